Background: an optimization exercise with open tools, aiming at small area, a short achievable clock period and few clock cycles per item. Do not read the settings as production practice. Where RTL was checked, it was by simulation tests only, not by an equivalence proof against the original. Runs are listed by start time; runs that overlapped did not see each other's results, and the first one shown may already differ from the original design. The series may have gaps, and a smaller design here may also do less where the tests do not look. No functional check of the RTL was part of run 1. Power is estimated from default activity; no workload was simulated.

===== design/flow/design.v =====
module frips_fp_add (
    input  wire [31:0] a,
    input  wire [31:0] b,
    output reg  [31:0] y
);
    reg        a_big;
    reg        sl, ss;
    reg [7:0]  el, es, d;
    reg [23:0] ml, ms;
    reg [49:0] ms_sh;
    reg [26:0] ml_x, ms_x;      
    reg [27:0] sum;
    reg [26:0] norm;
    reg [4:0]  lz;
    reg [9:0]  e;
    reg [24:0] mr;
    reg        up;
    integer    i;
    always @* begin
        a_big = (a[30:0] >= b[30:0]);
        sl    = a_big ? a[31] : b[31];
        ss    = a_big ? b[31] : a[31];
        el    = a_big ? a[30:23] : b[30:23];
        es    = a_big ? b[30:23] : a[30:23];
        ml    = a_big ? {1'b1, a[22:0]} : {1'b1, b[22:0]};
        ms    = a_big ? {1'b1, b[22:0]} : {1'b1, a[22:0]};
        d     = el - es;
        ms_sh = (d >= 8'd50) ? 50'd0 : ({ms, 26'd0} >> d);
        ms_x  = (d >= 8'd50) ? 27'd1 : {ms_sh[49:24], |ms_sh[23:0]};
        ml_x  = {ml, 3'b000};
        lz   = 5'd0;
        sum  = 28'd0;
        norm = 27'd0;
        e    = {2'b00, el};
        if (sl == ss) begin
            sum = {1'b0, ml_x} + {1'b0, ms_x};
            if (sum[27]) begin
                norm = {sum[27:2], sum[1] | sum[0]};
                e    = e + 10'd1;
            end else begin
                norm = sum[26:0];
            end
        end else begin
            norm = ml_x - ms_x;
            for (i = 0; i < 27; i = i + 1)
                if (norm[i]) lz = 5'd26 - i[4:0];
            norm = norm << lz;
            e    = e - {5'd0, lz};
        end
        up = norm[2] & (norm[1] | norm[0] | norm[3]);
        mr = {1'b0, norm[26:3]} + {24'd0, up};
        if (mr[24]) begin
            mr = mr >> 1;
            e  = e + 10'd1;
        end
        if (a[30:23] == 8'd0 && b[30:23] == 8'd0)
            y = {a[31] & b[31], 31'd0};
        else if (b[30:23] == 8'd0)
            y = a;
        else if (a[30:23] == 8'd0)
            y = b;
        else if (sl != ss && ml_x == ms_x && d == 8'd0)
            y = 32'd0;
        else if (e[9] || e == 10'd0)
            y = 32'd0;
        else if (e >= 10'd255)
            y = {sl, 8'hFF, 23'd0};
        else
            y = {sl, e[7:0], mr[22:0]};
    end
endmodule
module frips_fp_mul (
    input  wire [31:0] a,
    input  wire [31:0] b,
    output reg  [31:0] y
);
    reg        s;
    reg [47:0] prod;
    reg [23:0] m;
    reg        g, st, up;
    reg [24:0] mr;
    reg [9:0]  e;
    always @* begin
        s    = a[31] ^ b[31];
        prod = {1'b1, a[22:0]} * {1'b1, b[22:0]};
        e    = {2'b00, a[30:23]} + {2'b00, b[30:23]} - 10'd127;
        if (prod[47]) begin
            m  = prod[47:24];
            g  = prod[23];
            st = |prod[22:0];
            e  = e + 10'd1;
        end else begin
            m  = prod[46:23];
            g  = prod[22];
            st = |prod[21:0];
        end
        up = g & (st | m[0]);
        mr = {1'b0, m} + {24'd0, up};
        if (mr[24]) begin
            mr = mr >> 1;
            e  = e + 10'd1;
        end
        if (a[30:23] == 8'd0 || b[30:23] == 8'd0)
            y = {s, 31'd0};
        else if (e[9] || e == 10'd0)
            y = {s, 31'd0};
        else if (e >= 10'd255)
            y = {s, 8'hFF, 23'd0};
        else
            y = {s, e[7:0], mr[22:0]};
    end
endmodule
module frips_fp_div (
    input  wire        clk,
    input  wire        rst,
    input  wire        start,
    input  wire [31:0] a,
    input  wire [31:0] b,
    output reg         busy,
    output reg  [31:0] y
);
    reg        s;
    reg        a_zero;
    reg [9:0]  e0;
    reg [23:0] mb;
    reg [25:0] rem;
    reg [26:0] q;
    reg [4:0]  cnt;
    wire [25:0] diff = rem - {2'b00, mb};
    wire        qbit = ~diff[25];
    always @(posedge clk) begin
        if (rst) begin
            busy <= 1'b0;
        end else if (start && !busy) begin
            s      <= a[31] ^ b[31];
            a_zero <= (a[30:23] == 8'd0);
            e0     <= {2'b00, a[30:23]} - {2'b00, b[30:23]} + 10'd127;
            mb     <= {1'b1, b[22:0]};
            rem    <= {2'b00, 1'b1, a[22:0]};
            q      <= 27'd0;
            cnt    <= 5'd26;
            busy   <= 1'b1;
        end else if (busy) begin
            q   <= {q[25:0], qbit};
            rem <= {(qbit ? diff[24:0] : rem[24:0]), 1'b0};
            cnt <= cnt - 5'd1;
            if (cnt == 5'd0) busy <= 1'b0;
        end
    end
    reg [23:0] m;
    reg        g, st, up;
    reg [24:0] mr;
    reg [9:0]  e;
    always @* begin
        e = e0;
        if (q[26]) begin
            m  = q[26:3];
            g  = q[2];
            st = q[1] | q[0] | (rem != 26'd0);
        end else begin
            m  = q[25:2];
            g  = q[1];
            st = q[0] | (rem != 26'd0);
            e  = e - 10'd1;
        end
        up = g & (st | m[0]);
        mr = {1'b0, m} + {24'd0, up};
        if (mr[24]) begin
            mr = mr >> 1;
            e  = e + 10'd1;
        end
        if (a_zero)
            y = {s, 31'd0};
        else if (e[9] || e == 10'd0)
            y = {s, 31'd0};
        else if (e >= 10'd255)
            y = {s, 8'hFF, 23'd0};
        else
            y = {s, e[7:0], mr[22:0]};
    end
endmodule
module frips_fp_lt (
    input  wire [31:0] a,
    input  wire [31:0] b,
    output reg         lt
);
    always @* begin
        if (a[30:23] == 8'd0 && b[30:23] == 8'd0)
            lt = 1'b0;
        else if (a[30:23] == 8'd0)
            lt = ~b[31];
        else if (b[30:23] == 8'd0)
            lt = a[31];
        else if (a[31] != b[31])
            lt = a[31];
        else if (!a[31])
            lt = (a[30:0] < b[30:0]);
        else
            lt = (a[30:0] > b[30:0]);
    end
endmodule
module frips_u32_to_f32 (
    input  wire [31:0] n,
    output reg  [31:0] y
);
    reg [4:0]  lz;
    reg [31:0] norm;
    reg        up;
    reg [24:0] mr;
    reg [8:0]  e;
    integer    i;
    always @* begin
        lz = 5'd0;
        for (i = 0; i < 32; i = i + 1)
            if (n[i]) lz = 5'd31 - i[4:0];
        norm = n << lz;
        e    = 9'd158 - {4'd0, lz};           
        up   = norm[7] & ((|norm[6:0]) | norm[8]);
        mr   = {1'b0, norm[31:8]} + {24'd0, up};
        if (mr[24]) begin
            mr = mr >> 1;
            e  = e + 9'd1;
        end
        if (n == 32'd0)
            y = 32'd0;
        else
            y = {1'b0, e[7:0], mr[22:0]};
    end
endmodule
module frips_f32_round8 (
    input  wire [31:0] z,
    output reg  [7:0]  n
);
    reg [23:0] m;
    reg [31:0] fix;      
    reg [8:0]  r;
    always @* begin
        m   = {1'b1, z[22:0]};
        fix = 32'd0;
        if (z[30:23] >= 8'd111 && z[30:23] <= 8'd134)
            fix = {8'd0, m} >> (8'd142 - z[30:23]);
        r = {1'b0, fix[15:8]} + {8'd0, fix[7]};
        n = r[7:0];
    end
endmodule
module frips_core (
    input  wire        clk,
    input  wire        rst,
    input  wire        ev_valid,
    input  wire [19:0] ev,
    output wire        ev_ready,
    output wire [7:0]  ocr0,
    output wire [7:0]  ocr1,
    output wire [3:0]  dir,
    output wire        halt,
    output reg         pwm_clr,
    output wire [31:0] rps0,         
    output wire [31:0] rps1,         
    output wire [31:0] pi_acc0,      
    output wire [31:0] pi_acc1       
);
    localparam [31:0] F_CLK     = 32'h4B742400;   
    localparam [31:0] PPR       = 32'h43750000;   
    localparam [31:0] T_MIN     = 32'h3F666666;   
    localparam [31:0] RPS_MAX   = 32'h42C80000;   
    localparam [31:0] ALPHA     = 32'h3F000000;   
    localparam [31:0] ALPHA_C   = 32'h3F000000;   
    localparam [31:0] T_S       = 32'h3C83126F;   
    localparam [31:0] RPS_ON    = 32'h40000000;   
    localparam [31:0] KP        = 32'h41A00000;   
    localparam [31:0] KI        = 32'h42480000;   
    localparam [31:0] OUT_MIN   = 32'h00000000;   
    localparam [31:0] OUT_MAX   = 32'h42C80000;   
    localparam [31:0] HUNDRED   = 32'h42C80000;   
    localparam [31:0] MAXC_F    = 32'h437F0000;   
    localparam [7:0]  MAXC      = 8'd255;
    localparam [31:0] DURATION  = 32'd376;
    localparam [3:0] OP_IDLE = 4'h0, OP_OVF = 4'h1, OP_EDGE0 = 4'h2, OP_EDGE1 = 4'h3,
                     OP_SAMPLE = 4'h4, OP_RX = 4'h5, OP_STEP = 4'h6, OP_RESET = 4'hF;
    localparam [4:0] S_IDLE    = 5'd0,
                     S_R_CVT   = 5'd1,
                     S_R_MUL   = 5'd2,
                     S_R_DIVS  = 5'd3,
                     S_R_DIVW  = 5'd4,
                     S_R_CMP   = 5'd5,
                     S_R_MULB  = 5'd6,
                     S_R_ADD   = 5'd7,
                     S_P_ERR   = 5'd8,
                     S_P_P     = 5'd9,
                     S_P_D     = 5'd10,
                     S_P_ACC   = 5'd11,
                     S_P_I     = 5'd12,
                     S_P_U     = 5'd13,
                     S_P_CLAMP = 5'd14,
                     S_P_X     = 5'd15,
                     S_P_Y     = 5'd16,
                     S_P_DIVS  = 5'd17,
                     S_P_DIVW  = 5'd18;
    reg [15:0] roll;
    reg [31:0] raw_tick [0:1];
    reg [31:0] buf_tick [0:1];
    reg [31:0] frps     [0:1];
    reg [31:0] setpoint [0:1];
    reg [31:0] acc      [0:1];    
    reg [7:0]  ocr      [0:1];
    reg [1:0]  meas_ready;
    reg        tick_ready;
    reg        cmd_ready;
    reg [7:0]  pending;
    reg        running;
    reg [31:0] elapsed;
    reg [2:0]  phase;
    reg [3:0]  dir_r;
    reg        halted;
    reg [4:0]  state;
    reg        mot;                  
    reg [31:0] ta, tb, te, tp;       
    assign ev_ready = (state == S_IDLE);
    assign ocr0     = ocr[0];
    assign ocr1     = ocr[1];
    assign dir      = dir_r;
    assign halt     = halted;
    assign rps0     = frps[0];
    assign rps1     = frps[1];
    assign pi_acc0  = acc[0];
    assign pi_acc1  = acc[1];
    wire [3:0] op   = ev[19:16];
    wire       take = ev_valid && ev_ready;
    reg  [31:0] add_a, add_b, mul_a, mul_b, div_a, div_b;
    reg         div_start;
    wire [31:0] add_y, mul_y, div_y, cvt_y;
    wire [7:0]  rnd_y;
    wire        div_busy;
    wire        lt_tmin, gt_rpsmax, lt_outmin, gt_outmax;
    frips_fp_add     u_add (.a(add_a), .b(add_b), .y(add_y));
    frips_fp_mul     u_mul (.a(mul_a), .b(mul_b), .y(mul_y));
    frips_fp_div     u_div (.clk(clk), .rst(rst), .start(div_start), .a(div_a), .b(div_b),
                            .busy(div_busy), .y(div_y));
    frips_u32_to_f32 u_cvt (.n(raw_tick[mot] - buf_tick[mot]), .y(cvt_y));
    frips_f32_round8 u_rnd (.z(div_y), .n(rnd_y));
    frips_fp_lt      u_lt0 (.a(ta), .b(T_MIN), .lt(lt_tmin));
    frips_fp_lt      u_lt1 (.a(RPS_MAX), .b(tb), .lt(gt_rpsmax));
    frips_fp_lt      u_lt2 (.a(ta), .b(OUT_MIN), .lt(lt_outmin));
    frips_fp_lt      u_lt3 (.a(OUT_MAX), .b(ta), .lt(gt_outmax));
    always @* begin
        add_a     = ta;
        add_b     = tb;
        mul_a     = ta;
        mul_b     = tb;
        div_a     = ta;
        div_b     = HUNDRED;
        div_start = 1'b0;
        case (state)
            S_R_MUL:  begin mul_a = ta;    mul_b = PPR;                           end
            S_R_DIVS: begin div_a = F_CLK; div_b = ta;     div_start = 1'b1;      end
            S_R_CMP:  begin mul_a = ALPHA; mul_b = frps[mot];                     end
            S_R_MULB: begin mul_a = ALPHA_C; mul_b = tb;                          end
            S_R_ADD:  begin add_a = ta;    add_b = tb;                            end
            S_P_ERR:  begin add_a = setpoint[mot]; add_b = {~frps[mot][31], frps[mot][30:0]}; end
            S_P_P:    begin mul_a = KP;    mul_b = te;                            end
            S_P_D:    begin mul_a = te;    mul_b = T_S;                           end
            S_P_ACC:  begin add_a = acc[mot]; add_b = ta;                         end
            S_P_I:    begin mul_a = KI;    mul_b = acc[mot];                      end
            S_P_U:    begin add_a = tp;    add_b = ta;                            end
            S_P_X:    begin add_a = HUNDRED; add_b = {~ta[31], ta[30:0]};         end
            S_P_Y:    begin mul_a = MAXC_F; mul_b = ta;                           end
            S_P_DIVS: begin div_a = ta;    div_b = HUNDRED; div_start = 1'b1;     end
            default: ;
        endcase
    end
    wire [6:0] code = pending[6:0];
    always @(posedge clk) begin
        pwm_clr <= 1'b0;
        if (rst || (take && op == OP_RESET)) begin
            roll        <= 16'd0;
            raw_tick[0] <= 32'd0;
            raw_tick[1] <= 32'd0;
            buf_tick[0] <= 32'd0;
            buf_tick[1] <= 32'd0;
            frps[0]     <= 32'd0;
            frps[1]     <= 32'd0;
            setpoint[0] <= 32'd0;
            setpoint[1] <= 32'd0;
            acc[0]      <= 32'd0;
            acc[1]      <= 32'd0;
            ocr[0]      <= MAXC;
            ocr[1]      <= MAXC;
            meas_ready  <= 2'b00;
            tick_ready  <= 1'b0;
            cmd_ready   <= 1'b0;
            pending     <= 8'd0;
            running     <= 1'b0;
            elapsed     <= 32'd0;
            phase       <= 3'd0;
            dir_r       <= 4'b0000;
            halted      <= 1'b0;
            state       <= S_IDLE;
            mot         <= 1'b0;
        end else begin
            case (state)
                S_IDLE: if (take && !halted) begin
                    case (op)
                        OP_IDLE: ;
                        OP_OVF: roll <= roll + 16'd1;
                        OP_EDGE0, OP_EDGE1: begin
                            buf_tick[op[0]]   <= raw_tick[op[0]];
                            raw_tick[op[0]]   <= {roll, ev[15:0]};
                            meas_ready[op[0]] <= 1'b1;
                        end
                        OP_SAMPLE: begin
                            tick_ready <= 1'b1;
                            if (running) elapsed <= elapsed + 32'd1;
                        end
                        OP_RX: begin
                            pending   <= ev[7:0];
                            cmd_ready <= 1'b1;
                        end
                        OP_STEP: begin
                            phase <= (phase == 3'd4) ? 3'd0 : phase + 3'd1;
                            case (phase)
                                3'd0, 3'd1: if (meas_ready[phase[0]]) begin
                                    mot   <= phase[0];
                                    state <= S_R_CVT;
                                end
                                3'd2: if (tick_ready) begin
                                    tick_ready <= 1'b0;
                                    if (running) begin
                                        mot   <= 1'b0;
                                        state <= S_P_ERR;
                                    end
                                end
                                3'd3: if (cmd_ready && !running) begin
                                    case (code)
                                        7'h77: dir_r <= 4'b0101;    
                                        7'h73: dir_r <= 4'b1010;    
                                        7'h61: dir_r <= 4'b0110;    
                                        7'h64: dir_r <= 4'b1001;    
                                        7'h78: dir_r <= 4'b0000;    
                                        default: ;                  
                                    endcase
                                    setpoint[0] <= RPS_ON;
                                    setpoint[1] <= RPS_ON;
                                    elapsed     <= 32'd0;
                                    running     <= 1'b1;
                                    cmd_ready   <= 1'b0;
                                end
                                default: if (running && elapsed >= DURATION) begin
                                    setpoint[0] <= 32'd0;
                                    setpoint[1] <= 32'd0;
                                    ocr[0]      <= MAXC;
                                    ocr[1]      <= MAXC;
                                    acc[0]      <= 32'd0;
                                    acc[1]      <= 32'd0;
                                    running     <= 1'b0;
                                    cmd_ready   <= 1'b0;
                                end
                            endcase
                        end
                        default: halted <= 1'b1;         
                    endcase
                end
                S_R_CVT: begin
                    ta    <= cvt_y;
                    state <= S_R_MUL;
                end
                S_R_MUL: begin
                    if (lt_tmin) begin                   
                        meas_ready[mot] <= 1'b0;
                        state           <= S_IDLE;
                    end else begin
                        ta    <= mul_y;
                        state <= S_R_DIVS;
                    end
                end
                S_R_DIVS: state <= S_R_DIVW;
                S_R_DIVW: if (!div_busy) begin
                    tb    <= div_y;
                    state <= S_R_CMP;
                end
                S_R_CMP: begin
                    if (gt_rpsmax) begin                 
                        meas_ready[mot] <= 1'b0;
                        state           <= S_IDLE;
                    end else begin
                        ta    <= mul_y;
                        state <= S_R_MULB;
                    end
                end
                S_R_MULB: begin
                    tb    <= mul_y;
                    state <= S_R_ADD;
                end
                S_R_ADD: begin
                    frps[mot]       <= add_y;
                    meas_ready[mot] <= 1'b0;
                    state           <= S_IDLE;
                end
                S_P_ERR: begin
                    te    <= add_y;
                    state <= S_P_P;
                end
                S_P_P: begin
                    tp    <= mul_y;
                    state <= S_P_D;
                end
                S_P_D: begin
                    ta    <= mul_y;
                    state <= S_P_ACC;
                end
                S_P_ACC: begin
                    acc[mot] <= add_y;
                    state    <= S_P_I;
                end
                S_P_I: begin
                    ta    <= mul_y;
                    state <= S_P_U;
                end
                S_P_U: begin
                    ta    <= add_y;
                    state <= S_P_CLAMP;
                end
                S_P_CLAMP: begin
                    if (lt_outmin)      ta <= OUT_MIN;
                    else if (gt_outmax) ta <= OUT_MAX;
                    state <= S_P_X;
                end
                S_P_X: begin
                    ta    <= add_y;
                    state <= S_P_Y;
                end
                S_P_Y: begin
                    ta    <= mul_y;
                    state <= S_P_DIVS;
                end
                S_P_DIVS: state <= S_P_DIVW;
                S_P_DIVW: if (!div_busy) begin
                    ocr[mot] <= rnd_y;
                    if (mot == 1'b0) begin
                        mot   <= 1'b1;
                        state <= S_P_ERR;
                    end else begin
                        pwm_clr <= 1'b1;
                        state   <= S_IDLE;
                    end
                end
                default: state <= S_IDLE;
            endcase
        end
    end
endmodule

===== design/flow/run.sh =====
#!/bin/bash
# synth_recipe.tcl (not shown) runs the flow's synth.tcl, then flattens the netlist and writes it again
# the make line also repeats each setting of config.mk as NAME=value (left out here)
make -C /OpenROAD-flow-scripts/flow DESIGN_CONFIG=/design/flow/config.mk WORK_HOME=/design/flow/orfs CLKGATE_MAP_FILE= SYNTH_SCRIPT=/design/flow/synth_recipe.tcl finish

===== design/flow/config.mk =====
export PLATFORM = sky130hd
export DESIGN_NAME = frips_core
export DESIGN_NICKNAME = frips_core
export VERILOG_FILES = /design/flow/design.v
export SDC_FILE = /design/flow/constraint.sdc
export NUM_CORES = 4
export LEC_CHECK = 0
export CAP_MARGIN = 20
export CORE_MARGIN = 2
export CORE_UTILIZATION = 40
export PLACE_DENSITY = 0.6
export SLEW_MARGIN = 20

===== design/flow/constraint.sdc =====
create_clock -name core_clock -period 22.0 [get_ports {clk}]
set_input_delay 4.4000 -clock core_clock [delete_from_list [all_inputs] [get_ports {clk}]]
set_output_delay 4.4000 -clock core_clock [all_outputs]
set_load 0.01 [all_outputs]

==> results.cfg, run 1 <==
[outcome]
outcome = finished clean

[flow_run]
max_cap_violations = 0

[layout]
stdcell_area_um2 = 75760
syn_to_final_growth_pct = 9.716
diodes = 0
final_common_cell = nor2_1
final_layout_size_suffix_gt1_share_pct = 6.806
final_cell_mix = nor2_1, nand2_1, inv_1
fill_cells = 17042
finalNetCount = 9013

[pwr]
power_leakage_nw = 30.97
powerDensity_nw_per_um2 = 102.2
ir_worst_vdd_mv = 0.3361

[yosys]
syn_area_um2 = 69050
synth_seq_area_share_pct = 23.67
yosysTopAreaCell = edfxtp_1
yosysWarnings = 8
synth_area_leaders = edfxtp_1, fa_1, ha_1
syn_area_per_cell_um2 = 8.414
ys_seq_elements = 570
synth.distinct_cells = 124
yosysTopAreaCellShare_pct = 21.44
syn-instance-count = 8206
synth_flop_cell = edfxtp_1
async_reset_ff_share_pct = 0
synth_edf_count = 493

[timing]
hold_viol_final = 0
post-route-period-util_pct = 90.68
setup_violations = 0
fin_tns_setup_ps = 0
max-slew-margin-rel_pct = 11.67
grt_setup_unrepaired = no
final_max_slew_viol_count = 0
clock_skew_ps = 40.39
tightest_slew_ps = 1316
fmax_mhz = 50.13
period_needed_ps = 19950

[route]
ant_nets = 0
drc_errors = 0
detail_route.wl_per_cell_um = 27.65
drt_iter0_drc = 7360
viasPerCell = 6.242
drt-total-wl_mm = 290.6
via_count = 65592
drt-pass1-iter-count = 9

[hold_path]
min_path_cells = 2
worstHoldEndpoint = tick_ready
holdCritPathClass = register to register
hp-start = tick_ready

[setup_path]
end_kind = register
start_kind = register
reg2reg_slack_ps = 2050
crit_type = register to register
slowest_delay_ps = 970
crit_fanout = 34
rr_endpoint = ta[20]
cp.required_ps = 22500
cpLargestDelayFamily = compound AO/OA/AOI/OAI gates
crit_buf_inv = 8
cpMaxStageDelayCell = nor4b_1
reg2reg_depth = 50
crit_arrival_ps = 20450
worstReg2RegStart = state[2]

[global_routing]
grtUsageTotal_pct = 32.29
grt_pass1_vias = 63483
antenna_found_initial = 5
grt_pass1_wl_mm = 425.6
grt_max_degree = 73
grt_overflow = 0

[die]
die_w_um = 419.5
die_area_um2 = 176000
rows = 152
initial_core_util_pct = 40.25
io_pins = 174
coreArea_um2 = 171500
die_h_um = 419.5

[clock_tree]
cts_made_buffers = 66
cts_tree = built
clk_latency_ps = 680
post_cts_buffers = 0
cts_num_sinks = 570
cts_resized = 0
htreeDepth = 3
holdBufCountCts = 0
root_buffer = clkbuf_16
cts_buffer_depth = 3
clkTransAtPathRegs_ps = 70

[place]
port_buffers = 173
dp_hpwl_mm = 226.4
gp_congestion = 1.089
dpl_cell_area_um2 = 73390
-- layer usage --
metal	track usage (%)	vias to the layer above	wire, µm
li1	-	29020	-
met1	40.77	32387	114900
met2	50.83	3368	130100
met3	6.288	809	24030
met4	19.94	8	21550
met5	0	-	61
-- area by class of cell --
type	count	area, µm²	area share, %
Multi-Input combinational cell	6357	48130	63.53
Sequential cell	570	16350	21.58
Timing Repair Buffer	347	3049	4.025
Inverter	805	3022	3.989
Tap cell	2310	2890	3.815
Clock buffer	81	1769	2.335
Clock inverter	39	548.0	0.7234
-- registers in the layout, summed over array words and instances, names as in the netlist, 7 cells and up, named ones only --
signal,count
tb,32
buf_tick,64
frps,64
u_div.mb,23
te,32
ta,32
pending,7
raw_tick,64
u_div.rem,26
elapsed,32
ocr,16
u_div.e0,10
roll,16
tp,32
acc,64
u_div.q,27
-- stage by stage --
stage / util [%] / hold slack, ps / power (mW) / cells / setup WS, ps
after floorplan: - / 449.7 / 4.871 / 8206 / 6527
after global placement: 42.77 / 469.9 / 6.342 / 10386 / 2973
after detailed placement: 42.78 / 472.4 / 6.409 / 10388 / 2861
after CTS: 44.14 / 480.9 / 7.631 / 10508 / 2795
after global routing: 44.16 / 529.5 / 8.275 / 10509 / 1265
final: 44.16 / 483.1 / 7.744 / 10509 / 2050
-- worst max path at each step --
stage                        start          to  slack [ps]  cells after the start
after floorplan           register  acc[0][16]        6530                     64
after global placement    state[2]       ta[4]        2970                     53
after detailed placement  state[2]       ta[4]        2860                     50
after CTS                 state[2]       ta[4]        2790                     50
after global routing      state[2]       ta[4]        1270                     58
final                     state[2]      ta[20]        2050                     50
-- logic make-up after synthesis --
| logic type | synth area share [%] |
|---|---|
| AND/OR/NAND/NOR | 20.71 |
| buffers and inverters | 7.096 |
| flip-flops | 23.67 |
| adder cells (fa/ha/maj) | 20.57 |
| XOR/XNOR | 3.856 |
| AO/OA/AOI/OAI | 18.71 |
| multiplexers | 5.382 |
-- synth_stat cells, drive strengths merged, types with 94 or more instances --
library cell  instances
inv                 801
mux2                 99
fa                  487
ha                  356
a21oi               468
xnor2               194
xor2                110
nand3               187
o21ai               322
nand2               820
mux2i               237
buf                 102
and3                196
edfxtp              493
nor2                890
nor3                238
and2                145
clkbuf              372
a211oi               94
-- power by group --
group	switching, mW	total, mW	internal, mW
logic	3.45	5.31	1.86
registers	0.0173	1.24	1.23
clock network	0.500	1.19	0.690
total	3.97	7.74	3.78
-- tightest hold or removal path, stage by stage, from the launching register on --
cell and delay, ps:
dfxtp_1 310, o21ai_0 70, a21oi_1 60
==> inputs of run 2 (changes only) <==
==> design/flow/design.v (replaced) <==
module frips_rps_cvt (
    input  wire [31:0] raw,
    input  wire [31:0] bt,
    output wire [23:0] t_m,      
    output wire        t_rb,     
    output wire [4:0]  t_e,      
    output wire        upd
);
    wire [31:0] ticks = raw - bt;
    assign upd = (ticks >= 32'd654);
    reg [4:0]  lz;
    integer    i;
    always @* begin
        lz = 5'd0;
        for (i = 0; i < 32; i = i + 1)
            if (ticks[i]) lz = 5'd31 - i[4:0];
    end
    wire [31:0] tn = ticks << lz;
    assign t_m  = tn[31:8];
    assign t_rb = tn[7] & ((|tn[6:0]) | tn[8]);
    assign t_e  = 5'd31 - lz;
endmodule
module frips_rps_den (
    input  wire [23:0] t_m,
    input  wire        t_rb,
    input  wire [4:0]  t_e,
    output wire [23:0] md,
    output wire [5:0]  ed
);
    wire [31:0] p = {t_m, 8'd0} - {5'd0, t_m, 3'd0} - {7'd0, t_m, 1'b0} - {8'd0, t_m}
                  + (t_rb ? 32'd245 : 32'd0);
    wire        hi   = p[31];
    wire [23:0] mant = hi ? p[31:8] : p[30:7];
    wire        g    = hi ? p[7] : p[6];
    wire        s    = hi ? (|p[6:0]) : (|p[5:0]);
    wire        up   = g & (s | mant[0]);
    wire [24:0] mr   = {1'b0, mant} + {24'd0, up};
    assign md = mr[24] ? 24'h800000 : mr[23:0];
    assign ed = {1'b0, t_e} + 6'd7 + {5'd0, hi} + {5'd0, mr[24]};
endmodule
module frips_div_step (
    input  wire [25:0] r,
    input  wire [25:0] d,
    output wire [25:0] ro,
    output wire [1:0]  q
);
    wire [27:0] r4 = {r, 2'b00};
    wire [28:0] s1 = {1'b0, r4} - {3'b0, d};
    wire [28:0] s2 = {1'b0, r4} - {2'b0, d, 1'b0};
    wire [28:0] s3 = {1'b0, r4} - {2'b0, d, 1'b0} - {3'b0, d};
    assign q  = !s3[28] ? 2'd3 : !s2[28] ? 2'd2 : !s1[28] ? 2'd1 : 2'd0;
    assign ro = !s3[28] ? s3[25:0] : !s2[28] ? s2[25:0] : !s1[28] ? s1[25:0] : r4[25:0];
endmodule
module frips_rps_raw (
    input  wire [25:0] q,
    input  wire        remnz,
    input  wire [5:0]  ed,
    output wire [30:0] raw       
);
    wire        hi   = q[25];
    wire [23:0] mant = hi ? q[25:2] : q[24:1];
    wire        g    = hi ? q[1] : q[0];
    wire        s    = hi ? (q[0] | remnz) : remnz;
    wire        up   = g & (s | mant[0]);
    wire [24:0] mr   = {1'b0, mant} + {24'd0, up};
    wire [7:0]  e    = 8'd149 - {2'd0, ed} + {7'd0, hi} + {7'd0, mr[24]};
    assign raw = {e, mr[24] ? 23'd0 : mr[22:0]};
endmodule
module frips_rps_avg (
    input  wire [30:0] f,
    input  wire [30:0] r,
    output wire [30:0] y
);
    wire        fz   = (f[30:23] == 8'd0);
    wire        f_big = (f[30:23] >= r[30:23]);
    wire [7:0]  el   = f_big ? f[30:23] : r[30:23];
    wire [7:0]  es   = f_big ? r[30:23] : f[30:23];
    wire [23:0] ml   = f_big ? {1'b1, f[22:0]} : {1'b1, r[22:0]};
    wire [23:0] ms   = f_big ? {1'b1, r[22:0]} : {1'b1, f[22:0]};
    wire [7:0]  d    = el - es;
    wire [49:0] sh   = {ms, 26'd0} >> d;
    wire [26:0] msx  = (d >= 8'd27) ? 27'd1 : {sh[49:24], |sh[23:0]};
    wire [27:0] sum  = {1'b0, ml, 3'b000} + {1'b0, msx};
    wire [26:0] n    = sum[27] ? {sum[27:2], sum[1] | sum[0]} : sum[26:0];
    wire        up   = n[2] & (n[1] | n[0] | n[3]);
    wire [24:0] mr   = {1'b0, n[26:3]} + {24'd0, up};
    wire [7:0]  e    = el + {7'd0, sum[27]} + {7'd0, mr[24]} - 8'd1;
    wire [30:0] yn   = {e, mr[24] ? 23'd0 : mr[22:0]};
    assign y = fz ? {r[30:23] - 8'd1, r[22:0]} : yn;
endmodule
module frips_pi_err (
    input  wire [30:0] f,
    output reg  [31:0] e
);
    wire [7:0]  ef = f[30:23];
    wire [23:0] mf = {1'b1, f[22:0]};
    wire [23:0] dn = (ef == 8'd127) ? (24'h000000 - mf) : (mf - 24'h800000);   
    reg  [4:0]  lz;
    integer     i;
    always @* begin
        lz = 5'd0;
        for (i = 0; i < 24; i = i + 1)
            if (dn[i]) lz = 5'd23 - i[4:0];
    end
    wire [23:0] dnn = dn << lz;
    wire [23:0] two = 24'h800000 >> (ef - 8'd128);
    wire [23:0] dh  = mf - two;
    wire [7:0]  r   = 8'd126 - ef;
    wire [48:0] fs  = {1'b0, mf, 24'd0} >> ((ef == 8'd0) ? 8'd49 : (r > 8'd48 ? 8'd48 : r));
    wire [24:0] fi  = fs[48:24];
    wire        st  = |fs[23:0];
    wire [25:0] w   = 26'h2000000 - {1'b0, fi} - {25'd0, st};
    wire        up  = w[0] & (st | w[1]);
    wire [24:0] ml  = {1'b0, w[24:1]} + {24'd0, up};    
    always @* begin
        if (ef < 8'd127) begin
            if (w[25] || ml[24])
                e = 32'h40000000;                       
            else
                e = {1'b0, 8'd127, ml[22:0]};
        end else if (ef == 8'd127 || ef == 8'd128) begin
            if (dn == 24'd0)
                e = 32'h00000000;
            else
                e = {ef == 8'd128, ((ef == 8'd127) ? 8'd127 : 8'd128) - {3'd0, lz}, dnn[22:0]};
        end else begin
            if (dh[23])
                e = {1'b1, ef, dh[22:0]};
            else
                e = {1'b1, ef - 8'd1, dh[21:0], 1'b0};
        end
    end
endmodule
module frips_pi_pd (
    input  wire [31:0] e,
    output wire [31:0] p,
    output wire [31:0] d
);
    wire        ez = (e[30:23] == 8'd0);
    wire [23:0] m  = {1'b1, e[22:0]};
    wire [7:0]  ee = e[30:23];
    wire [26:0] x   = {1'b0, m, 2'b00} + {3'b000, m};
    wire        xh  = x[26];
    wire [23:0] xm  = xh ? x[26:3] : x[25:2];
    wire        xg  = xh ? x[2] : x[1];
    wire        xs  = xh ? (|x[1:0]) : x[0];
    wire        xu  = xg & (xs | xm[0]);
    wire [24:0] xr  = {1'b0, xm} + {24'd0, xu};
    wire [7:0]  pe  = ee + 8'd4 + {7'd0, xh} + {7'd0, xr[24]};
    assign p = ez ? {e[31], 31'd0} : {e[31], pe, xr[24] ? 23'd0 : xr[22:0]};
    wire [47:0] y = {m, 23'd0} + {7'd0, m, 17'd0} + {8'd0, m, 16'd0} + {12'd0, m, 12'd0}
                  + {15'd0, m, 9'd0} + {17'd0, m, 7'd0} - {20'd0, m, 4'd0} - {24'd0, m};
    wire        yh  = y[47];
    wire [23:0] ym  = yh ? y[47:24] : y[46:23];
    wire        yg  = yh ? y[23] : y[22];
    wire        ys  = yh ? (|m[22:0]) : (|m[21:0]);
    wire        yu  = yg & (ys | ym[0]);
    wire [24:0] yr  = {1'b0, ym} + {24'd0, yu};
    wire [7:0]  de  = ee - 8'd6 + {7'd0, yh} + {7'd0, yr[24]};
    assign d = ez ? {e[31], 31'd0} : {e[31], de, yr[24] ? 23'd0 : yr[22:0]};
endmodule
module frips_add1 (
    input  wire [31:0] a,
    input  wire [31:0] b,
    output wire [27:0] sum,
    output wire [7:0]  el,
    output wire        sl,
    output wire        spec,      
    output wire [31:0] ys
);
    wire        az    = (a[30:23] == 8'd0);
    wire        bz    = (b[30:23] == 8'd0);
    wire        a_big = (a[30:0] >= b[30:0]);
    assign      sl    = a_big ? a[31] : b[31];
    wire        ss    = a_big ? b[31] : a[31];
    assign      el    = a_big ? a[30:23] : b[30:23];
    wire [7:0]  es    = a_big ? b[30:23] : a[30:23];
    wire [23:0] ml    = a_big ? {1'b1, a[22:0]} : {1'b1, b[22:0]};
    wire [23:0] ms    = a_big ? {1'b1, b[22:0]} : {1'b1, a[22:0]};
    wire [7:0]  dd    = el - es;
    wire [49:0] sh    = {ms, 26'd0} >> dd;
    wire [26:0] msx   = (dd >= 8'd27) ? 27'd1 : {sh[49:24], |sh[23:0]};
    wire [26:0] mlx   = {ml, 3'b000};
    assign sum  = (sl == ss) ? ({1'b0, mlx} + {1'b0, msx}) : ({1'b0, mlx} - {1'b0, msx});
    assign spec = az | bz | ((sl != ss) && (mlx == msx) && (dd == 8'd0));
    assign ys   = (az & bz) ? {a[31] & b[31], 31'd0} : bz ? a : az ? b : 32'd0;
endmodule
module frips_add2 (
    input  wire [27:0] sum,
    input  wire [7:0]  el,
    input  wire        sl,
    input  wire        spec,
    input  wire [31:0] ys,
    output wire [31:0] y
);
    reg  [4:0]  lz;
    integer     i;
    always @* begin
        lz = 5'd0;
        for (i = 0; i < 27; i = i + 1)
            if (sum[i]) lz = 5'd26 - i[4:0];
    end
    wire [26:0] nl  = sum[26:0] << lz;
    wire [26:0] n   = sum[27] ? {sum[27:2], sum[1] | sum[0]} : nl;
    wire [8:0]  e0  = sum[27] ? {1'b0, el} + 9'd1 : {1'b0, el} - {4'd0, lz};
    wire        up  = n[2] & (n[1] | n[0] | n[3]);
    wire [24:0] mr  = {1'b0, n[26:3]} + {24'd0, up};
    wire [8:0]  e   = e0 + {8'd0, mr[24]};
    assign y = spec ? ys : {sl, e[7:0], mr[24] ? 23'd0 : mr[22:0]};
endmodule
module frips_pi_i (
    input  wire [31:0] a,
    output wire [31:0] i
);
    wire        az = (a[30:23] == 8'd0);
    wire [23:0] m  = {1'b1, a[22:0]};
    wire [28:0] x  = {1'b0, m, 4'd0} + {2'b0, m, 3'd0} + {5'd0, m};
    wire        xh = x[28];
    wire [23:0] xm = xh ? x[28:5] : x[27:4];
    wire        xg = xh ? x[4] : x[3];
    wire        xs = xh ? (|x[3:0]) : (|x[2:0]);
    wire        xu = xg & (xs | xm[0]);
    wire [24:0] xr = {1'b0, xm} + {24'd0, xu};
    wire [7:0]  ie = a[30:23] + 8'd5 + {7'd0, xh} + {7'd0, xr[24]};
    assign i = az ? {a[31], 31'd0} : {a[31], ie, xr[24] ? 23'd0 : xr[22:0]};
endmodule
module frips_pi_x (
    input  wire [31:0] u,
    output wire [26:0] xr
);
    wire        uz   = (u[30:23] == 8'd0);
    wire        lt0  = u[31] & !uz;
    wire        gt   = !u[31] & (u[30:0] > 31'h42C80000);
    wire [31:0] o    = lt0 ? 32'd0 : gt ? 32'h42C80000 : u;
    wire        oz   = (o[30:23] == 8'd0);
    wire [7:0]  eo   = o[30:23];
    wire [23:0] mo   = {1'b1, o[22:0]};
    wire [26:0] ohi  = {3'b0, mo} << (eo - 8'd131);             
    wire [7:0]  rsh  = 8'd131 - eo;
    wire [4:0]  rs   = (rsh > 8'd30) ? 5'd30 : rsh[4:0];
    wire [55:0] olo  = {mo, 32'd0} >> rs;
    wire        lo   = !oz && (eo < 8'd131);
    wire [26:0] oi   = oz ? 27'd0 : lo ? {3'b0, olo[55:32]} : ohi;
    wire        st   = lo && (|olo[31:0]);
    wire [26:0] w    = 27'd52428800 - oi - {26'd0, st};    
    wire        b25  = w[25] | w[26];
    wire        b24  = w[24];
    wire        up2  = w[1] & (w[0] | st | w[2]);             
    wire        up1  = w[0] & (st | w[1]);                    
    assign xr = b25 ? ({w[26:2], 2'b00} + {24'd0, up2, 2'b00}) :
                b24 ? ({w[26:1], 1'b0} + {25'd0, up1, 1'b0}) : w;
endmodule
module frips_pi_y (
    input  wire [26:0] xr,
    output wire [14:0] v
);
    wire [34:0] z   = {xr, 8'd0} - {8'd0, xr};
    wire [14:0] zi  = z[33:19];
    wire [18:0] fr  = z[18:0];
    reg         c;
    integer     k;
    always @* begin
        c = 1'b0;
        for (k = 5; k < 15; k = k + 1)
            if (zi[k] && (zi >> (k + 1)) == 15'd0)
                c = &(fr | ((19'd1 << (k - 5)) - 19'd1));
    end
    assign v = zi + {14'd0, c} + 15'd50;
endmodule
module frips_pi_ocr (
    input  wire [14:0] v,
    output wire [7:0]  ocr
);
    wire [27:0] t = v * 13'd5243;
    assign ocr = t[26:19];
endmodule
module frips_core (
    input  wire        clk,
    input  wire        rst,
    input  wire        ev_valid,
    input  wire [19:0] ev,
    output wire        ev_ready,
    output wire [7:0]  ocr0,
    output wire [7:0]  ocr1,
    output wire [3:0]  dir,
    output wire        halt,
    output reg         pwm_clr,
    output wire [31:0] rps0,         
    output wire [31:0] rps1,         
    output wire [31:0] pi_acc0,      
    output wire [31:0] pi_acc1       
);
    localparam [31:0] DURATION = 32'd376;
    localparam [23:0] MF       = 24'hF42400;    
    localparam [3:0]  PI_LAT   = 4'd11;          
    localparam [3:0] OP_IDLE = 4'h0, OP_OVF = 4'h1, OP_EDGE0 = 4'h2, OP_EDGE1 = 4'h3,
                     OP_SAMPLE = 4'h4, OP_RX = 4'h5, OP_STEP = 4'h6, OP_RESET = 4'hF;
    reg [15:0] roll;
    reg [31:0] raw_tick [0:1];
    reg [31:0] buf_tick [0:1];
    reg [30:0] frps     [0:1];      
    reg [31:0] acc      [0:1];
    reg [7:0]  ocr      [0:1];
    reg [1:0]  meas_ready;
    reg        tick_ready;
    reg        cmd_ready;
    reg [6:0]  pending;
    reg        running;             
    reg [31:0] elapsed;
    reg [2:0]  phase;
    reg [3:0]  dir_r;
    reg        halted;
    reg        rdy;                 
    reg        wait_r;              
    reg        wait_p;              
    reg        wm;
    assign ev_ready = rdy;
    assign ocr0     = ocr[0];
    assign ocr1     = ocr[1];
    assign dir      = dir_r;
    assign halt     = halted;
    assign rps0     = {1'b0, frps[0]};
    assign rps1     = {1'b0, frps[1]};
    assign pi_acc0  = acc[0];
    assign pi_acc1  = acc[1];
    wire [3:0] op    = ev[19:16];
    wire       take  = ev_valid && rdy;
    wire       act   = take && !halted;
    wire       do_rs = rst || (take && op == OP_RESET);
    wire       edge0 = act && op == OP_EDGE0;
    wire       edge1 = act && op == OP_EDGE1;
    wire       step  = act && op == OP_STEP;
    reg        r_busy;
    reg        r_m;
    reg [3:0]  r_cnt;
    reg [1:0]  r_req;               
    reg [1:0]  r_val;               
    reg [1:0]  r_upd;               
    reg [30:0] rn [0:1];
    reg [23:0] s_tm;
    reg        s_trb;
    reg [4:0]  s_te;
    reg [23:0] s_md;
    reg [5:0]  s_ed;
    reg [25:0] s_d2;
    reg [25:0] s_r;
    reg [25:0] s_q;
    reg [30:0] s_raw;
    wire       r_pref  = (phase == 3'd1);
    wire       r_sm    = (r_req[0] && r_req[1]) ? r_pref : r_req[1];
    wire       r_start = !r_busy && (r_req != 2'b00);
    wire       r_cm    = r_busy ? r_m : r_sm;
    wire       r_hit   = r_cm ? edge1 : edge0;
    wire [23:0] c_tm;
    wire        c_trb;
    wire [4:0]  c_te;
    wire        c_upd;
    frips_rps_cvt u_cvt (.raw(raw_tick[r_cm]), .bt(buf_tick[r_cm]),
                         .t_m(c_tm), .t_rb(c_trb), .t_e(c_te), .upd(c_upd));
    wire [23:0] c_md;
    wire [5:0]  c_ed;
    frips_rps_den u_den (.t_m(s_tm), .t_rb(s_trb), .t_e(s_te), .md(c_md), .ed(c_ed));
    wire [25:0] dv_r0 = (r_cnt == 4'd2) ? {2'b00, MF} : s_r;
    wire [25:0] dv_r1, dv_r2;
    wire [1:0]  dv_q1, dv_q2;
    frips_div_step u_ds1 (.r(dv_r0), .d(s_d2), .ro(dv_r1), .q(dv_q1));
    frips_div_step u_ds2 (.r(dv_r1), .d(s_d2), .ro(dv_r2), .q(dv_q2));
    wire [30:0] c_raw;
    frips_rps_raw u_raw (.q({s_q[23:0], dv_q1}), .remnz(dv_r1 != 26'd0), .ed(s_ed), .raw(c_raw));
    wire [30:0] c_avg;
    frips_rps_avg u_avg (.f(frps[r_m]), .r(s_raw), .y(c_avg));
    reg        pa_m;
    reg        pb_m, pc1_m, pc2_m, pd_m, pe1_m, pe2_m, pf_m, pg_m, ph_m;
    reg [31:0] pb_e;
    reg [31:0] pc1_p, pc1_d;
    reg [31:0] pc2_p;
    reg [27:0] pc2_sum; reg [7:0] pc2_el; reg pc2_sl, pc2_spec; reg [31:0] pc2_ys;
    reg [31:0] pd_p, pd_a;
    reg [31:0] pe1_p, pe1_i;
    reg [27:0] pe2_sum; reg [7:0] pe2_el; reg pe2_sl, pe2_spec; reg [31:0] pe2_ys;
    reg [31:0] pf_u;
    reg [26:0] pg_x;
    reg [14:0] ph_v;
    reg [31:0] na [0:1];
    reg [7:0]  no [0:1];
    reg [3:0]  pcnt [0:1];          
    wire [31:0] a_e;
    frips_pi_err u_err (.f(frps[pa_m]), .e(a_e));
    wire [31:0] b_p, b_d;
    frips_pi_pd u_pd (.e(pb_e), .p(b_p), .d(b_d));
    wire [27:0] c_sum; wire [7:0] c_el; wire c_sl, c_spec; wire [31:0] c_ys;
    frips_add1 u_c1 (.a(acc[pc1_m]), .b(pc1_d), .sum(c_sum), .el(c_el), .sl(c_sl),
                     .spec(c_spec), .ys(c_ys));
    wire [31:0] c_a;
    frips_add2 u_c2 (.sum(pc2_sum), .el(pc2_el), .sl(pc2_sl), .spec(pc2_spec), .ys(pc2_ys),
                     .y(c_a));
    wire [31:0] d_i;
    frips_pi_i u_i (.a(pd_a), .i(d_i));
    wire [27:0] e_sum; wire [7:0] e_el; wire e_sl, e_spec; wire [31:0] e_ys;
    frips_add1 u_e1 (.a(pe1_p), .b(pe1_i), .sum(e_sum), .el(e_el), .sl(e_sl),
                     .spec(e_spec), .ys(e_ys));
    wire [31:0] e_u;
    frips_add2 u_e2 (.sum(pe2_sum), .el(pe2_el), .sl(pe2_sl), .spec(pe2_spec), .ys(pe2_ys),
                     .y(e_u));
    wire [26:0] f_x;
    frips_pi_x u_x (.u(pf_u), .xr(f_x));
    wire [14:0] g_v;
    frips_pi_y u_y (.xr(pg_x), .v(g_v));
    wire [7:0]  h_ocr;
    frips_pi_ocr u_ocr (.v(ph_v), .ocr(h_ocr));
    always @(posedge clk) begin
        pa_m  <= do_rs ? 1'b0 : ~pa_m;
        pb_m  <= pa_m;   pb_e <= a_e;
        pc1_m <= pb_m;   pc1_p <= b_p; pc1_d <= b_d;
        pc2_m <= pc1_m;  pc2_p <= pc1_p;
        pc2_sum <= c_sum; pc2_el <= c_el; pc2_sl <= c_sl; pc2_spec <= c_spec; pc2_ys <= c_ys;
        pd_m  <= pc2_m;  pd_p <= pc2_p; pd_a <= c_a;
        pe1_m <= pd_m;   pe1_p <= pd_p; pe1_i <= d_i;
        pe2_m <= pe1_m;
        pe2_sum <= e_sum; pe2_el <= e_el; pe2_sl <= e_sl; pe2_spec <= e_spec; pe2_ys <= e_ys;
        pf_m  <= pe2_m;  pf_u <= e_u;
        pg_m  <= pf_m;   pg_x <= f_x;
        ph_m  <= pg_m;   ph_v <= g_v;
        na[pd_m] <= pd_a;
        no[ph_m] <= h_ocr;
    end
    wire pi_ok = (pcnt[0] >= PI_LAT) && (pcnt[1] >= PI_LAT);
    wire [6:0] code = pending;
    wire       sm   = phase[0];
    reg        f_com;
    reg        f_m;
    reg        p_com;
    reg        p_clr;               
    always @(posedge clk) begin
        pwm_clr <= 1'b0;
        if (do_rs) begin
            roll        <= 16'd0;
            raw_tick[0] <= 32'd0;
            raw_tick[1] <= 32'd0;
            buf_tick[0] <= 32'd0;
            buf_tick[1] <= 32'd0;
            frps[0]     <= 31'd0;
            frps[1]     <= 31'd0;
            acc[0]      <= 32'd0;
            acc[1]      <= 32'd0;
            ocr[0]      <= 8'hFF;
            ocr[1]      <= 8'hFF;
            meas_ready  <= 2'b00;
            tick_ready  <= 1'b0;
            cmd_ready   <= 1'b0;
            pending     <= 7'd0;
            running     <= 1'b0;
            elapsed     <= 32'd0;
            phase       <= 3'd0;
            dir_r       <= 4'b0000;
            halted      <= 1'b0;
            rdy         <= 1'b1;
            wait_r      <= 1'b0;
            wait_p      <= 1'b0;
            wm          <= 1'b0;
            r_busy      <= 1'b0;
            r_req       <= 2'b00;
            r_val       <= 2'b00;
            r_cnt       <= 4'd0;
            pcnt[0]     <= 4'd0;
            pcnt[1]     <= 4'd0;
        end else begin
            if (pcnt[0] != 4'd15) pcnt[0] <= pcnt[0] + 4'd1;
            if (pcnt[1] != 4'd15) pcnt[1] <= pcnt[1] + 4'd1;
            if (r_busy || r_start) begin
                if (r_hit) begin
                    r_busy <= 1'b0;                        
                end else begin
                    case (r_busy ? r_cnt : 4'd0)
                        4'd0: begin
                            r_m   <= r_sm;
                            r_req[r_sm] <= 1'b0;
                            s_tm  <= c_tm; s_trb <= c_trb; s_te <= c_te;
                            if (c_upd) begin
                                r_busy <= 1'b1;
                                r_cnt  <= 4'd1;
                            end else begin
                                r_val[r_sm] <= 1'b1;
                                r_upd[r_sm] <= 1'b0;
                            end
                        end
                        4'd1: begin
                            s_md  <= c_md; s_ed <= c_ed;
                            s_d2  <= {1'b0, c_md, 1'b0};
                            r_cnt <= 4'd2;
                        end
                        4'd8: begin                        
                            s_raw <= c_raw;
                            r_cnt <= 4'd9;
                        end
                        4'd9: begin
                            rn[r_m]    <= c_avg;
                            r_val[r_m] <= 1'b1;
                            r_upd[r_m] <= 1'b1;
                            r_busy     <= 1'b0;
                            r_cnt      <= 4'd0;
                        end
                        default: begin                     
                            s_r   <= dv_r2;
                            s_q   <= {s_q[21:0], dv_q1, dv_q2};
                            r_cnt <= r_cnt + 4'd1;
                        end
                    endcase
                end
            end
            if (wait_r && r_val[wm]) begin
                if (r_upd[wm]) begin
                    frps[wm] <= rn[wm];
                    pcnt[wm] <= 4'd0;
                end
                meas_ready[wm] <= 1'b0;
                wait_r <= 1'b0;
                rdy    <= 1'b1;
            end
            if (wait_p && pi_ok) begin
                acc[0]  <= na[0];
                acc[1]  <= na[1];
                ocr[0]  <= no[0];
                ocr[1]  <= no[1];
                pcnt[0] <= 4'd0;
                pcnt[1] <= 4'd0;
                pwm_clr <= 1'b1;
                wait_p  <= 1'b0;
                rdy     <= 1'b1;
            end
            if (act) begin
                case (op)
                    OP_IDLE: ;
                    OP_OVF: roll <= roll + 16'd1;
                    OP_EDGE0, OP_EDGE1: begin
                        buf_tick[op[0]]   <= raw_tick[op[0]];
                        raw_tick[op[0]]   <= {roll, ev[15:0]};
                        meas_ready[op[0]] <= 1'b1;
                        r_req[op[0]]      <= 1'b1;
                        r_val[op[0]]      <= 1'b0;
                    end
                    OP_SAMPLE: begin
                        tick_ready <= 1'b1;
                        if (running) elapsed <= elapsed + 32'd1;
                    end
                    OP_RX: begin
                        pending   <= ev[6:0];
                        cmd_ready <= 1'b1;
                    end
                    OP_STEP: begin
                        phase <= (phase == 3'd4) ? 3'd0 : phase + 3'd1;
                        case (phase)
                            3'd0, 3'd1: if (meas_ready[sm]) begin
                                if (r_val[sm]) begin
                                    if (r_upd[sm]) begin
                                        frps[sm] <= rn[sm];
                                        pcnt[sm] <= 4'd0;
                                    end
                                    meas_ready[sm] <= 1'b0;
                                end else begin
                                    wm     <= sm;
                                    wait_r <= 1'b1;
                                    rdy    <= 1'b0;
                                end
                            end
                            3'd2: if (tick_ready) begin
                                tick_ready <= 1'b0;
                                if (running) begin
                                    if (pi_ok) begin
                                        acc[0]  <= na[0];
                                        acc[1]  <= na[1];
                                        ocr[0]  <= no[0];
                                        ocr[1]  <= no[1];
                                        pcnt[0] <= 4'd0;
                                        pcnt[1] <= 4'd0;
                                        pwm_clr <= 1'b1;
                                    end else begin
                                        wait_p <= 1'b1;
                                        rdy    <= 1'b0;
                                    end
                                end
                            end
                            3'd3: if (cmd_ready && !running) begin
                                case (code)
                                    7'h77: dir_r <= 4'b0101;
                                    7'h73: dir_r <= 4'b1010;
                                    7'h61: dir_r <= 4'b0110;
                                    7'h64: dir_r <= 4'b1001;
                                    7'h78: dir_r <= 4'b0000;
                                    default: ;
                                endcase
                                elapsed   <= 32'd0;
                                running   <= 1'b1;
                                cmd_ready <= 1'b0;
                            end
                            default: if (running && elapsed >= DURATION) begin
                                ocr[0]    <= 8'hFF;
                                ocr[1]    <= 8'hFF;
                                acc[0]    <= 32'd0;
                                acc[1]    <= 32'd0;
                                pcnt[0]   <= 4'd0;
                                pcnt[1]   <= 4'd0;
                                running   <= 1'b0;
                                cmd_ready <= 1'b0;
                            end
                        endcase
                    end
                    default: halted <= 1'b1;
                endcase
            end
        end
    end
endmodule
==> results.cfg, run 2 <==
[yosys]
synth.distinct_cells = 120
async_reset_ff_share_pct = 0
yosysWarnings = 9
synth_area_leaders = edfxtp_1, dfxtp_1, ha_1
synth_seq_area_share_pct = 25.61
yosysTopAreaCell = edfxtp_1
ys_top_cells_by_count = nor2_1, nand2_1, inv_1
syn_area_per_cell_um2 = 8.272
synth_most_common_cell = nor2_1
ys_seq_elements = 1127
syn-instance-count = 12894
synth_edf_count = 475
synth_flop_cell = dfxtp_1
yosysTopAreaCellShare_pct = 13.37
syn_area_um2 = 106700

[route]
drt-total-wl_mm = 347.2
drc_errors = 0
ant_nets = 0
via_count = 95950
viasPerCell = 5.834
drt_iter0_drc = 8955
drt-pass1-iter-count = 6
detail_route.wl_per_cell_um = 21.11

[clock_tree]
cts_made_buffers = 139
cts_tree = built
clkTransAtPathRegs_ps = 60
cts_buffer_depth = 4
clk_latency_ps = 810
post_cts_buffers = 0
htreeDepth = 4
cts_resized = 0
cts_num_sinks = 1127
root_buffer = clkbuf_16
holdBufCountCts = 0

[setup_path]
crit_arrival_ps = 18140
cp-endpoint = rn[1][30]
cp.required_ps = 22510
end_kind = register
cpMaxStageDelayCell = mux4_2
rr_endpoint = rn[1][30]
start_kind = register
reg2reg_slack_ps = 4370
reg2reg_depth = 66
crit_fanout = 44
slowest_delay_ps = 670
crit_type = register to register

[place]
gp_congestion = 0.9890
dp_hpwl_mm = 269.0
port_buffers = 171

[layout]
final_layout_size_suffix_gt1_share_pct = 6.575
final_common_cell = nor2_1
final_cell_mix = nor2_1, nand2_1, inv_1
syn_to_final_growth_pct = 9.620
finalNetCount = 13938
fill_cells = 26393

[global_routing]
grt_max_degree = 67
antenna_found_initial = 12
grt_pass1_wl_mm = 536.3
grt_overflow = 0
grt_pass1_vias = 90193
grtUsageTotal_pct = 24.75

[outcome]
outcome = finished clean

[die]
rows = 189
die_w_um = 520.4
die_area_um2 = 270800
io_pins = 174
coreArea_um2 = 265100
initial_core_util_pct = 40.23
die_h_um = 520.4

[timing]
final_max_slew_viol_count = 0
tightest_slew_ps = 1074
period_needed_ps = 17630
max-slew-margin-rel_pct = 26.36
hold_viol_final = 0
post-route-period-util_pct = 80.13
grt_setup_unrepaired = no
setup_violations = 0
fin_tns_setup_ps = 0
clock_skew_ps = 39.43
fmax_mhz = 56.73

[hold_path]
holdCritPathClass = register to register
hp-start = pd_p[1]

[flow_run]
max_cap_violations = 0
==> run 2: kinds of logic (layout without fill, tap and decap cells) <==
family | after synthesis | count (layout) | share of synthesized area (%)
fa+ha+maj | 1110 | 1110 | 14.80
mux | 695 | 695 | 7.628
other cells | 1 | 4 | 0.003516
buf+inv | 1575 | 1593 | 5.703
simple gates | 4109 | 4109 | 18.30
xor+xnor | 789 | 789 | 6.486
flops | 1127 | 1127 | 25.61
compound gates | 3488 | 3488 | 21.47
==> run 2: area by class of cell <==
| type | instances | area [µm²] | share of cell area [%] |
|---|---|---|---|
| repair buffers | 353 | 3118 | 2.667 |
| clock inverters | 65 | 773.2 | 0.6614 |
| inverters | 991 | 3720 | 3.182 |
| well taps | 3533 | 4420 | 3.781 |
| diodes | 2 | 5.005 | 0.004281 |
| flip-flops and latches | 1127 | 27320 | 23.37 |
| clock buffers | 184 | 3915 | 3.349 |
| multi-input cells | 10193 | 73640 | 62.99 |
==> run 2: critical path: cells and delay by family (launching register included) <==
family	cells	cell delay, ps
xor+xnor	2	230
compound gates	32	7990
flops	1	320
buf+inv	8	2160
mux	2	1210
fa+ha+maj	7	1730
simple gates	15	3620
==> run 2: worst min-delay path by stage <==
stage,endpoint,slack (ps),depth (start not counted)
final,pe1_p[1],310,0
after global routing,pd_m,310,0
after CTS,pd_m,310,0
after detailed placement,pc2_p[13],310,0
after global placement,pc2_p[6],310,0
after floorplan,pc1_m,310,0
==> run 2: per-stage QoR <==
stage          worst slack [ps]  hold slack, ps  util, %  cells  cell area, µm²
2_1_floorplan              6453           309.6        -  12895          106700
3_3_place_gp               4662           309.8    42.30  16194          112100
3_5_place_dp               4594           312.1    42.32  16196          112200
4_1_cts                    4501           307.2    44.08  16445          116900
5_1_grt                    3256           307.4    44.10  16447          116900
6_report                   4372           309.9    44.10  16448          116900
==> run 2: layer usage <==
metal | wire (µm) | global-route usage, % | share of wire (%) | up-vias
met5 | 27 | 0 | 0.0078 | -
met4 | 14470 | 9.665 | 4.2 | 4
met3 | 25490 | 3.744 | 7.3 | 645
met2 | 148800 | 37.66 | 43 | 3438
met1 | 158500 | 35.04 | 46 | 45380
li1 | - | - | - | 46483
Testbench counts for the RTL of run 2, summed over its fixed seeds: cycles 122,664, events 52,567.
Power of run 2 is not shown: default switching activity piles up to over one toggle a cycle in this logic, so the estimate is an artifact.
==> inputs of run 3 (changes only) <==
--- a/design/flow/design.v
+++ b/design/flow/design.v
@@ -1,3 +1,32 @@
+module frips_ksadd #(parameter W = 8) (
+    input  wire [W-1:0] a,
+    input  wire [W-1:0] b,
+    input  wire         ci,
+    output wire [W-1:0] s,
+    output wire         co
+);
+    localparam L = (W < 16) ? 4 : (W < 32) ? 5 : 6;    
+    wire [W:0] g [0:L];
+    wire [W:0] p [0:L];
+    assign g[0] = {a & b, ci};
+    assign p[0] = {a ^ b, 1'b0};
+    genvar k, j;
+    generate
+        for (k = 0; k < L; k = k + 1) begin : lv
+            for (j = 0; j <= W; j = j + 1) begin : bt
+                if (j >= (1 << k)) begin : c
+                    assign g[k+1][j] = g[k][j] | (p[k][j] & g[k][j - (1 << k)]);
+                    assign p[k+1][j] = p[k][j] & p[k][j - (1 << k)];
+                end else begin : n
+                    assign g[k+1][j] = g[k][j];
+                    assign p[k+1][j] = p[k][j];
+                end
+            end
+        end
+    endgenerate
+    assign s  = (a ^ b) ^ g[L][W-1:0];
+    assign co = g[L][W];
+endmodule
 module frips_rps_cvt (
     input  wire [31:0] raw,
     input  wire [31:0] bt,
@@ -45,11 +74,18 @@
     output wire [1:0]  q
 );
     wire [27:0] r4 = {r, 2'b00};
-    wire [28:0] s1 = {1'b0, r4} - {3'b0, d};
-    wire [28:0] s2 = {1'b0, r4} - {2'b0, d, 1'b0};
-    wire [28:0] s3 = {1'b0, r4} - {2'b0, d, 1'b0} - {3'b0, d};
-    assign q  = !s3[28] ? 2'd3 : !s2[28] ? 2'd2 : !s1[28] ? 2'd1 : 2'd0;
-    assign ro = !s3[28] ? s3[25:0] : !s2[28] ? s2[25:0] : !s1[28] ? s1[25:0] : r4[25:0];
+    wire [27:0] n1 = ~{2'b00, d};
+    wire [27:0] n2 = ~{1'b0, d, 1'b0};
+    wire [27:0] cs = r4 ^ n1 ^ n2;
+    wire [27:0] cc = {(r4[26:0] & n1[26:0]) | (r4[26:0] & n2[26:0]) | (n1[26:0] & n2[26:0]), 1'b1};
+    wire [27:0] s1, s2, s3;
+    wire        c1, c2, c3, c3x;
+    frips_ksadd #(28) a1 (.a(r4), .b(n1), .ci(1'b1), .s(s1), .co(c1));
+    frips_ksadd #(28) a2 (.a(r4), .b(n2), .ci(1'b1), .s(s2), .co(c2));
+    frips_ksadd #(28) a3 (.a(cs), .b(cc), .ci(1'b1), .s(s3), .co(c3x));
+    assign c3 = ~s3[27] & c2;
+    assign q  = c3 ? 2'd3 : c2 ? 2'd2 : c1 ? 2'd1 : 2'd0;
+    assign ro = c3 ? s3[25:0] : c2 ? s2[25:0] : c1 ? s1[25:0] : r4[25:0];
 endmodule
 module frips_rps_raw (
     input  wire [25:0] q,
@@ -66,27 +102,36 @@
     wire [7:0]  e    = 8'd149 - {2'd0, ed} + {7'd0, hi} + {7'd0, mr[24]};
     assign raw = {e, mr[24] ? 23'd0 : mr[22:0]};
 endmodule
-module frips_rps_avg (
+module frips_rps_avg1 (
     input  wire [30:0] f,
     input  wire [30:0] r,
+    output wire [27:0] sum,
+    output wire [7:0]  el
+);
+    wire        fz    = (f[30:23] == 8'd0);
+    wire        f_big = !fz && (f[30:23] >= r[30:23]);
+    assign      el    = f_big ? f[30:23] : r[30:23];
+    wire [7:0]  es    = f_big ? r[30:23] : f[30:23];
+    wire [23:0] ml    = f_big ? {1'b1, f[22:0]} : {1'b1, r[22:0]};
+    wire [23:0] ms    = f_big ? {1'b1, r[22:0]} : {1'b1, f[22:0]};
+    wire [7:0]  d     = el - es;
+    wire [49:0] sh    = {ms, 26'd0} >> d;
+    wire [26:0] msx   = fz ? 27'd0 : (d >= 8'd27) ? 27'd1 : {sh[49:24], |sh[23:0]};
+    wire [26:0] sm;
+    wire        sc;
+    frips_ksadd #(27) u_s (.a({ml, 3'b000}), .b(msx), .ci(1'b0), .s(sm), .co(sc));
+    assign sum = {sc, sm};
+endmodule
+module frips_rps_avg2 (
+    input  wire [27:0] sum,
+    input  wire [7:0]  el,
     output wire [30:0] y
 );
-    wire        fz   = (f[30:23] == 8'd0);
-    wire        f_big = (f[30:23] >= r[30:23]);
-    wire [7:0]  el   = f_big ? f[30:23] : r[30:23];
-    wire [7:0]  es   = f_big ? r[30:23] : f[30:23];
-    wire [23:0] ml   = f_big ? {1'b1, f[22:0]} : {1'b1, r[22:0]};
-    wire [23:0] ms   = f_big ? {1'b1, r[22:0]} : {1'b1, f[22:0]};
-    wire [7:0]  d    = el - es;
-    wire [49:0] sh   = {ms, 26'd0} >> d;
-    wire [26:0] msx  = (d >= 8'd27) ? 27'd1 : {sh[49:24], |sh[23:0]};
-    wire [27:0] sum  = {1'b0, ml, 3'b000} + {1'b0, msx};
     wire [26:0] n    = sum[27] ? {sum[27:2], sum[1] | sum[0]} : sum[26:0];
     wire        up   = n[2] & (n[1] | n[0] | n[3]);
     wire [24:0] mr   = {1'b0, n[26:3]} + {24'd0, up};
     wire [7:0]  e    = el + {7'd0, sum[27]} + {7'd0, mr[24]} - 8'd1;
-    wire [30:0] yn   = {e, mr[24] ? 23'd0 : mr[22:0]};
-    assign y = fz ? {r[30:23] - 8'd1, r[22:0]} : yn;
+    assign y = {e, mr[24] ? 23'd0 : mr[22:0]};
 endmodule
 module frips_pi_err (
     input  wire [30:0] f,
@@ -181,7 +226,11 @@
     wire [49:0] sh    = {ms, 26'd0} >> dd;
     wire [26:0] msx   = (dd >= 8'd27) ? 27'd1 : {sh[49:24], |sh[23:0]};
     wire [26:0] mlx   = {ml, 3'b000};
-    assign sum  = (sl == ss) ? ({1'b0, mlx} + {1'b0, msx}) : ({1'b0, mlx} - {1'b0, msx});
+    wire        sub   = (sl != ss);
+    wire [26:0] sm;
+    wire        sc;
+    frips_ksadd #(27) u_s (.a(mlx), .b(msx ^ {27{sub}}), .ci(sub), .s(sm), .co(sc));
+    assign sum  = {sc & ~sub, sm};
     assign spec = az | bz | ((sl != ss) && (mlx == msx) && (dd == 8'd0));
     assign ys   = (az & bz) ? {a[31] & b[31], 31'd0} : bz ? a : az ? b : 32'd0;
 endmodule
@@ -224,9 +273,10 @@
     wire [7:0]  ie = a[30:23] + 8'd5 + {7'd0, xh} + {7'd0, xr[24]};
     assign i = az ? {a[31], 31'd0} : {a[31], ie, xr[24] ? 23'd0 : xr[22:0]};
 endmodule
-module frips_pi_x (
+module frips_pi_x1 (
     input  wire [31:0] u,
-    output wire [26:0] xr
+    output wire [26:0] oi,
+    output wire        st
 );
     wire        uz   = (u[30:23] == 8'd0);
     wire        lt0  = u[31] & !uz;
@@ -240,8 +290,14 @@
     wire [4:0]  rs   = (rsh > 8'd30) ? 5'd30 : rsh[4:0];
     wire [55:0] olo  = {mo, 32'd0} >> rs;
     wire        lo   = !oz && (eo < 8'd131);
-    wire [26:0] oi   = oz ? 27'd0 : lo ? {3'b0, olo[55:32]} : ohi;
-    wire        st   = lo && (|olo[31:0]);
+    assign oi = oz ? 27'd0 : lo ? {3'b0, olo[55:32]} : ohi;
+    assign st = lo && (|olo[31:0]);
+endmodule
+module frips_pi_x2 (
+    input  wire [26:0] oi,
+    input  wire        st,
+    output wire [26:0] xr
+);
     wire [26:0] w    = 27'd52428800 - oi - {26'd0, st};    
     wire        b25  = w[25] | w[26];
     wire        b24  = w[24];
@@ -271,7 +327,7 @@
     input  wire [14:0] v,
     output wire [7:0]  ocr
 );
-    wire [27:0] t = v * 13'd5243;
+    wire [27:0] t = {1'b0, v, 12'd0} + {3'b0, v, 10'd0} + {6'b0, v, 7'd0} - {11'b0, v, 2'd0} - {13'b0, v};
     assign ocr = t[26:19];
 endmodule
 module frips_core (
@@ -292,7 +348,7 @@
 );
     localparam [31:0] DURATION = 32'd376;
     localparam [23:0] MF       = 24'hF42400;    
-    localparam [3:0]  PI_LAT   = 4'd11;          
+    localparam [3:0]  PI_LAT   = 4'd12;          
     localparam [3:0] OP_IDLE = 4'h0, OP_OVF = 4'h1, OP_EDGE0 = 4'h2, OP_EDGE1 = 4'h3,
                      OP_SAMPLE = 4'h4, OP_RX = 4'h5, OP_STEP = 4'h6, OP_RESET = 4'hF;
     reg [15:0] roll;
@@ -346,6 +402,9 @@
     reg [25:0] s_r;
     reg [25:0] s_q;
     reg [30:0] s_raw;
+    reg [30:0] s_f;
+    reg [27:0] s_asum;
+    reg [7:0]  s_ael;
     wire       r_pref  = (phase == 3'd1);
     wire       r_sm    = (r_req[0] && r_req[1]) ? r_pref : r_req[1];
     wire       r_start = !r_busy && (r_req != 2'b00);
@@ -360,15 +419,17 @@
     wire [23:0] c_md;
     wire [5:0]  c_ed;
     frips_rps_den u_den (.t_m(s_tm), .t_rb(s_trb), .t_e(s_te), .md(c_md), .ed(c_ed));
-    wire [25:0] dv_r0 = (r_cnt == 4'd2) ? {2'b00, MF} : s_r;
     wire [25:0] dv_r1, dv_r2;
     wire [1:0]  dv_q1, dv_q2;
-    frips_div_step u_ds1 (.r(dv_r0), .d(s_d2), .ro(dv_r1), .q(dv_q1));
+    frips_div_step u_ds1 (.r(s_r), .d(s_d2), .ro(dv_r1), .q(dv_q1));
     frips_div_step u_ds2 (.r(dv_r1), .d(s_d2), .ro(dv_r2), .q(dv_q2));
     wire [30:0] c_raw;
     frips_rps_raw u_raw (.q({s_q[23:0], dv_q1}), .remnz(dv_r1 != 26'd0), .ed(s_ed), .raw(c_raw));
+    wire [27:0] c_asum;
+    wire [7:0]  c_ael;
+    frips_rps_avg1 u_avg1 (.f(s_f), .r(s_raw), .sum(c_asum), .el(c_ael));
     wire [30:0] c_avg;
-    frips_rps_avg u_avg (.f(frps[r_m]), .r(s_raw), .y(c_avg));
+    frips_rps_avg2 u_avg2 (.sum(s_asum), .el(s_ael), .y(c_avg));
     reg        pa_m;
     reg        pb_m, pc1_m, pc2_m, pd_m, pe1_m, pe2_m, pf_m, pg_m, ph_m;
     reg [31:0] pb_e;
@@ -380,12 +441,27 @@
     reg [27:0] pe2_sum; reg [7:0] pe2_el; reg pe2_sl, pe2_spec; reg [31:0] pe2_ys;
     reg [31:0] pf_u;
     reg [26:0] pg_x;
+    reg [26:0] pf2_oi;
+    reg        pf2_st, pf2_m;
     reg [14:0] ph_v;
     reg [31:0] na [0:1];
     reg [7:0]  no [0:1];
     reg [3:0]  pcnt [0:1];          
+    wire        pend0 = (phase == 3'd3) || (phase == 3'd4) || (phase == 3'd0) || (wait_r && !wm);
+    wire        pend1 = pend0 || (phase == 3'd1) || (wait_r && wm);
+    wire [1:0]  spec  = wait_p ? 2'b00 : (meas_ready & {pend1, pend0});
+    wire [1:0]  unk   = spec & ~r_val;
+    wire [1:0]  usern = spec & r_val & r_upd;
+    wire [30:0] feff0 = usern[0] ? rn[0] : frps[0];
+    wire [30:0] feff1 = usern[1] ? rn[1] : frps[1];
+    reg  [30:0] fprev0, fprev1;
+    always @(posedge clk) begin
+        fprev0 <= feff0;
+        fprev1 <= feff1;
+    end
+    wire [1:0]  fchg = unk | {feff1 != fprev1, feff0 != fprev0};
     wire [31:0] a_e;
-    frips_pi_err u_err (.f(frps[pa_m]), .e(a_e));
+    frips_pi_err u_err (.f(pa_m ? fprev1 : fprev0), .e(a_e));
     wire [31:0] b_p, b_d;
     frips_pi_pd u_pd (.e(pb_e), .p(b_p), .d(b_d));
     wire [27:0] c_sum; wire [7:0] c_el; wire c_sl, c_spec; wire [31:0] c_ys;
@@ -402,8 +478,11 @@
     wire [31:0] e_u;
     frips_add2 u_e2 (.sum(pe2_sum), .el(pe2_el), .sl(pe2_sl), .spec(pe2_spec), .ys(pe2_ys),
                      .y(e_u));
+    wire [26:0] f_oi;
+    wire        f_st;
+    frips_pi_x1 u_x1 (.u(pf_u), .oi(f_oi), .st(f_st));
     wire [26:0] f_x;
-    frips_pi_x u_x (.u(pf_u), .xr(f_x));
+    frips_pi_x2 u_x2 (.oi(pf2_oi), .st(pf2_st), .xr(f_x));
     wire [14:0] g_v;
     frips_pi_y u_y (.xr(pg_x), .v(g_v));
     wire [7:0]  h_ocr;
@@ -419,12 +498,13 @@
         pe2_m <= pe1_m;
         pe2_sum <= e_sum; pe2_el <= e_el; pe2_sl <= e_sl; pe2_spec <= e_spec; pe2_ys <= e_ys;
         pf_m  <= pe2_m;  pf_u <= e_u;
-        pg_m  <= pf_m;   pg_x <= f_x;
+        pf2_m <= pf_m;   pf2_oi <= f_oi; pf2_st <= f_st;
+        pg_m  <= pf2_m;  pg_x <= f_x;
         ph_m  <= pg_m;   ph_v <= g_v;
         na[pd_m] <= pd_a;
         no[ph_m] <= h_ocr;
     end
-    wire pi_ok = (pcnt[0] >= PI_LAT) && (pcnt[1] >= PI_LAT);
+    wire pi_ok = (pcnt[0] >= PI_LAT) && (pcnt[1] >= PI_LAT) && (fchg == 2'b00);
     wire [6:0] code = pending;
     wire       sm   = phase[0];
     reg        f_com;
@@ -465,8 +545,8 @@
             pcnt[0]     <= 4'd0;
             pcnt[1]     <= 4'd0;
         end else begin
-            if (pcnt[0] != 4'd15) pcnt[0] <= pcnt[0] + 4'd1;
-            if (pcnt[1] != 4'd15) pcnt[1] <= pcnt[1] + 4'd1;
+            if (fchg[0]) pcnt[0] <= 4'd0; else if (pcnt[0] != 4'd15) pcnt[0] <= pcnt[0] + 4'd1;
+            if (fchg[1]) pcnt[1] <= 4'd0; else if (pcnt[1] != 4'd15) pcnt[1] <= pcnt[1] + 4'd1;
             if (r_busy || r_start) begin
                 if (r_hit) begin
                     r_busy <= 1'b0;                        
@@ -487,13 +567,20 @@
                         4'd1: begin
                             s_md  <= c_md; s_ed <= c_ed;
                             s_d2  <= {1'b0, c_md, 1'b0};
+                            s_r   <= {2'b00, MF};
                             r_cnt <= 4'd2;
                         end
                         4'd8: begin                        
                             s_raw <= c_raw;
+                            s_f   <= frps[r_m];
                             r_cnt <= 4'd9;
                         end
                         4'd9: begin
+                            s_asum <= c_asum;
+                            s_ael  <= c_ael;
+                            r_cnt  <= 4'd10;
+                        end
+                        4'd10: begin
                             rn[r_m]    <= c_avg;
                             r_val[r_m] <= 1'b1;
                             r_upd[r_m] <= 1'b1;
@@ -511,7 +598,6 @@
             if (wait_r && r_val[wm]) begin
                 if (r_upd[wm]) begin
                     frps[wm] <= rn[wm];
-                    pcnt[wm] <= 4'd0;
                 end
                 meas_ready[wm] <= 1'b0;
                 wait_r <= 1'b0;
@@ -554,7 +640,6 @@
                                 if (r_val[sm]) begin
                                     if (r_upd[sm]) begin
                                         frps[sm] <= rn[sm];
-                                        pcnt[sm] <= 4'd0;
                                     end
                                     meas_ready[sm] <= 1'b0;
                                 end else begin
==> results.cfg, run 3 <==
[outcome]
outcome = finished clean

[route]
drt-total-wl_mm = 333.2
ant_nets = 0
drt_iter0_drc = 8886
drt-pass1-iter-count = 6
detail_route.wl_per_cell_um = 20.71
viasPerCell = 5.697
drc_errors = 0
via_count = 91667

[layout]
final_cell_mix = nand2_1, nor2_1, a21oi_1
fill_cells = 26272
finalNetCount = 13469
syn_to_final_growth_pct = 9.707
final_layout_size_suffix_gt1_share_pct = 6.813
final_common_cell = nand2_1
finalNonFillerCells = 16090

[setup_path]
end_kind = register
crit_fanout = 32
slowest_delay_ps = 960
worstReg2RegStart = pb_e[1]
cpMaxStageDelayCell = dfxtp_1
crit_arrival_ps = 11230
cp.required_ps = 22730
crit_type = register to register
start_kind = register
crit_top_cell = fa_1
crit_start = pb_e[1]

[timing]
final_max_slew_viol_count = 0
post-route-period-util_pct = 47.75
hold_viol_final = 0
period_needed_ps = 10500
setup_violations = 0
clock_skew_ps = 65.29
grt_setup_unrepaired = no
max-slew-margin-rel_pct = 23.00
fmax_mhz = 95.20
tightest_slew_ps = 1144
fin_tns_setup_ps = 0

[yosys]
syn_area_um2 = 107600
async_reset_ff_share_pct = 0
yosysWarnings = 13
synth_seq_area_share_pct = 28.93
ys_top_cells_by_count = nand2_1, nor2_1, a21oi_1
ys_seq_elements = 1284
synth_area_leaders = edfxtp_1, dfxtp_1, ha_1
synth_flop_cell = dfxtp_1
synth.distinct_cells = 125
syn_area_per_cell_um2 = 8.624
yosysTopAreaCell = edfxtp_1
synth_most_common_cell = nand2_1
synth_edf_count = 542
syn-instance-count = 12477
yosysTopAreaCellShare_pct = 15.13

[die]
io_pins = 174
initial_core_util_pct = 40.20
coreArea_um2 = 267700
die_area_um2 = 273200
rows = 190
die_w_um = 522.6
die_h_um = 522.6

[clock_tree]
htreeDepth = 4
cts_buffer_depth = 3
cts_tree = built
clk_latency_ps = 840
cts_num_sinks = 1284
clkTransAtPathRegs_ps = 60
cts_made_buffers = 143
holdBufCountCts = 0
cts_resized = 0
root_buffer = clkbuf_16
post_cts_buffers = 0

[flow_run]
max_cap_violations = 0

[global_routing]
antenna_found_initial = 3
grt_pass1_vias = 85858
grt_max_degree = 80
grt_overflow = 0
grtUsageTotal_pct = 23.74
grt_pass1_wl_mm = 513.4

[place]
gp_congestion = 0.9504
port_buffers = 171
dp_hpwl_mm = 259.1
dp_cells = 15818

[hold_path]
holdCritPathClass = register to register
hp-start = pc1_p[22]
run 3: routing by layer:
metal,global-route usage (%),vias to the layer above,wire (µm)
li1,-,44724,-
met1,33.96,43591,154600
met2,36.35,2866,144900
met3,3.012,486,20460
met4,8.807,0,13200
met5,0,-,0
run 3: worst paths after layout:
kind | endpoint | slack, ps | cells after the start
max | pc1_d[29] | 11500 | 36
min | pc2_p[22] | 320 | 0
max reg2reg | pc1_d[29] | 11500 | 36
min reg2reg | pc2_p[22] | 320 | 0
run 3: worst max-delay path: cells and delay by family, from the launching register on:
kind / cells / cell delay (ps)
buffers and inverters: 3 / 500
adder cells (fa/ha/maj): 9 / 3260
XOR/XNOR: 1 / 140
AO/OA/AOI/OAI: 12 / 2990
flip-flops: 1 / 960
AND/OR/NAND/NOR: 11 / 2540
run 3: through the flow:
stage	setup WS, ps	hold WS, ps	utilization [%]	area, µm²
finish	11500	318.6	44.10	118000
CTS	11580	320.3	44.09	118000
global route	10500	325.7	44.10	118000
floorplan	9851	309.6	-	107600
global placement	11810	310.3	42.22	113000
detailed placement	11630	312.1	42.23	113000
run 3: kinds of logic after synthesis:
family	synth area share [%]
simple gates	16.84
compound gates	19.33
buf+inv	4.950
flops	28.93
fa+ha+maj	13.78
xor+xnor	7.714
mux	8.453
other cells	0.003485
run 3: final cells by class:
class / count / area, µm² / share of cell area [%]
inverters: 862 / 3236 / 2.741
repair buffers: 307 / 2743 / 2.323
flip-flops and latches: 1284 / 31130 / 26.38
clock buffers: 180 / 3850 / 3.262
multi-input cells: 9814 / 71490 / 60.57
clock inverters: 88 / 1132 / 0.9593
well taps: 3552 / 4444 / 3.765
diodes: 3 / 7.507 / 0.006360
Testbench counts for the RTL of run 3, summed over its fixed seeds: cycles 130,780, events 52,567.
Power of run 3 is not shown: the default activity estimate is doubtful for this run.
==> inputs of run 4 (changes only) <==
--- a/design/flow/config.mk
+++ b/design/flow/config.mk
@@ -7,6 +7,6 @@
 export LEC_CHECK = 0
 export CAP_MARGIN = 20
 export CORE_MARGIN = 2
-export CORE_UTILIZATION = 40
-export PLACE_DENSITY = 0.6
+export CORE_UTILIZATION = 60
+export PLACE_DENSITY = 0.75
 export SLEW_MARGIN = 20
==> results.cfg, run 4 <==
[outcome]
outcome = finished clean

[timing]
grt_setup_unrepaired = no
final_max_slew_viol_count = 0
fmax_mhz = 91.47
fin_tns_setup_ps = 0
max-slew-margin-rel_pct = 20.66
setup_violations = 0
hold_viol_final = 0
tightest_slew_ps = 1178
post-route-period-util_pct = 49.70
period_needed_ps = 10930
clock_skew_ps = 67.01

[clock_tree]
clk_latency_ps = 850
holdBufCountCts = 0
clkTransAtPathRegs_ps = 60
htreeDepth = 4
cts_made_buffers = 142
cts_buffer_depth = 3
post_cts_buffers = 0
cts_tree = built
root_buffer = clkbuf_16
cts_num_sinks = 1284
cts_resized = 0

[setup_path]
crit_top_cell = fa_1
crit_arrival_ps = 11640
rr_endpoint = pc1_d[29]
reg2reg_slack_ps = 11070
worstReg2RegStart = pb_e[14]
end_kind = register
cpMaxStageDelayCell = fa_1
reg2reg_depth = 37
start_kind = register
crit_fanout = 22
slowest_delay_ps = 580
crit_type = register to register
cp.required_ps = 22710

[global_routing]
antenna_found_initial = 14
grt_pass1_vias = 91960
grtUsageTotal_pct = 38.03
grt_overflow = 0
grt_pass1_wl_mm = 541.5
grt_max_degree = 80

[yosys]
synth_area_leaders = edfxtp_1, dfxtp_1, ha_1
synth.distinct_cells = 125
syn-instance-count = 12477
yosysTopAreaCell = edfxtp_1
syn_area_per_cell_um2 = 8.624
yosysWarnings = 13
synth_most_common_cell = nand2_1
ys_seq_elements = 1284
synth_edf_count = 542
synth_seq_area_share_pct = 28.93
async_reset_ff_share_pct = 0
yosysTopAreaCellShare_pct = 15.13
syn_area_um2 = 107600
synth_flop_cell = dfxtp_1
ys_top_cells_by_count = nand2_1, nor2_1, a21oi_1

[die]
rows = 155
coreArea_um2 = 178200
die_area_um2 = 182700
io_pins = 174
die_w_um = 427.5
initial_core_util_pct = 60.37
die_h_um = 427.5

[route]
detail_route.wl_per_cell_um = 23.98
drt-total-wl_mm = 357.7
via_count = 96785
drc_errors = 0
drt-pass1-iter-count = 7
viasPerCell = 6.490
drt_iter0_drc = 10268
ant_nets = 0

[place]
port_buffers = 171
dp_hpwl_mm = 280.1
gp_congestion = 1.030

[flow_run]
max_cap_violations = 0

[layout]
fill_cells = 14717
final_common_cell = nand2_1
finalNetCount = 13482
syn_to_final_growth_pct = 8.288
final_layout_size_suffix_gt1_share_pct = 6.856
final_cell_mix = nand2_1, nor2_1, a21oi_1

[hold_path]
hp-start = pc1_p[20]
min_path_cells = 0
worstHoldEndpoint = pc2_p[20]
holdCritPathClass = register to register
==> run 4: changes by cell type in the layout (fill, tap and decap cells not counted), moves of 3 or more <==
cell | before | now
clkinv_2 | 24 | 18
nor4_1 | 90 | 87
clkinv_16 | 11 | 3
inv_6 | 9 | 13
nor4_2 | 2 | 5
clkinvlp_4 | 11 | 8
clkbuf_8 | 9 | 14
buf_4 | 134 | 149
diode_2 | 3 | 14
clkinv_8 | 1 | 4
==> run 4: logic make-up (layout without fill, tap and decap cells) <==
family                   after synthesis  count (layout)  share of synthesized area (%)
other                                  1              16                       0.003485
AO/OA/AOI/OAI                       3187            3187                          19.33
buffers and inverters               1380            1445                          4.950
flip-flops                          1284            1284                          28.93
AND/OR/NAND/NOR                     3831            3831                          16.84
XOR/XNOR                             946             946                          7.714
multiplexers                         814             814                          8.453
adder cells (fa/ha/maj)             1034            1034                          13.78
==> run 4: layer usage <==
metal	up-vias	wire (µm)	track usage (%)	share of wire, %
met5	-	57	0	0.016
met2	4425	158000	59.04	44
li1	44790	-	-	-
met1	46662	145800	49.85	41
met4	10	21010	19.69	5.9
met3	898	32740	8.045	9.2
==> run 4: how the worst max path moves through the flow <==
stage	startpoint	endpoint	cells past startpoint
6_report	pb_e[14]	pc1_d[29]	37
5_1_grt	pb_e[18]	pc1_d[29]	37
4_1_cts	pb_e[18]	pc1_d[29]	37
3_5_place_dp	pb_e[18]	pc1_d[29]	37
3_3_place_gp	pb_e[18]	pc1_d[29]	37
2_1_floorplan	ev[16]	s_f[0]	6
==> run 4: worst max-delay path, delay by kind of cell, from the launching register on <==
kind | cells | cell delay (ps)
DFF | 1 | 570
adders and majority gates | 9 | 3380
AOI/OAI and AO/OA | 12 | 3410
xor gates and xnor gates | 1 | 160
buffers and inverters | 4 | 740
and+or+nand+nor | 11 | 2550
==> run 4: through the flow <==
stage	hold WS [ps]	cell area, µm²	util (%)	worst slack (ps)	instances
after floorplan	309.6	107600	-	9851	12478
after global placement	311.4	111600	62.62	11530	14634
after detailed placement	312.1	111600	62.64	11240	14636
after CTS	324.0	116500	65.35	11150	14898
after global routing	323.3	116500	65.36	10040	14901
final	323.8	116500	65.37	11070	14912
==> run 4: final cells by class <==
class                           instances  area [µm²]  share of cell area (%)
Tap cell                             2355        2947                   2.529
Multi-Input combinational cell       9814       71490                   61.35
Clock buffer                          186        3926                   3.370
Antenna cell                           14       35.03                 0.03007
Inverter                              862        3236                   2.777
Timing Repair Buffer                  321        2841                   2.439
Clock inverter                         76       907.1                  0.7785
Sequential cell                      1284       31140                   26.72
Power of run 4 is not shown: the default activity estimate is doubtful for this run.
==> inputs of run 5 (changes only) <==
--- a/design/flow/design.v
+++ b/design/flow/design.v
@@ -176,10 +176,12 @@
         end
     end
 endmodule
-module frips_pi_pd (
+module frips_pi_pd1 (
     input  wire [31:0] e,
     output wire [31:0] p,
-    output wire [31:0] d
+    output wire [25:0] yt,       
+    output wire        s23,      
+    output wire        s22       
 );
     wire        ez = (e[30:23] == 8'd0);
     wire [23:0] m  = {1'b1, e[22:0]};
@@ -195,14 +197,27 @@
     assign p = ez ? {e[31], 31'd0} : {e[31], pe, xr[24] ? 23'd0 : xr[22:0]};
     wire [47:0] y = {m, 23'd0} + {7'd0, m, 17'd0} + {8'd0, m, 16'd0} + {12'd0, m, 12'd0}
                   + {15'd0, m, 9'd0} + {17'd0, m, 7'd0} - {20'd0, m, 4'd0} - {24'd0, m};
-    wire        yh  = y[47];
-    wire [23:0] ym  = yh ? y[47:24] : y[46:23];
-    wire        yg  = yh ? y[23] : y[22];
-    wire        ys  = yh ? (|m[22:0]) : (|m[21:0]);
+    assign yt  = y[47:22];
+    assign s23 = |m[22:0];
+    assign s22 = |m[21:0];
+endmodule
+module frips_pi_pd2 (
+    input  wire [8:0]  se,       
+    input  wire [25:0] yt,
+    input  wire        s23,
+    input  wire        s22,
+    output wire [31:0] d
+);
+    wire        ez  = (se[7:0] == 8'd0);
+    wire [7:0]  ee  = se[7:0];
+    wire        yh  = yt[25];
+    wire [23:0] ym  = yh ? yt[25:2] : yt[24:1];
+    wire        yg  = yh ? yt[1] : yt[0];
+    wire        ys  = yh ? s23 : s22;
     wire        yu  = yg & (ys | ym[0]);
     wire [24:0] yr  = {1'b0, ym} + {24'd0, yu};
     wire [7:0]  de  = ee - 8'd6 + {7'd0, yh} + {7'd0, yr[24]};
-    assign d = ez ? {e[31], 31'd0} : {e[31], de, yr[24] ? 23'd0 : yr[22:0]};
+    assign d = ez ? {se[8], 31'd0} : {se[8], de, yr[24] ? 23'd0 : yr[22:0]};
 endmodule
 module frips_add1 (
     input  wire [31:0] a,
@@ -348,7 +363,7 @@
 );
     localparam [31:0] DURATION = 32'd376;
     localparam [23:0] MF       = 24'hF42400;    
-    localparam [3:0]  PI_LAT   = 4'd12;          
+    localparam [3:0]  PI_LAT   = 4'd13;          
     localparam [3:0] OP_IDLE = 4'h0, OP_OVF = 4'h1, OP_EDGE0 = 4'h2, OP_EDGE1 = 4'h3,
                      OP_SAMPLE = 4'h4, OP_RX = 4'h5, OP_STEP = 4'h6, OP_RESET = 4'hF;
     reg [15:0] roll;
@@ -433,6 +448,10 @@
     reg        pa_m;
     reg        pb_m, pc1_m, pc2_m, pd_m, pe1_m, pe2_m, pf_m, pg_m, ph_m;
     reg [31:0] pb_e;
+    reg        pb2_m, pb2_s23, pb2_s22;
+    reg [8:0]  pb2_se;
+    reg [25:0] pb2_yt;
+    reg [31:0] pb2_p, pc1_a;
     reg [31:0] pc1_p, pc1_d;
     reg [31:0] pc2_p;
     reg [27:0] pc2_sum; reg [7:0] pc2_el; reg pc2_sl, pc2_spec; reg [31:0] pc2_ys;
@@ -463,9 +482,12 @@
     wire [31:0] a_e;
     frips_pi_err u_err (.f(pa_m ? fprev1 : fprev0), .e(a_e));
     wire [31:0] b_p, b_d;
-    frips_pi_pd u_pd (.e(pb_e), .p(b_p), .d(b_d));
+    wire [25:0] b_yt;
+    wire        b_s23, b_s22;
+    frips_pi_pd1 u_pd1 (.e(pb_e), .p(b_p), .yt(b_yt), .s23(b_s23), .s22(b_s22));
+    frips_pi_pd2 u_pd2 (.se(pb2_se), .yt(pb2_yt), .s23(pb2_s23), .s22(pb2_s22), .d(b_d));
     wire [27:0] c_sum; wire [7:0] c_el; wire c_sl, c_spec; wire [31:0] c_ys;
-    frips_add1 u_c1 (.a(acc[pc1_m]), .b(pc1_d), .sum(c_sum), .el(c_el), .sl(c_sl),
+    frips_add1 u_c1 (.a(pc1_a), .b(pc1_d), .sum(c_sum), .el(c_el), .sl(c_sl),
                      .spec(c_spec), .ys(c_ys));
     wire [31:0] c_a;
     frips_add2 u_c2 (.sum(pc2_sum), .el(pc2_el), .sl(pc2_sl), .spec(pc2_spec), .ys(pc2_ys),
@@ -490,7 +512,8 @@
     always @(posedge clk) begin
         pa_m  <= do_rs ? 1'b0 : ~pa_m;
         pb_m  <= pa_m;   pb_e <= a_e;
-        pc1_m <= pb_m;   pc1_p <= b_p; pc1_d <= b_d;
+        pb2_m <= pb_m;   pb2_p <= b_p; pb2_se <= pb_e[31:23]; pb2_yt <= b_yt; pb2_s23 <= b_s23; pb2_s22 <= b_s22;
+        pc1_m <= pb2_m;  pc1_p <= pb2_p; pc1_d <= b_d; pc1_a <= acc[pb2_m];
         pc2_m <= pc1_m;  pc2_p <= pc1_p;
         pc2_sum <= c_sum; pc2_el <= c_el; pc2_sl <= c_sl; pc2_spec <= c_spec; pc2_ys <= c_ys;
         pd_m  <= pc2_m;  pd_p <= pc2_p; pd_a <= c_a;
--- a/design/flow/config.mk
+++ b/design/flow/config.mk
@@ -7,6 +7,6 @@
 export LEC_CHECK = 0
 export CAP_MARGIN = 20
 export CORE_MARGIN = 2
-export CORE_UTILIZATION = 60
-export PLACE_DENSITY = 0.75
+export CORE_UTILIZATION = 40
+export PLACE_DENSITY = 0.6
 export SLEW_MARGIN = 20
==> results.cfg, run 5 <==
[global_routing]
grtUsageTotal_pct = 23.50
grt_overflow = 0
grt_pass1_vias = 89000
antenna_found_initial = 8
grt_pass1_wl_mm = 527.9
grt_max_degree = 66

[hold_path]
holdCritPathClass = register to register
min_path_cells = 0

[timing]
clock_skew_ps = 64.28
max-slew-margin-rel_pct = 20.00
fin_tns_setup_ps = 0
period_needed_ps = 10480
hold_viol_final = 0
fmax_mhz = 95.40
post-route-period-util_pct = 47.64
grt_setup_unrepaired = no
final_max_slew_viol_count = 0
tightest_slew_ps = 1167
setup_violations = 0

[route]
drc_errors = 0
drt-total-wl_mm = 340.5
ant_nets = 0
detail_route.wl_per_cell_um = 20.68
viasPerCell = 5.722
drt_iter0_drc = 8648
via_count = 94222
drt-pass1-iter-count = 6

[clock_tree]
cts_made_buffers = 159
post_cts_buffers = 0
cts_resized = 0
clk_latency_ps = 860
root_buffer = clkbuf_16
cts_tree = built
clkTransAtPathRegs_ps = 70
holdBufCountCts = 0
htreeDepth = 4
cts_buffer_depth = 4
cts_num_sinks = 1385

[yosys]
yosysWarnings = 13
syn_area_per_cell_um2 = 8.754
syn-instance-count = 12676
synth_edf_count = 542
async_reset_ff_share_pct = 0
ys_seq_elements = 1385
synth.distinct_cells = 119
ys_top_cells_by_count = nand2_1, nor2_1, inv_1
yosysTopAreaCell = dfxtp_1
yosysTopAreaCellShare_pct = 15.21
syn_area_um2 = 111000
synth_seq_area_share_pct = 29.87
synth_area_leaders = dfxtp_1, edfxtp_1, ha_1
synth_most_common_cell = nand2_1
synth_flop_cell = dfxtp_1

[layout]
syn_to_final_growth_pct = 9.849
final_layout_size_suffix_gt1_share_pct = 7.383
final_cell_mix = nand2_1, nor2_1, inv_1
final_common_cell = nand2_1
finalNetCount = 13693

[outcome]
outcome = finished clean

[die]
die_area_um2 = 281700
die_h_um = 530.7
die_w_um = 530.7
io_pins = 174
rows = 193
initial_core_util_pct = 40.17
coreArea_um2 = 276300

[setup_path]
crit_top_cell = o21ai_0
crit_arrival_ps = 11140
crit_buf_inv = 4
crit_type = register to register
crit_fanout = 36
cpMaxStageDelayCell = a2111oi_0
cpLargestDelayFamily = compound AO/OA/AOI/OAI gates
end_kind = register
reg2reg_depth = 36
path_depth = 36
slowest_delay_ps = 710
cp.required_ps = 22650
start_kind = register

[flow_run]
max_cap_violations = 0

[place]
dp_hpwl_mm = 261.2
gp_congestion = 0.9769
port_buffers = 171
==> run 5: logic make-up (layout without fill, tap and decap cells) <==
| kind of cell | after synthesis | count (layout) | share of synthesized area, % |
|---|---|---|---|
| adders and majority gates | 1040 | 1040 | 13.42 |
| other | 1 | 4 | 0.003379 |
| DFF | 1385 | 1385 | 29.87 |
| AOI/OAI and AO/OA | 3120 | 3120 | 18.74 |
| buffers and inverters | 1403 | 1485 | 4.811 |
| and+or+nand+nor | 3946 | 3946 | 17.04 |
| muxes | 866 | 866 | 8.873 |
| xor gates and xnor gates | 915 | 915 | 7.228 |
==> run 5: stage by stage <==
step           instance area (µm²)  util (%)  std cells  worst slack, ps  hold WS, ps
2_1_floorplan               111000         -      12677            11560        309.6
3_3_place_gp                116700     42.25      16174            11890        309.7
3_5_place_dp                116700     42.25      16174            11850        312.1
4_1_cts                     121900     44.11      16463            11740        321.8
5_1_grt                     121900     44.13      16465            10700        326.8
6_report                    121900     44.13      16466            11520        320.7
==> run 5: final timing paths <==
kind,end,slack [ps],from
max,s_r[5],11520,s_d2[3]
min,pc2_p[7],320,pc1_p[7]
max reg2reg,s_r[5],11520,s_d2[3]
min reg2reg,pc2_p[7],320,pc1_p[7]
==> run 5: layout make-up <==
type / count / area (µm²)
clock inverter: 70 / 693.2
clock buffer: 219 / 4429
tap: 3705 / 4636
sequential: 1385 / 33160
multi-input combinational: 9889 / 72860
antenna: 2 / 5.005
timing repair buffer: 317 / 2820
inverter: 879 / 3299
fill: 27135 / 154400
==> run 5: metal layers <==
metal / track usage, % / routed length, µm / part of all wire (%) / vias up
li1: - / - / - / 45768
met1: 32.98 / 155500 / 46 / 44942
met2: 36.86 / 150700 / 44 / 2994
met3: 3.518 / 22580 / 6.6 / 516
met4: 7.549 / 11740 / 3.4 / 2
met5: 0 / 12 / 0.0035 / -
Testbench counts for the RTL of run 5, summed over its fixed seeds: cycles 134,308, events 52,567.
Power of run 5 is not shown: the default activity estimate is doubtful for this run.

## what the ideal ports hide
In the flow no input, the clock included, has a driving cell. The finished layouts below were timed again as built, in two steps.
Step 1: set_driving_cell puts a clkbuf_16 on clk and a buf_2 on each other input, an assumption about the parent block.
Step 2 times the ports against the registers' clock, not the clock port: input delays grow and output delays shrink by t, the midpoint of the rising clock arrivals with the driver on.
Three values: ideal ports, drivers, drivers and shift; two values: the first two.
run	shift t [ns]	slack for setup (ns)	worst slew at a driven data input, ns	cell pins on the clock port's net
run 1	0.731	2.050 / 2.050 / 2.050	0.06	1
run 2	0.877	4.372 / 4.372 / 4.372	0.08	1
run 3	0.893	11.496 / 11.496 / 11.496	0.07	1
run 4	0.899	11.067 / 11.067 / 11.067	0.16	1
run 5	0.920	11.518 / 11.518 / 11.518	0.15	1
After both steps every run listed still meets setup and hold.
